What follows belongs to an exercise in optimizing a design on an open flow for small area, a short achievable clock period and few clock cycles per item; a production flow would make more cautious choices.
In this exercise RTL edits were held to simulation tests only and were not proved equivalent to the original.
The runs stand in the order in which they began. Some may have run side by side, so a run need not build on the results above it, and the first need not be the original design.
Some runs may be left out. An edit can pass the tests and still lose a function that they never use.
No activity file was given, so power comes from the tool's default toggle rates.

### flow/config.mk
export PLATFORM = sky130hd
export DESIGN_NAME = bitw_core
export DESIGN_NICKNAME = bitw_core
export VERILOG_FILES = /design/flow/design.v
export SDC_FILE = /design/flow/constraint.sdc
export NUM_CORES = 4
export LEC_CHECK = 0
export CAP_MARGIN = 20
export CORE_MARGIN = 2
export CORE_UTILIZATION = 40
export SLEW_MARGIN = 20
### flow/constraint.sdc
create_clock -name core_clock -period 8.0 [get_ports {clk}]
set_input_delay 1.6000 -clock core_clock [delete_from_list [all_inputs] [get_ports {clk}]]
set_output_delay 1.6000 -clock core_clock [all_outputs]
set_load 0.01 [all_outputs]
### flow/design.v
module bitw_core (
    input  wire        clk,
    input  wire        rst,           
    input  wire        cmd_valid,
    output wire        cmd_ready,
    input  wire [2:0]  cmd_op,
    input  wire [7:0]  cmd_n,         
    input  wire [31:0] cmd_arg,       
    input  wire [31:0] cmd_num,       
    input  wire [31:0] cmd_den,       
    output reg         rsp_valid,
    output reg  [2:0]  rsp_status,
    output reg  [31:0] rsp_val,
    output reg  [2:0]  rsp_nbytes,
    output reg  [31:0] rsp_bytes
);
    localparam [2:0] OP_INIT    = 3'd0,
                     OP_WRITE   = 3'd1,
                     OP_SIZE    = 3'd2,
                     OP_EXTRACT = 3'd3,
                     OP_CAP     = 3'd4;
    localparam [2:0] ST_OK       = 3'd0,
                     ST_RATE     = 3'd1,
                     ST_BITCOUNT = 3'd3,
                     ST_CAPACITY = 3'd4,
                     ST_ILLEGAL  = 3'd5;
    localparam [2:0] S_IDLE = 3'd0,    
                     S_WW   = 3'd1,    
                     S_XW   = 3'd2,    
                     S_IA   = 3'd3,    
                     S_IB   = 3'd4,    
                     S_SLOW = 3'd5;    
    localparam [1:0] M_G = 2'd0,       
                     M_A = 2'd1,       
                     M_M = 2'd2;       
    reg [2:0]  state;
    reg [28:0] size_q;
    reg [30:0] cap_q;       
    reg [7:1]  cb_q;        
    reg [2:0]  nb_q;
    reg [30:0] den_q;
    reg [30:0] r_q;         
    reg [28:0] k_q;         
    reg [2:0]  pk_q;
    reg [7:1]  pcb_q;
    reg [2:0]  pnb_q;
    reg        chained_q;
    reg        iok_q, irate_q, ierr_q;
    reg [30:0] uR;
    reg [29:0] uQ;
    reg        uovf;
    reg [4:0]  uidx;
    reg        ucbit;
    reg        urun;
    reg        uvalid;
    reg [1:0]  umode;
    reg        ufirst;
    reg        ufin;
    reg [1:0]  udp;
    function [4:0] msb_idx(input [30:0] v);
        integer i;
        begin
            msb_idx = 5'd0;
            for (i = 0; i < 31; i = i + 1)
                if (v[i]) msb_idx = i[4:0];
        end
    endfunction
    wire [30:0] r_op   = (umode == M_M) ? rsp_bytes[30:0] :
                         (umode == M_A) ? 31'd1 : r_q;
    wire [28:0] k_op   = (umode == M_G) ? k_q : 29'd0;
    wire [31:0] den_op = (umode == M_M) ? 32'h8000_0000 : {1'b0, den_q};
    wire        cap_one = (cap_q == 31'd1);
    wire        ulast  = ufirst ? cap_one : (uidx == 5'd0);
    wire        rnd    = (umode == M_G) && ulast;
    wire        cbit   = ufirst | ucbit;
    wire [33:0] opA = {2'b00, uR, 1'b0};
    wire [33:0] opB = cbit ? {3'b000, r_op} : 34'd0;
    wire [33:0] nd1 = ~{2'b00, den_op};
    wire [33:0] nd2 = ~{1'b0, den_op, 1'b0};
    wire [33:0] s1  = opA ^ opB ^ nd1;
    wire [33:0] c1  = {(opA[32:0] & opB[32:0]) | (opA[32:0] & nd1[32:0]) | (opB[32:0] & nd1[32:0]), 1'b0};
    wire [33:0] s2  = opA ^ opB ^ nd2;
    wire [33:0] c2  = {(opA[32:0] & opB[32:0]) | (opA[32:0] & nd2[32:0]) | (opB[32:0] & nd2[32:0]), 1'b0};
    wire [33:0] uT  = opA + opB;
    wire [33:0] uS1 = s1 + c1 + {33'd0, ~rnd};
    wire [33:0] uS2 = s2 + c2 + {33'd0, ~rnd};
    wire        uge1 = ~uS1[33];
    wire        uge2 = ~uS2[33];
    wire        unz  = rnd && (uT != 34'd0);
    wire [1:0]  ud   = {1'b0, uge1} + {1'b0, uge2} + {1'b0, unz};
    wire [30:0] uRn  = uge2 ? uS2[30:0] : uge1 ? uS1[30:0] : uT[30:0];
    wire [31:0] uQn  = {1'b0, uQ, 1'b0} + (cbit ? {3'd0, k_op} : 32'd0) + {29'd0, udp, 1'b0};
    wire        uovfn = uovf | (uQn[31:30] != 2'b00);
    wire [30:0] uQf  = {1'b0, uQ} + {29'd0, udp};
    wire [30:0] c_src  = (umode == M_M) ? {2'b00, cmd_arg[28:0]} : cap_q;
    wire [4:0]  idx0   = msb_idx(cap_q);
    wire [4:0]  uidx_m1 = (ufirst ? idx0 : uidx) - 5'd1;
    wire        uq_zero = (uQ == 30'd0);
    wire [29:0] g_eff   = uq_zero ? 30'd1 : uQ;           
    wire        gover   = uovf | uQ[29] | (uQ[28] & (uQ[27:0] != 28'd0));
    wire idle    = (state == S_IDLE);
    assign cmd_ready = idle & ((cmd_op != OP_INIT) | iok_q);
    wire acc     = cmd_valid & cmd_ready;
    wire [5:0]  n6   = cmd_n[5:0];
    wire        n_bad = (cmd_n > 8'd32);
    wire [6:0]  tot  = {4'd0, nb_q} + {1'b0, n6};
    wire [2:0]  kin  = tot[5:3];
    wire [2:0]  nbin = tot[2:0];
    wire [31:0] amask = n6[5] ? 32'hFFFF_FFFF : ((32'd1 << n6[4:0]) - 32'd1);
    wire [31:0] arg_m = cmd_arg & amask;
    wire [5:0]  shamt = 6'd40 - tot[5:0];
    wire [39:0] stream = {cb_q, 33'd0} | ({8'd0, arg_m} << shamt);
    reg  [31:0] wbytes;
    reg  [7:1]  cbin;
    integer j;
    always @(*) begin
        for (j = 0; j < 4; j = j + 1)
            wbytes[8*j +: 8] = (j < kin) ? stream[39-8*j -: 8] : 8'd0;
        case (kin)
        3'd0: cbin = stream[39:33];
        3'd1: cbin = stream[31:25];
        3'd2: cbin = stream[23:17];
        3'd3: cbin = stream[15:9];
        default: cbin = stream[7:1];
        endcase
    end
    wire [28:0] room  = cap_q[28:0] - size_q;
    wire [29:0] groom = g_eff - {1'b0, size_q};
    wire [2:0]  kchk  = idle ? kin : pk_q;
    wire room_ok  = (room[28:3] != 26'd0) | (room[2:0] >= kchk);
    wire groom_ok = (groom[29:3] != 27'd0) | (groom[2:0] >= kchk);
    wire [2:0]  inc = (idle && cmd_op == OP_WRITE) ? kin :
                      (state == S_WW) ? pk_q : {2'b00, (nb_q != 3'd0)};
    wire [28:0] size_inc = size_q + {26'd0, inc};
    wire rate_bad = (cmd_den == 32'd0) | cmd_num[31] | (cmd_num <= cmd_den);
    wire l_bad    = (cmd_arg > 32'h1000_0000);
    wire quick    = (cmd_arg[31:4]  == 28'd0 && cmd_num[30:24] == 7'd0) ||
                    (cmd_arg[31:7]  == 25'd0 && cmd_num[30:21] == 10'd0) ||
                    (cmd_arg[31:10] == 22'd0 && cmd_num[30:18] == 13'd0) ||
                    (cmd_arg[31:14] == 18'd0 && cmd_num[30:14] == 17'd0) ||
                    (cmd_arg[31:18] == 14'd0 && cmd_num[30:10] == 21'd0) ||
                    (cmd_arg[31:21] == 11'd0 && cmd_num[30:7]  == 24'd0);
    wire [32:0] phi   = {uQ, uR[30:28]};
    wire        s_ovf = (phi > {1'b0, cmd_den}) |
                        ((phi == {1'b0, cmd_den}) & (uR[27:0] != 28'd0));
    reg        cap_we;
    reg [30:0] cap_d;
    reg [1:0]  ustart_mode;
    reg        ustart_m;
    always @(*) begin
        cap_we = 1'b0;
        cap_d  = cap_q;
        ustart_mode = M_G;
        ustart_m = 1'b0;
        case (state)
        S_IDLE: if (acc) begin
            case (cmd_op)
            OP_INIT: if (!irate_q && !ierr_q) begin
                cap_we = 1'b1; cap_d = cmd_num[30:0]; ustart_mode = M_A;
            end
            OP_WRITE: if (!n_bad && !room_ok && uvalid && !gover) begin
                cap_we = 1'b1; cap_d = {1'b0, g_eff};
            end
            OP_EXTRACT: if (nb_q == 3'd0 || room_ok || (uvalid && !gover)) begin
                cap_we = 1'b1; cap_d = {2'b00, size_inc};
            end
            default: ;
            endcase
        end else if (cmd_valid && cmd_op == OP_INIT && !iok_q) begin
            if (!(rate_bad || l_bad || quick)) ustart_m = 1'b1;
        end
        S_WW: if (uvalid) begin
            cap_we = 1'b1;
            cap_d  = gover ? (chained_q ? rsp_val[30:0] : cap_q) : {1'b0, g_eff};
        end
        S_XW: if (uvalid) begin
            cap_we = 1'b1;
            cap_d  = gover ? cap_q : {2'b00, size_inc};
        end
        S_IA: if (uvalid) begin
            cap_we = 1'b1; cap_d = {2'b00, size_q};
        end
        S_IB: if (uvalid) begin
            cap_we = 1'b1; cap_d = {1'b0, uQ};
        end
        S_SLOW: if (uvalid) begin
            cap_we = 1'b1; cap_d = cap_q;       
        end
        default: ;
        endcase
    end
    always @(posedge clk) begin
        if (rst) begin
            state     <= S_IDLE;
            size_q    <= 29'd0;
            cap_q     <= 31'd0;
            cb_q      <= 7'd0;
            nb_q      <= 3'd0;
            den_q     <= 31'd2;
            r_q       <= 31'd1;
            k_q       <= 29'd1;
            iok_q     <= 1'b0;
            irate_q   <= 1'b0;
            ierr_q    <= 1'b0;
            rsp_valid <= 1'b0;
            urun      <= 1'b0;
            uvalid    <= 1'b1;        
            uQ        <= 30'd0;
            uovf      <= 1'b0;
            umode     <= M_G;
            ufirst    <= 1'b0;
            ufin      <= 1'b0;
            udp       <= 2'd0;
        end else begin
            rsp_valid <= 1'b0;
            if (cap_we) begin
                cap_q  <= cap_d;
                umode  <= ustart_mode;
                uR     <= 31'd0;
                uQ     <= 30'd0;
                udp    <= 2'd0;
                uovf   <= 1'b0;
                ufirst <= 1'b1;
                ufin   <= 1'b0;
                urun   <= 1'b1;
                uvalid <= 1'b0;
            end else if (ustart_m) begin
                umode  <= M_M;
                uR     <= 31'd0;
                uQ     <= 30'd0;
                udp    <= 2'd0;
                uovf   <= 1'b0;
                uidx   <= 5'd28;
                ucbit  <= cmd_arg[28];
                ufirst <= 1'b0;
                ufin   <= 1'b0;
                urun   <= 1'b1;
                uvalid <= 1'b0;
            end else if (urun) begin
                if (ufin) begin
                    uQ     <= uQf[29:0];
                    uovf   <= uovf | uQf[30];
                    urun   <= 1'b0;
                    uvalid <= 1'b1;
                end else if (ufirst && cap_q == 31'd0) begin
                    urun   <= 1'b0;
                    uvalid <= 1'b1;
                end else begin
                    ufirst <= 1'b0;
                    uR   <= uRn;
                    uQ   <= uQn[29:0];
                    udp  <= ud;
                    uovf <= uovfn;
                    if (ulast)
                        ufin <= 1'b1;
                    else begin
                        uidx  <= uidx_m1;
                        ucbit <= c_src[uidx_m1];
                    end
                end
            end
            case (state)
            S_IDLE: begin
                if (acc) begin
                    rsp_valid  <= 1'b1;
                    rsp_status <= ST_OK;
                    rsp_val    <= 32'd0;
                    rsp_nbytes <= 3'd0;
                    rsp_bytes  <= 32'd0;
                    case (cmd_op)
                    OP_INIT: begin
                        iok_q <= 1'b0;
                        if (irate_q)
                            rsp_status <= ST_RATE;
                        else if (ierr_q)
                            rsp_status <= ST_CAPACITY;
                        else begin
                            rsp_valid <= 1'b0;
                            den_q  <= cmd_den[30:0];
                            size_q <= cmd_arg[28:0];
                            cb_q   <= 7'd0;
                            nb_q   <= 3'd0;
                            state  <= S_IA;
                        end
                    end
                    OP_WRITE: begin
                        if (n_bad)
                            rsp_status <= ST_BITCOUNT;
                        else if (room_ok || (uvalid && !gover && groom_ok)) begin
                            size_q     <= size_inc;
                            cb_q       <= cbin;
                            nb_q       <= nbin;
                            rsp_nbytes <= kin;
                            rsp_bytes  <= wbytes;
                        end else if (uvalid && gover)
                            rsp_status <= ST_CAPACITY;
                        else begin
                            rsp_valid  <= 1'b0;
                            rsp_nbytes <= kin;
                            rsp_bytes  <= wbytes;
                            rsp_val    <= {1'b0, cap_q};    
                            chained_q  <= uvalid;
                            pk_q       <= kin;
                            pcb_q      <= cbin;
                            pnb_q      <= nbin;
                            state      <= S_WW;
                        end
                    end
                    OP_SIZE:
                        rsp_val <= {3'd0, size_inc};
                    OP_EXTRACT: begin
                        if (nb_q == 3'd0)
                            rsp_val <= {3'd0, size_q};
                        else if (room_ok || (uvalid && !gover)) begin
                            size_q     <= size_inc;
                            cb_q       <= 7'd0;
                            nb_q       <= 3'd0;
                            rsp_val    <= {3'd0, size_inc};
                            rsp_nbytes <= 3'd1;
                            rsp_bytes  <= {24'd0, cb_q, 1'b0};
                        end else if (uvalid && gover)
                            rsp_status <= ST_CAPACITY;
                        else begin
                            rsp_valid <= 1'b0;
                            state     <= S_XW;
                        end
                    end
                    OP_CAP:
                        rsp_val <= {1'b0, cap_q};
                    default:
                        rsp_status <= ST_ILLEGAL;
                    endcase
                end else if (cmd_valid && cmd_op == OP_INIT && !iok_q) begin
                    irate_q <= rate_bad;
                    ierr_q  <= l_bad;
                    if (rate_bad || l_bad || quick)
                        iok_q <= 1'b1;
                    else begin
                        rsp_bytes <= cmd_num;
                        state     <= S_SLOW;
                    end
                end
            end
            S_WW: if (uvalid) begin
                if (gover) begin
                    rsp_valid  <= 1'b1;
                    rsp_status <= ST_CAPACITY;
                    rsp_val    <= 32'd0;
                    rsp_nbytes <= 3'd0;
                    rsp_bytes  <= 32'd0;
                    state      <= S_IDLE;
                end else begin
                    if (!chained_q) begin
                        chained_q <= 1'b1;
                    end
                    if (groom_ok) begin
                        size_q     <= size_inc;
                        cb_q       <= pcb_q;
                        nb_q       <= pnb_q;
                        rsp_valid  <= 1'b1;
                        rsp_status <= ST_OK;
                        rsp_val    <= 32'd0;
                        state      <= S_IDLE;
                    end
                end
            end
            S_XW: if (uvalid) begin
                rsp_valid <= 1'b1;
                state     <= S_IDLE;
                if (gover) begin
                    rsp_status <= ST_CAPACITY;
                    rsp_val    <= 32'd0;
                    rsp_nbytes <= 3'd0;
                    rsp_bytes  <= 32'd0;
                end else begin
                    size_q     <= size_inc;
                    cb_q       <= 7'd0;
                    nb_q       <= 3'd0;
                    rsp_status <= ST_OK;
                    rsp_val    <= {3'd0, size_inc};
                    rsp_nbytes <= 3'd1;
                    rsp_bytes  <= {24'd0, cb_q, 1'b0};
                end
            end
            S_IA: if (uvalid) begin
                r_q   <= uR;
                k_q   <= (uovf | uQ[29]) ? 29'h1FFF_FFFF : uQ[28:0];
                state <= S_IB;
            end
            S_IB: if (uvalid) begin
                rsp_valid  <= 1'b1;
                rsp_status <= ST_OK;
                rsp_val    <= 32'd0;
                rsp_nbytes <= 3'd0;
                rsp_bytes  <= 32'd0;
                state      <= S_IDLE;
            end
            S_SLOW: if (uvalid) begin
                ierr_q <= s_ovf;
                iok_q  <= 1'b1;
                state  <= S_IDLE;
            end
            default: state <= S_IDLE;
            endcase
        end
    end
endmodule
### flow/run.sh
#!/bin/bash
# synth_recipe.tcl (not shown) runs the flow's synth.tcl, then flattens the netlist and writes it again
# the make line also repeats each setting of config.mk as NAME=value (left out here)
make -C /OpenROAD-flow-scripts/flow DESIGN_CONFIG=/design/flow/config.mk WORK_HOME=/design/flow/orfs CLKGATE_MAP_FILE= SYNTH_SCRIPT=/design/flow/synth_recipe.tcl finish
==> flow_summary.json, run 1 <==
{
  "grt_first_pass_wirelength_mm": 253.8,
  "ys_top_cells_by_area": "dfxtp_1, ha_1, edfxtp_1",
  "post-route-worst-setup-slack_ns": 0.8734,
  "syn-mean-instance-area_um2": 7.453,
  "post_cts_resized": 0,
  "place_ws_ns": 0.1648,
  "post_synth_and_or_nand_nor_area_fraction_pct": 22.51,
  "max-vdd-ir-drop_uv": 369.2,
  "placed_cell_area_um2": 40760,
  "initial_antenna_violation_count": 8,
  "totalWireLength_mm": 174.9,
  "leakagePower_nw": 17.38,
  "initial_utilization_pct": 40.19,
  "utilization_pct": 45.39,
  "route.detailed.drc": 0,
  "fin_hold_ws_ns": 0.4497,
  "max_clock_freq_mhz": 140.3,
  "worstSkewPairLatency_ns": 0.61,
  "postSynth.asyncResetShare_pct": 0,
  "critical_path_type": "in2reg",
  "grt_setup_unrepaired": "no",
  "drt_iter0_drc": 4891,
  "fin_area_um2": 42230,
  "fin_worst_skew_ns": 0.02758,
  "route.detailed.wl_per_inst_um": 27.53,
  "cts.hold.buffers_added": 0,
  "syn_inst": 5018,
  "post_synth_mux_area_share_pct": 4.523,
  "finalPower_mw": 20.08,
  "synth.distinct_cells": 97,
  "clock-sinks": 327,
  "nFillCells": 9614,
  "worstPathRequired_ns": 8.31,
  "ys_seq_area_share_pct": 20.72,
  "worst-path-max-fanout": 18,
  "hold_viol": 0,
  "area.growth.synth_to_final_pct": 12.92,
  "yosys_register_bits": 327,
  "synth_top_area_share_pct": 11.08,
  "cap_violations": 0,
  "total_cts_buffers": 44,
  "placed_cells_incl_taps": 6272,
  "dr_total_vias": 40520,
  "critical_path_arrival_ns": 7.44,
  "timing.final.crit_period_ns": 7.127,
  "grt_util_all_layers_pct": 35.53,
  "synthDominantAreaCellType": "dfxtp_1",
  "synth_compound_gate_area_share_pct": 27.94,
  "antenna_left": 0,
  "synthAdderAreaFrac_pct": 13.60,
  "grt_overflow_total": 0,
  "final.setup.tns_ns": 0,
  "synth_area_um2": 37400,
  "fp-row-count": 112,
  "post_synth_xor_area_fraction_pct": 3.724,
  "combinational_family_with_the_most_area_after_synthesis": "compound AO/OA/AOI/OAI gates",
  "drive_gt1_share_pct": 6.966,
  "floorplan.core_area_um2": 93050,
  "hpwl_mm": 133.8,
  "detail_route.vias_per_cell": 6.376,
  "finalMaxSlewViolations": 0,
  "ys_warn_count": 1,
  "nets": 5537,
  "min_path_type": "reg2reg",
  "setup_fix_bufs_post_cts": 0,
  "report.final.setup_viol": 0,
  "finalCritPeriodShare_pct": 89.08,
  "clock_tree.buffer_depth": 3,
  "finalNonFillerCells": 6355,
  "routabilityCongestion": 0.9902,
  "synth_top_flop_cell": "dfxtp_1",
  "syn_nets": 5490,
  "grt_start_max_net_pins": 82,
  "slew_headroom_pct": 18.52,
  "count_of_pins_on_the_block_boundary": 182,
  "synth_enable_flop_cells": 120,
  "worst_margin_slew_ns": 1.213,
  "run_status": "complete, no violations",
  "io_buffer_count": 180,
  "drt_pre_antenna_iters": 6,
  "clk_root_buffer_cell": "clkbuf_16",
  "floorplan.die_area_um2": 95960,
  "clk_pin_slew_worst_paths_ns": 0.06,
  "die_w_um": 309.8,
  "critical_path.endpoint_type": "flip-flop",
  "tritoncts": "done",
  "worst_setup_path_start_kind": "input pin",
  "cts_htree_levels": 2,
  "power_density_nw_per_um2": 475.4,
  "first_global_vias": 37170,
  "die_h_um": 309.8
}
## worst max-delay path, stage by stage
cell	delay, ns
clkdlybuf4s50_1	0.58
ha_1	0.26
a21o_1	0.19
a21oi_1	0.26
nor2_1	0.10
xnor2_1	0.20
nor2_1	0.06
a21oi_1	0.66
ha_1	0.38
a22o_1	0.22
nor3_1	0.19
nand3_1	0.11
nor4_1	0.26
nand4_1	0.37
nor4b_1	0.45
a211oi_1	0.14
buf_4	0.17
nor2_1	0.21
nor2_1	0.16
a21oi_4	0.59
buf_16	0.24
## report_power, final
group          internal [mW]  switching, mW  leakage, nW
Combinational           5.58           9.40         13.9
Sequential              2.36          0.691         2.82
Clock                   1.18          0.862        0.696
Total                   9.12           11.0         17.4
## final timing paths
kind | from | to | slack, ns | cells after the start
setup reg to reg | cap_q[22] | uR[30] | 0.88 | 20
setup / recovery | cmd_n[1] | uR[16] | 0.87 | 21
hold reg to reg | den_q[10] | den_q[10] | 0.45 | 2
hold / removal | den_q[10] | den_q[10] | 0.45 | 2
## cell usage in the layout, fill, tap and decap left out, types with 82 or more instances in the layout
master,instances
nand3_1,87
clkdlybuf4s50_1,178
dfxtp_1,205
nor3_1,177
a211oi_1,113
inv_1,344
a21oi_1,456
edfxtp_1,120
nor2_1,453
mux2i_1,97
buf_4,147
ha_1,288
nand2_1,519
a21o_1,96
and2_1,82
xnor2_1,99
o21ai_0,298
## state kept, by name (all words and copies together), names as in the netlist, 5 cells and up
register   count
cap_q         31
cb_q           7
den_q         31
k_q           29
pcb_q          7
r_q           31
rsp_bytes     32
rsp_val       31
size_q        29
uQ            30
uR            31
uidx           5
## cell type report
class	count	area, um^2	area share, %
Sequential cell	327	7750	18.35
Clock inverter	19	202.7	0.4799
Timing Repair Buffer	331	2980	7.057
Clock buffer	58	1235	2.924
Antenna cell	5	12.51	0.02963
Tap cell	1254	1569	3.715
Multi-Input combinational cell	4010	27170	64.32
Inverter	351	1318	3.120
## logic make-up (layout without fill, tap and decap cells)
kind of cell,count (synthesis),count (layout)
other,1,6
xor gates and xnor gates,159,159
AOI/OAI and AO/OA,1584,1584
DFF,327,327
muxes,138,138
buffers and inverters,681,759
adders and majority gates,363,363
and+or+nand+nor,1765,1765
## cell usage after synthesis (56+ instances only)
| cell | n |
|---|---|
| a211oi_1 | 113 |
| a21o_1 | 96 |
| a21oi_1 | 458 |
| and2_1 | 82 |
| and3_1 | 74 |
| clkbuf_1 | 294 |
| dfxtp_1 | 207 |
| edfxtp_1 | 120 |
| fa_1 | 73 |
| ha_1 | 289 |
| inv_1 | 344 |
| mux2i_1 | 97 |
| nand2_1 | 520 |
| nand3_1 | 87 |
| nor2_1 | 457 |
| nor2b_1 | 58 |
| nor3_1 | 181 |
| nor4_1 | 79 |
| o21a_1 | 59 |
| o21ai_0 | 300 |
| xnor2_1 | 103 |
| xor2_1 | 56 |
## per-layer routing
metal  global-route usage, %  part of all wire, %  wire, um  vias to the layer above
met5                       0                0.065       113                        -
met3                   8.061                   11     18680                      485
met2                   54.52                   43     75080                     2181
met4                   19.03                  6.1     10720                       16
met1                   46.32                   40     70350                    19400
li1                        -                    -         -                    18430
Testbench counts, summed over its fixed seeds: cycles 38,329, cmds 24,000.
==> inputs of run 2 (changes only) <==
==> flow/design.v (replaced) <==
module bitw_core (
    input  wire        clk,
    input  wire        rst,           
    input  wire        cmd_valid,
    output wire        cmd_ready,
    input  wire [2:0]  cmd_op,
    input  wire [7:0]  cmd_n,         
    input  wire [31:0] cmd_arg,       
    input  wire [31:0] cmd_num,       
    input  wire [31:0] cmd_den,       
    output reg         rsp_valid,
    output reg  [2:0]  rsp_status,
    output reg  [31:0] rsp_val,
    output reg  [2:0]  rsp_nbytes,
    output reg  [31:0] rsp_bytes
);
    localparam [2:0] OP_INIT    = 3'd0,
                     OP_WRITE   = 3'd1,
                     OP_SIZE    = 3'd2,
                     OP_EXTRACT = 3'd3,
                     OP_CAP     = 3'd4;
    localparam [2:0] ST_OK       = 3'd0,
                     ST_RATE     = 3'd1,
                     ST_BITCOUNT = 3'd3,
                     ST_CAPACITY = 3'd4,
                     ST_ILLEGAL  = 3'd5;
    localparam [2:0] S_IDLE = 3'd0,    
                     S_WW   = 3'd1,    
                     S_XW   = 3'd2,    
                     S_I1   = 3'd3,    
                     S_IA   = 3'd4,    
                     S_IB   = 3'd5;    
    localparam [1:0] C_CAP = 2'd0,     
                     C_ARG = 2'd1,
                     C_NUM = 2'd2;
    reg [2:0]  state;
    reg [28:0] size_q;
    reg [28:0] cap_q;
    reg [7:1]  cb_q;        
    reg [2:0]  nb_q;
    reg [28:0] dq_q;        
    reg [3:0]  kp_q;        
    reg [30:0] den_q;
    reg [30:0] r_q;         
    reg [28:0] k_q;         
    reg        f32_q;       
    reg        f21_q;       
    reg        gst_q;       
    reg        gover_q;     
    reg [3:0]  gsat_q;      
    reg [2:0]  pk_q;
    reg [7:1]  pcb_q;
    reg [2:0]  pnb_q;
    reg        chained_q;
    reg        iok_q, irate_q, ierr_q, i32_q, i21_q, bf32_q, bf21_q;
    reg        lsm_q, lzero_q, lone_q;    
    reg        idir_q;                    
    reg [4:0]  lidx_q, nidx_q;            
    reg [30:0] uR;
    reg [29:0] uQ;
    reg [1:0]  udp;         
    reg        uovf;
    reg [4:0]  uidx;
    reg        ucbit;
    reg        urun;
    reg        uvalid;
    reg        ufloor;      
    reg        ufirst;
    reg [1:0]  ucsel;
    function [4:0] msb_idx(input [30:0] v);
        integer i;
        begin
            msb_idx = 5'd0;
            for (i = 0; i < 31; i = i + 1)
                if (v[i]) msb_idx = i[4:0];
        end
    endfunction
    wire [30:0] c_src  = (ucsel == C_ARG) ? {2'b00, cmd_arg[28:0]} :
                         (ucsel == C_NUM) ? cmd_num[30:0] : {2'b00, cap_q};
    wire        ccap   = (ucsel == C_CAP);
    wire        c_zero = ccap ? (cap_q == 29'd0) : (ucsel == C_ARG) & lzero_q;
    wire        c_one  = ccap ? (cap_q == 29'd1) : (ucsel == C_ARG) & lone_q;
    wire [4:0]  idx0   = ccap ? msb_idx({2'b00, cap_q}) : (ucsel == C_ARG) ? lidx_q : nidx_q;
    wire        ulast  = ufirst ? c_one : (uidx == 5'd0);
    wire        cbit   = ufirst | ucbit;
    wire [30:0] uRe    = ufirst ? 31'd0 : uR;      
    wire [29:0] uQe    = ufirst ? 30'd0 : uQ;
    wire [1:0]  udpe   = ufirst ? 2'd0 : udp;
    wire        uovfe  = ~ufirst & uovf;
    wire [33:0] opA = {2'b00, uRe, 1'b0};
    wire [33:0] opB = cbit ? {3'b000, r_q} : 34'd0;
    wire [33:0] nd1 = ~{3'b000, den_q};
    wire [33:0] nd2 = ~{2'b00, den_q, 1'b0};
    wire [33:0] s1  = opA ^ opB ^ nd1;
    wire [33:0] c1  = {(opA[32:0] & opB[32:0]) | (opA[32:0] & nd1[32:0]) | (opB[32:0] & nd1[32:0]), 1'b0};
    wire [33:0] s2  = opA ^ opB ^ nd2;
    wire [33:0] c2  = {(opA[32:0] & opB[32:0]) | (opA[32:0] & nd2[32:0]) | (opB[32:0] & nd2[32:0]), 1'b0};
    wire [33:0] uT  = opA + opB;
    wire [33:0] uS1 = s1 + c1 + 34'd1;
    wire [33:0] uS2 = s2 + c2 + 34'd1;
    wire        uge1 = ~uS1[33];
    wire        uge2 = ~uS2[33];
    wire [1:0]  ud   = {uge2, uge1 & ~uge2};
    wire [30:0] uRn  = uge2 ? uS2[30:0] : uge1 ? uS1[30:0] : uT[30:0];
    wire [31:0] uQn  = {1'b0, uQe, 1'b0} + (cbit ? {3'd0, k_q} : 32'd0) + {29'd0, udpe, 1'b0};
    wire        uovfn = uovfe | (uQn[31:30] != 2'b00);
    wire        ufast  = ~ufloor & ccap & (f32_q | f21_q);
    wire [29:0] gfast  = f32_q ? ({1'b0, cap_q} + {2'b00, cap_q[28:1]} + {29'd0, cap_q[0]})
                               : {cap_q, 1'b0};
    wire [4:0]  uidx_m1 = (ufirst ? idx0 : uidx) - 5'd1;
    wire        fland   = urun & ufirst & (c_zero | ufast);
    wire [28:0] gxtra   = f32_q ? ({1'b0, cap_q[28:1]} + {28'd0, cap_q[0]}) : cap_q;
    wire        fbig    = (gxtra[28:4] != 25'd0) | (dcomb[28:4] != 25'd0);
    wire [4:0]  fsum    = {1'b0, gxtra[3:0]} + {1'b0, dcomb[3:0]};
    wire [3:0]  gsat_f  = c_zero ? 4'd1 : (fbig | fsum[4]) ? 4'd15 : fsum[3:0];
    wire        gover_f = ~c_zero & (f32_q ? (cap_q >= 29'd178956971) : (cap_q > 29'h0800_0000));
    wire        rnz     = ~ufloor & (uR != 31'd0);
    wire [30:0] gs0     = {1'b0, uQ} + {29'd0, udp};       
    wire [30:0] gsum    = gs0 + {30'd0, rnz};              
    wire        gs0_zero = (uQ == 30'd0) & (udp == 2'd0);
    wire        uq_zero = gs0_zero & ~rnz;
    wire [28:0] g_eff   = {gsum[28:1], gsum[0] | uq_zero};  
    wire        gs0_hi  = gs0[30] | gs0[29];
    wire        gs0_lo0 = (gs0[27:0] == 28'd0);
    wire        gover   = uovf | gs0_hi | (gs0[28] & (~gs0_lo0 | rnz));
    wire idle    = (state == S_IDLE);
    wire ib_done = (state == S_IB) & uvalid & idir_q;    
    assign cmd_ready = (idle & ((cmd_op != OP_INIT) | iok_q)) | ib_done;
    wire acc     = cmd_valid & cmd_ready;
    wire [5:0]  n6   = cmd_n[5:0];
    wire        n_bad = (cmd_n > 8'd32);
    wire [3:0]  lo4  = {1'b0, nb_q} + {1'b0, n6[2:0]};
    wire [2:0]  kin  = n6[5:3] + {2'b00, lo4[3]};
    wire [2:0]  nbin = lo4[2:0];
    wire [5:0]  tot  = {kin, nbin};
    wire [31:0] amask = n6[5] ? 32'hFFFF_FFFF : ((32'd1 << n6[4:0]) - 32'd1);
    wire [31:0] arg_m = cmd_arg & amask;
    wire [5:0]  shamt = 6'd40 - tot;
    wire [39:0] stream = {cb_q, 33'd0} | ({8'd0, arg_m} << shamt);
    reg  [31:0] wbytes;
    reg  [7:1]  cbin;
    integer j;
    always @(*) begin
        for (j = 0; j < 4; j = j + 1)
            wbytes[8*j +: 8] = (j < kin) ? stream[39-8*j -: 8] : 8'd0;
        case (kin)
        3'd0: cbin = stream[39:33];
        3'd1: cbin = stream[31:25];
        3'd2: cbin = stream[23:17];
        3'd3: cbin = stream[15:9];
        default: cbin = stream[7:1];
        endcase
    end
    wire [29:0] groom0    = uQ + {28'd0, udp} - {1'b0, size_q};
    wire        ginc      = rnz | gs0_zero;                
    wire [28:0] dcomb = cap_q - size_q;                
    wire        room_nz = (dq_q[28:4] != 25'd0) | (dq_q[3:0] != kp_q) | kp_q[3];
    wire [4:0]  room_t = {1'b0, dq_q[3:0]} - {kp_q[3], kp_q};
    wire [3:0]  room_s = ((dq_q[28:4] != 25'd0) | room_t[4]) ? 4'd15 : room_t[3:0];
    wire        fit0   = ({1'b0, n6[5:3]} <= room_s);
    wire        fit1   = ({1'b0, n6[5:3]} + 4'd1 <= room_s);
    wire        room_ok = lo4[3] ? fit1 : fit0;
    wire [3:0]  gsat_d = ((groom0[29:4] != 26'd0) | (groom0[3:0] == 4'hF)) ? 4'd15
                                                                          : groom0[3:0] + {3'd0, ginc};
    wire        gv2    = uvalid & gst_q;                   
    wire [3:0]  groom_s = gsat_q - kp_q;
    wire        gfit0   = ({1'b0, n6[5:3]} <= groom_s);
    wire        gfit1   = ({1'b0, n6[5:3]} + 4'd1 <= groom_s);
    wire        gbig    = lo4[3] ? gfit1 : gfit0;          
    wire        groom_ok = (gsat_q >= {1'b0, pk_q});       
    wire [2:0]  inc_r = (state == S_WW) ? pk_q : {2'b00, (nb_q != 3'd0)};
    wire [3:0]  size_lo  = {1'b0, size_q[2:0]} + {1'b0, inc_r};
    wire [3:0]  size_low = {1'b0, size_q[2:0]} + {1'b0, kin};
    wire [25:0] size_flip = size_q[28:3] ^ (size_q[28:3] + 26'd1);
    wire [28:0] size_inc = {size_q[28:3] ^ (size_flip & {26{size_lo[3]}}), size_lo[2:0]};
    wire [28:0] size_incw = {size_q[28:3] ^ (size_flip & {26{size_low[3]}}), size_low[2:0]};
    wire rate_bad = (cmd_den == 32'd0) | cmd_num[31] | (cmd_num <= cmd_den);
    wire l_bad    = (cmd_arg > 32'h1000_0000);
    wire is32 = (cmd_num == 32'd3) & (cmd_den == 32'd2);
    wire is21 = (cmd_num == 32'd2) & (cmd_den == 32'd1);
    wire lsm  = (cmd_arg[31:27] == 5'd0);
    wire ifast = (is32 | is21) & lsm;      
    wire iseen = idle & cmd_valid & (cmd_op == OP_INIT) & ~iok_q;
    reg        cap_we;
    reg [28:0] cap_d;
    reg        ustart;       
    reg        ustart_floor;
    reg [1:0]  ustart_csel;
    always @(*) begin
        cap_we = 1'b0;
        cap_d  = cap_q;
        ustart = 1'b0;
        ustart_floor = 1'b0;
        ustart_csel  = C_CAP;
        case (state)
        S_IDLE: if (iseen & ifast) begin
            cap_we = 1'b1; cap_d = cmd_arg[28:0];
        end else if (acc) begin
            case (cmd_op)
            OP_WRITE: if (!n_bad && !room_ok && gv2 && !gover_q && gbig) begin
                cap_we = 1'b1; cap_d = g_eff;
            end
            OP_EXTRACT: if (nb_q == 3'd0 || room_nz || (gv2 && !gover_q)) begin
                cap_we = 1'b1; cap_d = size_inc;
            end
            default: ;
            endcase
        end
        S_WW: if (gv2) begin
            cap_we = 1'b1;
            cap_d  = gover_q ? (chained_q ? rsp_val[28:0] : cap_q) : g_eff;
        end
        S_XW: if (gv2) begin
            cap_we = 1'b1;
            cap_d  = gover_q ? cap_q : size_inc;
        end
        S_I1: begin
            ustart = 1'b1;
            ustart_floor = ~(i32_q | i21_q);
            ustart_csel  = (i32_q | i21_q) ? C_ARG : C_NUM;
        end
        S_IA: if (uvalid) begin
            ustart = 1'b1;
            ustart_csel = C_ARG;
        end
        S_IB: if (uvalid) begin
            cap_we = 1'b1;                  
            cap_d  = gover ? cap_q : gsum[28:0];
        end
        default: ;
        endcase
    end
    always @(posedge clk) begin
        if (rst) begin
            state     <= S_IDLE;
            size_q    <= 29'd0;
            cap_q     <= 29'd0;
            cb_q      <= 7'd0;
            nb_q      <= 3'd0;
            dq_q      <= 29'd0;
            kp_q      <= 4'd0;
            gst_q     <= 1'b0;
            den_q     <= 31'd2;
            r_q       <= 31'd1;
            k_q       <= 29'd1;
            f32_q     <= 1'b1;
            f21_q     <= 1'b0;
            iok_q     <= 1'b0;
            irate_q   <= 1'b0;
            ierr_q    <= 1'b0;
            rsp_valid <= 1'b0;
            urun      <= 1'b0;
            uvalid    <= 1'b1;        
            uQ        <= 30'd0;
            uR        <= 31'd0;
            udp       <= 2'd0;
            uovf      <= 1'b0;
            ufloor    <= 1'b0;
            ufirst    <= 1'b0;
            ucsel     <= C_CAP;
        end else begin
            rsp_valid <= 1'b0;
            if (urun) begin
                if (ufirst && (c_zero || ufast)) begin
                    uR     <= 31'd0;
                    uQ     <= c_zero ? 30'd0 : gfast;
                    udp    <= 2'd0;
                    uovf   <= 1'b0;
                    ufirst <= 1'b0;
                    urun   <= 1'b0;
                    uvalid <= 1'b1;
                end else begin
                    ufirst <= 1'b0;
                    uR   <= uRn;
                    uQ   <= uQn[29:0];
                    udp  <= ud;
                    uovf <= uovfn;
                    if (ulast) begin
                        urun   <= 1'b0;
                        uvalid <= 1'b1;
                    end else begin
                        uidx  <= uidx_m1;
                        ucbit <= c_src[uidx_m1];
                    end
                end
            end
            if (cap_we | ustart) begin
                ufloor <= ustart_floor;
                ucsel  <= ustart_csel;
                ufirst <= 1'b1;
                urun   <= 1'b1;
                uvalid <= 1'b0;
            end
            if (cap_we)
                cap_q <= cap_d;
            gst_q   <= (uvalid | fland) & ~cap_we & ~ustart;
            gover_q <= fland ? gover_f : gover;
            gsat_q  <= fland ? gsat_f : gsat_d;
            if (state == S_IDLE || state == S_XW) begin
                dq_q <= dcomb;
                kp_q <= 4'd0;
            end
            case (state)
            S_IDLE: begin
                if (acc) begin
                    rsp_valid  <= 1'b1;
                    rsp_status <= ST_OK;
                    rsp_val    <= 32'd0;
                    rsp_nbytes <= 3'd0;
                    rsp_bytes  <= 32'd0;
                    case (cmd_op)
                    OP_INIT: begin
                        iok_q <= 1'b0;
                        if (irate_q)
                            rsp_status <= ST_RATE;
                        else if (ierr_q)
                            rsp_status <= ST_CAPACITY;
                    end
                    OP_WRITE: begin
                        if (n_bad)
                            rsp_status <= ST_BITCOUNT;
                        else if (room_ok || (gv2 && !gover_q && gbig)) begin
                            size_q     <= size_incw;
                            dq_q       <= room_ok ? dcomb : groom0[28:0];
                            kp_q       <= {1'b0, kin} - {3'd0, ginc & ~room_ok};
                            cb_q       <= cbin;
                            nb_q       <= nbin;
                            rsp_nbytes <= kin;
                            rsp_bytes  <= wbytes;
                        end else if (gv2 && gover_q)
                            rsp_status <= ST_CAPACITY;
                        else begin
                            rsp_valid  <= 1'b0;
                            rsp_nbytes <= kin;
                            rsp_bytes  <= wbytes;
                            rsp_val    <= {3'd0, cap_q};    
                            chained_q  <= 1'b0;
                            pk_q       <= kin;
                            pcb_q      <= cbin;
                            pnb_q      <= nbin;
                            state      <= S_WW;
                        end
                    end
                    OP_SIZE:
                        rsp_val <= {3'd0, size_inc};
                    OP_EXTRACT: begin
                        if (nb_q == 3'd0) begin
                            rsp_val <= {3'd0, size_q};
                            dq_q    <= 29'd0;
                        end else if (room_nz || (gv2 && !gover_q)) begin
                            size_q     <= size_inc;
                            dq_q       <= 29'd0;
                            cb_q       <= 7'd0;
                            nb_q       <= 3'd0;
                            rsp_val    <= {3'd0, size_inc};
                            rsp_nbytes <= 3'd1;
                            rsp_bytes  <= {24'd0, cb_q, 1'b0};
                        end else if (gv2 && gover_q)
                            rsp_status <= ST_CAPACITY;
                        else begin
                            rsp_valid <= 1'b0;
                            state     <= S_XW;
                        end
                    end
                    OP_CAP:
                        rsp_val <= {3'd0, cap_q};
                    default:
                        rsp_status <= ST_ILLEGAL;
                    endcase
                end else if (iseen & ifast) begin
                    den_q  <= cmd_den[30:0];
                    f32_q  <= is32;
                    f21_q  <= is21;
                    r_q    <= {30'd0, is32};
                    k_q    <= {27'd0, is21, is32};
                    size_q <= cmd_arg[28:0];
                    cb_q   <= 7'd0;
                    nb_q   <= 3'd0;
                    idir_q <= 1'b1;
                    state  <= S_IB;
                end else if (iseen) begin
                    idir_q  <= 1'b0;
                    irate_q <= rate_bad;
                    ierr_q  <= l_bad;
                    i32_q   <= is32;
                    i21_q   <= is21;
                    lsm_q   <= (cmd_arg[31:27] == 5'd0);
                    lzero_q <= (cmd_arg == 32'd0);
                    lone_q  <= (cmd_arg == 32'd1);
                    lidx_q  <= msb_idx({2'b00, cmd_arg[28:0]});
                    nidx_q  <= msb_idx(cmd_num[30:0]);
                    if (rate_bad || l_bad)
                        iok_q <= 1'b1;
                    else
                        state <= S_I1;
                end
            end
            S_WW: if (gv2) begin
                if (gover_q) begin
                    rsp_valid  <= 1'b1;
                    rsp_status <= ST_CAPACITY;
                    rsp_val    <= 32'd0;
                    rsp_nbytes <= 3'd0;
                    rsp_bytes  <= 32'd0;
                    state      <= S_IDLE;
                end else begin
                    chained_q <= 1'b1;
                    if (groom_ok) begin
                        size_q     <= size_inc;
                        dq_q       <= groom0[28:0];
                        kp_q       <= {1'b0, pk_q} - {3'd0, ginc};
                        cb_q       <= pcb_q;
                        nb_q       <= pnb_q;
                        rsp_valid  <= 1'b1;
                        rsp_status <= ST_OK;
                        rsp_val    <= 32'd0;
                        state      <= S_IDLE;
                    end
                end
            end
            S_XW: if (gv2) begin
                rsp_valid <= 1'b1;
                state     <= S_IDLE;
                if (gover_q) begin
                    rsp_status <= ST_CAPACITY;
                    rsp_val    <= 32'd0;
                    rsp_nbytes <= 3'd0;
                    rsp_bytes  <= 32'd0;
                end else begin
                    size_q     <= size_inc;
                    dq_q       <= 29'd0;
                    cb_q       <= 7'd0;
                    nb_q       <= 3'd0;
                    rsp_status <= ST_OK;
                    rsp_val    <= {3'd0, size_inc};
                    rsp_nbytes <= 3'd1;
                    rsp_bytes  <= {24'd0, cb_q, 1'b0};
                end
            end
            S_I1: begin
                rsp_val   <= {1'b0, den_q};
                rsp_bytes <= {1'b0, r_q};
                dq_q      <= k_q;
                bf32_q    <= f32_q;
                bf21_q    <= f21_q;
                den_q     <= cmd_den[30:0];
                f32_q     <= i32_q;
                f21_q     <= i21_q;
                if (i32_q | i21_q) begin
                    r_q   <= {30'd0, i32_q};
                    k_q   <= {27'd0, i21_q, i32_q};
                    state <= S_IB;
                end else begin
                    r_q   <= 31'd1;         
                    k_q   <= 29'd0;
                    state <= S_IA;
                end
            end
            S_IA: if (uvalid) begin
                r_q   <= uR;
                k_q   <= (uovf | gs0_hi) ? 29'h1FFF_FFFF : gs0[28:0];
                state <= S_IB;
            end
            S_IB: if (uvalid) begin
                state <= S_IDLE;
                if (idir_q) begin
                    rsp_valid  <= 1'b1;
                    rsp_status <= ST_OK;
                    rsp_val    <= 32'd0;
                    rsp_nbytes <= 3'd0;
                    rsp_bytes  <= 32'd0;
                    dq_q       <= groom0[28:0];
                    kp_q       <= {4{rnz}};
                end else
                    iok_q <= 1'b1;
                if (gover) begin
                    ierr_q <= 1'b1;
                    den_q  <= rsp_val[30:0];
                    r_q    <= rsp_bytes[30:0];
                    k_q    <= dq_q;
                    f32_q  <= bf32_q;
                    f21_q  <= bf21_q;
                end else begin
                    size_q <= cmd_arg[28:0];
                    cb_q   <= 7'd0;
                    nb_q   <= 3'd0;
                end
            end
            default: state <= S_IDLE;
            endcase
        end
    end
endmodule
==> flow/flow/run.sh (new file) <==
#!/bin/bash
# The standard layout, except that the port buffers are ordinary buf_4
# cells instead of the delay cells buffer_ports picks on its own.
set -euo pipefail
export BUFFER_PORTS_ARGS="-buffer_cell sky130_fd_sc_hd__buf_4"
bash standard.sh > standard.log 2>&1
==> flow/standard.sh (new file) <==
#!/bin/bash
# synth_recipe.tcl (not shown) runs the flow's synth.tcl, then flattens the netlist and writes it again
# the make line also repeats each setting of config.mk as NAME=value (left out here)
make -C /OpenROAD-flow-scripts/flow DESIGN_CONFIG=/design/flow/config.mk WORK_HOME=/design/flow/orfs CLKGATE_MAP_FILE= SYNTH_SCRIPT=/design/flow/synth_recipe.tcl "${@:-finish}"
--- a/flow/config.mk
+++ b/flow/config.mk
@@ -8,4 +8,5 @@
 export CAP_MARGIN = 20
 export CORE_MARGIN = 2
-export CORE_UTILIZATION = 40
+export CORE_UTILIZATION = 35
+export SETUP_SLACK_MARGIN = 3.5
 export SLEW_MARGIN = 20
removed: flow/run.sh
==> run 2 against run 1 <==
Still clean on timing, DRC and antenna. Register-to-register slack improved by 2.5 ns. Synthesized cell count increased by 20%. Cell area increased by 30%. Non-clock buffer count increased by 204. Utilization decreased by 2.3 points. Count of clock-buffer cells in the layout increased by 13. Area after synthesis increased by 19%. Sequential power increased by 6.9%. Setup slack improved by 2.5 ns. Combinational power increased by 43%. Global-route usage increased by 0.36 points. Largest cell class unchanged. Highest routed layer unchanged.
==> flow_summary.json, run 2 <==
{
  "run_status": "complete, no violations",
  "count_of_pins_on_the_block_boundary": 182,
  "synth.distinct_cells": 95,
  "grt_overflow_total": 0,
  "worst_margin_slew_ns": 1.290,
  "min_delay_worst_endpoint": "bf21_q",
  "worst_setup_path_start_kind": "input pin",
  "grt_setup_unrepaired": "yes",
  "route.detailed.drc": 0,
  "antenna_left": 0,
  "rrSetupSlack_ns": 3.39,
  "critical_path.endpoint_type": "flip-flop",
  "route.detailed.wl_per_inst_um": 31.28,
  "initial_utilization_pct": 35.16,
  "finalPower_mw": 27.34,
  "synth_area_um2": 44660,
  "worstPathRequired_ns": 8.57,
  "fin_area_um2": 54720,
  "detail_route.vias_per_cell": 6.661,
  "nFillCells": 12820,
  "clock_tree.buffer_depth": 3,
  "die_h_um": 361.2,
  "cts_htree_levels": 2,
  "hold_viol": 0,
  "report.final.setup_viol": 0,
  "min_path_type": "reg2reg",
  "max_clock_freq_mhz": 215.5,
  "finalMaxSlewViolations": 0,
  "ys_top_cells_by_area": "dfxtp_1, ha_1, edfxtp_1",
  "ys_warn_count": 1,
  "regToRegEndpoint": "gsat_q[1]",
  "drive_gt1_share_pct": 18.64,
  "first_global_vias": 47830,
  "min_path_cells": 0,
  "rr_worst_depth": 13,
  "area.growth.synth_to_final_pct": 22.52,
  "fin_worst_skew_ns": 0.03274,
  "syn_nets": 6603,
  "synth_top_cells_by_count": "nand2_1, nor2_1, a21oi_1",
  "cts.hold.buffers_added": 0,
  "timing.final.crit_period_ns": 4.640,
  "worstSkewPairLatency_ns": 0.68,
  "initial_antenna_violation_count": 24,
  "yosys_register_bits": 383,
  "dr_total_vias": 53100,
  "placed_cell_area_um2": 48180,
  "die_w_um": 361.2,
  "largest_register_ffs": 32,
  "finalCritPeriodShare_pct": 58.00,
  "totalWireLength_mm": 249.3,
  "grt_first_pass_wirelength_mm": 346.1,
  "floorplan.core_area_um2": 127000,
  "critical_path_type": "in2reg",
  "regMostFlops": "rsp_bytes",
  "grt_util_all_layers_pct": 35.89,
  "power_density_nw_per_um2": 499.6,
  "clk_root_buffer_cell": "clkbuf_16",
  "critical_path_arrival_ns": 5.21,
  "drt_pre_antenna_iters": 11,
  "final.setup.tns_ns": 0,
  "routabilityCongestion": 1.053,
  "total_cts_buffers": 51,
  "synth_top_flop_cell": "dfxtp_1",
  "slew_headroom_pct": 13.59,
  "postSynth.asyncResetShare_pct": 0,
  "syn-mean-instance-area_um2": 7.420,
  "min_delay_src": "f21_q",
  "ys_seq_area_share_pct": 19.66,
  "final-seq-area_um2": 8859,
  "cap_violations": 0,
  "syn_inst": 6019,
  "leakagePower_nw": 22.07,
  "clk_pin_slew_worst_paths_ns": 0.07,
  "tritoncts": "done",
  "floorplan.die_area_um2": 130500,
  "synth_enable_flop_cells": 111,
  "worst-path-max-fanout": 29,
  "drt_iter0_drc": 8601,
  "multiInputGateArea_um2": 35460,
  "hpwl_mm": 182.7,
  "mostFrequentLayoutCells": "nand2_1, nor2_1, buf_4",
  "utilization_pct": 43.08,
  "nets": 6835,
  "clock-sinks": 383,
  "max-vdd-ir-drop_uv": 439.8,
  "synthDominantAreaCellType": "dfxtp_1",
  "mostFrequentLayoutCell": "nand2_1",
  "grt_start_max_net_pins": 146,
  "fp-row-count": 131,
  "io_buffer_count": 180,
  "synthMostInstantiatedCell": "nand2_1",
  "synth_top_area_share_pct": 12.19
}
==> run 2: changes by cell type in the layout (fill, tap and decap cells not counted), moves of 72 or more <==
cell / delta
a22oi_1: +86
xnor2_1: +72
buf_4: +314
o21ai_0: +74
clkdlybuf4s50_1: -178
nor2_1: +81
==> run 2: timing repair <==
| item | 4_1_cts | 5_1_grt |
|---|---|---|
| resized for setup | 264 | 370 |
| pin swaps | 43 | 151 |
| endpoints found under the hold margin | 0 | 0 |
| setup buffers | 86 | 118 |
| endpoints found under the setup margin | 346 | 274 |
| gates cloned | 13 | 16 |
==> run 2: logic make-up (layout without fill, tap and decap cells) <==
family	count (synthesis)	count (layout)	synth area share, %
muxes	103	103	2.597
buffers and inverters	797	1063	6.772
DFF	383	383	19.66
adders and majority gates	474	474	14.57
and+or+nand+nor	1971	1976	20.78
xor gates and xnor gates	275	275	5.393
AOI/OAI and AO/OA	2015	2018	30.22
other	1	17	0.008397
==> run 2: critical path, stage by stage <==
cell	delay (ns)
buf_12	0.14
ha_4	0.24
a21o_1	0.18
a21o_4	0.23
ha_4	0.16
ha_4	0.17
xnor2_4	0.25
clkinv_4	0.17
ha_1	0.34
a21o_2	0.26
nor2_1	0.66
nor2_4	0.13
buf_12	0.18
clkbuf_16	0.16
buf_4	0.13
o211a_1	0.19
==> run 2: how the worst max path moves through the flow <==
stage          startpoint           end  slack, ns
3_5_place_dp     cmd_n[0]      pcb_q[4]       1.86
4_1_cts          cmd_n[0]       cb_q[4]       3.47
2_1_floorplan    cmd_n[1]  rsp_bytes[6]       3.38
5_1_grt           dq_q[0]     flip-flop       3.26
6_report         cmd_n[1]     flip-flop       3.36
3_3_place_gp     cmd_n[5]     flip-flop       1.85
==> run 2: cell type report <==
cell class,instances,share of cell area [%]
timing repair inverter,1,0.01372
inverter,432,3.121
clock inverter,24,0.5762
tap,1662,3.800
timing repair buffer,535,8.733
clock buffer,71,2.694
sequential,383,16.19
antenna,16,0.07317
multi-input combinational,4847,64.80
==> run 2: report_power, final <==
group	switching, mW	total, mW	internal [mW]
Sequential	0.769	3.26	2.49
Clock	1.08	2.57	1.48
Combinational	12.8	21.5	8.72
Total	14.6	27.3	12.7
==> run 2: through the flow <==
step / std cells / setup WS [ns] / hold WS [ns]
finish: 7971 / 3.360 / 0.4929
global route: 7960 / 3.260 / 0.5058
CTS: 7821 / 3.475 / 0.4856
detailed placement: 7627 / 1.860 / 0.4702
global placement: 7627 / 1.852 / 0.4804
floorplan: 6019 / 3.384 / 0.4064
==> run 2: metal layers <==
layer	vias up	share of wire, %	global-route usage, %
met5	-	0.071	0
met4	18	6.4	18.36
met3	779	14	9.845
met2	3871	40	51.49
met1	25670	40	48.85
li1	22760	-	-
Testbench counts for the RTL of run 2, summed over its fixed seeds: cycles 30,215, cmds 24,000.
==> inputs of run 3 (changes only) <==
--- a/flow/design.v
+++ b/flow/design.v
@@ -134,8 +134,9 @@
     wire [2:0]  nbin = lo4[2:0];
     wire [5:0]  tot  = {kin, nbin};
-    wire [31:0] amask = n6[5] ? 32'hFFFF_FFFF : ((32'd1 << n6[4:0]) - 32'd1);
-    wire [31:0] arg_m = cmd_arg & amask;
-    wire [5:0]  shamt = 6'd40 - tot;
-    wire [39:0] stream = {cb_q, 33'd0} | ({8'd0, arg_m} << shamt);
+    wire [5:0]  a40nb = 6'd40 - {3'd0, nb_q};         
+    wire [5:0]  shamt = a40nb - n6;                   
+    wire [39:0] ashift = {8'd0, cmd_arg} << shamt;
+    wire [7:0]  cbmask = ~(8'hFF >> nb_q);
+    wire [39:0] stream = {cb_q, 1'b0, 32'd0} | (ashift & ~{cbmask, 32'd0});
     reg  [31:0] wbytes;
     reg  [7:1]  cbin;
@@ -168,5 +169,5 @@
     wire        gfit1   = ({1'b0, n6[5:3]} + 4'd1 <= groom_s);
     wire        gbig    = lo4[3] ? gfit1 : gfit0;          
-    wire        groom_ok = (gsat_q >= {1'b0, pk_q});       
+    wire        groom_ok = (groom0[29:3] != 27'd0) | ({1'b0, groom0[2:0]} + {3'd0, ginc} >= {1'b0, pk_q});
     wire [2:0]  inc_r = (state == S_WW) ? pk_q : {2'b00, (nb_q != 3'd0)};
     wire [3:0]  size_lo  = {1'b0, size_q[2:0]} + {1'b0, inc_r};
@@ -207,11 +208,11 @@
             endcase
         end
-        S_WW: if (gv2) begin
+        S_WW: if (uvalid) begin
             cap_we = 1'b1;
-            cap_d  = gover_q ? (chained_q ? rsp_val[28:0] : cap_q) : g_eff;
+            cap_d  = gover ? (chained_q ? rsp_val[28:0] : cap_q) : g_eff;
         end
-        S_XW: if (gv2) begin
+        S_XW: if (uvalid) begin
             cap_we = 1'b1;
-            cap_d  = gover_q ? cap_q : size_inc;
+            cap_d  = gover ? cap_q : size_inc;
         end
         S_I1: begin
@@ -396,6 +397,6 @@
                 end
             end
-            S_WW: if (gv2) begin
-                if (gover_q) begin
+            S_WW: if (uvalid) begin
+                if (gover) begin
                     rsp_valid  <= 1'b1;
                     rsp_status <= ST_CAPACITY;
@@ -419,8 +420,8 @@
                 end
             end
-            S_XW: if (gv2) begin
+            S_XW: if (uvalid) begin
                 rsp_valid <= 1'b1;
                 state     <= S_IDLE;
-                if (gover_q) begin
+                if (gover) begin
                     rsp_status <= ST_CAPACITY;
                     rsp_val    <= 32'd0;
==> run 3 against run 2 <==
Via count is 2.1% lower. Count of clock-buffer cells in the layout up 4. Power grew 8.9%. Still clean on timing, DRC and antenna. Wire length is 1.1% higher. Critical path depth fell by 1. Sequential share of layout area fell by 0.47 points. First-iteration DRC count fell by 9.0%. Synthesized cell count shrank 3.3%. Global-route usage grew 0.76 points. Utilization up 2.2 points. Sequential cell count is the same.
==> flow_summary.json, run 3 <==
{
  "clk_pin_slew_worst_paths_ns": 0.07,
  "hold_viol": 0,
  "finalMaxSlewViolations": 0,
  "syn_inst": 5820,
  "post-route-worst-setup-slack_ns": 3.218,
  "grt_overflow_total": 0,
  "yosys_register_bits": 383,
  "total_cts_buffers": 51,
  "synthMostInstantiatedCell": "nor2_1",
  "grt_util_all_layers_pct": 36.65,
  "cts.hold.buffers_added": 0,
  "initial_utilization_pct": 35.22,
  "cts_htree_levels": 2,
  "switching_portion_of_total_power_pct": 52.40,
  "ys_warn_count": 1,
  "crit_path_start": "cap_q[21]",
  "critical_path.endpoint_type": "flip-flop",
  "ys_top_cells_by_area": "dfxtp_1, ha_1, edfxtp_1",
  "worst_setup_path_start_kind": "flip-flop",
  "finalCritPeriodShare_pct": 59.78,
  "synth_top_flop_cell": "dfxtp_1",
  "routabilityCongestion": 1.045,
  "min_path_type": "reg2reg",
  "run_status": "complete, no violations",
  "antenna_left": 0,
  "power_density_nw_per_um2": 523.1,
  "synth_top_cells_by_count": "nor2_1, nand2_1, a21oi_1",
  "grt_first_pass_wirelength_mm": 349.6,
  "worstPathRequired_ns": 8.60,
  "fin_area_um2": 56910,
  "fp-row-count": 130,
  "ys_seq_area_share_pct": 19.85,
  "io_buffer_count": 180,
  "max-vdd-ir-drop_uv": 393.1,
  "critical_path_arrival_ns": 5.39,
  "leakagePower_nw": 22.96,
  "initial_antenna_violation_count": 20,
  "place_ws_ns": 1.720,
  "rr_startpoint": "cap_q[21]",
  "synth_enable_flop_cells": 111,
  "slew_headroom_pct": 8.229,
  "count_of_pins_on_the_block_boundary": 182,
  "route.detailed.drc": 0,
  "mostFrequentLayoutCell": "nor2_1",
  "clock_tree.buffer_depth": 3,
  "grt_start_max_net_pins": 85,
  "syn_nets": 6407,
  "dr_total_vias": 51990,
  "synthDominantAreaCellType": "dfxtp_1",
  "worstSkewPairLatency_ns": 0.68,
  "clock-sinks": 383,
  "min_delay_src": "dq_q[8]",
  "area.growth.synth_to_final_pct": 28.68,
  "floorplan.core_area_um2": 125600,
  "synth.distinct_cells": 105,
  "tritoncts": "done",
  "total_switching_power_mw": 15.60,
  "die_h_um": 359.5,
  "mostFrequentLayoutCells": "nor2_1, buf_4, nand2_1",
  "postSynth.asyncResetShare_pct": 0,
  "synth_area_um2": 44220,
  "totalWireLength_mm": 252.0,
  "finalNonFillerCells": 7844,
  "power_frac_clock_pct": 9.0,
  "hpwl_mm": 180.5,
  "drive_gt1_share_pct": 24.22,
  "drt_pre_antenna_iters": 10,
  "drt_iter0_drc": 7828,
  "timing.final.crit_period_ns": 4.782,
  "floorplan.die_area_um2": 129200,
  "die_w_um": 359.5,
  "combinationalPowerShare_pct": 80.1,
  "placed_cell_area_um2": 47400,
  "regMostFlops": "rsp_bytes",
  "placed_cells_incl_taps": 7383,
  "detail_route.vias_per_cell": 6.628,
  "syn-mean-instance-area_um2": 7.599,
  "clk_root_buffer_cell": "clkbuf_16",
  "cap_violations": 0,
  "worst-path-max-fanout": 19,
  "cellInternalPower_mw": 14.17,
  "first_global_vias": 48030,
  "route.detailed.wl_per_inst_um": 32.13,
  "grt_setup_unrepaired": "yes",
  "report.final.setup_viol": 0,
  "fin_worst_skew_ns": 0.05254,
  "sequential_group_share_of_total_power_pct": 10.9,
  "nFillCells": 12410,
  "worst_margin_slew_ns": 1.362,
  "max_clock_freq_mhz": 209.1,
  "largest_register_ffs": 32,
  "final.setup.tns_ns": 0,
  "synth_top_area_share_pct": 12.31,
  "nets": 6726,
  "finalPower_mw": 29.77,
  "critical_path_type": "reg2reg"
}
-- run 3: changes by cell type after synthesis, sizes merged, moves of 14 or more --
cell | before | now
mux4 | 8 | 33
nand2 | 584 | 506
a31oi | 67 | 53
a21oi | 459 | 435
o211a | 8 | 31
nor3 | 157 | 143
nand2b | 59 | 81
buf | 32 | 59
o31a | 20 | 6
a21o | 96 | 77
a211oi | 135 | 158
nor2b | 60 | 80
o21ai | 447 | 371
-- run 3: power by group through the flow --
stage          logic, mW  clock network [mW]  registers (mW)
2_1_floorplan       11.1                   0            2.74
3_3_place_gp        16.0                   0            3.15
3_5_place_dp        16.1                   0            3.15
4_1_cts             21.1                2.66            3.15
5_1_grt             24.9                2.73            3.24
6_report            23.8                2.67            3.26
-- run 3: metal layers --
| layer | vias up | routed length (um) | GRT usage, % | part of all wire (%) |
|---|---|---|---|---|
| met2 | 3738 | 106000 | 55.57 | 42 |
| li1 | 22090 | - | - | - |
| met5 | - | 224 | 0 | 0.089 |
| met1 | 25080 | 92830 | 44.89 | 37 |
| met3 | 1068 | 29410 | 9.445 | 12 |
| met4 | 14 | 23570 | 26.75 | 9.4 |
-- run 3: critical path, cell delays in order, from the launching register on --
cell	delay (ns)
dfxtp_1	0.69
buf_4	0.33
inv_1	0.10
ha_1	0.19
nand3_1	0.07
nor2_1	0.07
and3_1	0.20
a32o_1	0.46
o21a_1	0.41
nor2_1	0.14
buf_4	0.30
nand2_1	0.66
or3_4	0.68
buf_4	0.16
buf_8	0.15
o221ai_2	0.12
-- run 3: area by class of cell --
type	count	area, um^2	share of cell area (%)
timing repair buffer	638	5978	10.50
clock buffer	75	1466	2.577
sequential	383	8946	15.72
clock inverter	21	396.6	0.6969
antenna	12	30.03	0.05277
tap	1650	2064	3.628
multi-input combinational	4645	36370	63.90
inverter	420	1660	2.918
-- run 3: what timing repair did --
item,CTS,global route
setup buffers,201,118
endpoints found under the setup margin,419,311
pin swaps,195,224
resized for setup,616,402
cloned,25,8
-- run 3: path summary, 6_finish.rpt --
kind	endpoint	slack [ns]	depth (start not counted)
worst min register to register	dq_q[8]	0.48	2
worst max-delay path	uR[26]	3.22	15
worst min-delay path	dq_q[8]	0.48	2
worst max register to register	uR[26]	3.22	15
-- run 3: cells by family after synthesis --
logic type,after synthesis,share of synthesized area [%]
simple gates,1891,20.43
flops,383,19.85
buf+inv,805,7.011
mux,124,3.805
compound gates,1852,28.36
xor+xnor,287,5.701
other cells,1,0.008479
fa+ha+maj,477,14.84
-- run 3: metrics by stage --
| stage | hold WS [ns] | utilization (%) |
|---|---|---|
| detailed placement | 0.4530 | 37.74 |
| CTS | 0.4721 | 42.97 |
| finish | 0.4790 | 45.32 |
| floorplan | 0.4064 | - |
| global route | 0.4912 | 45.30 |
| global placement | 0.4459 | 37.74 |
Testbench counts for the RTL of run 3, summed over its fixed seeds: cycles 29,572, cmds 24,000.
==> inputs of run 4 (changes only) <==
--- a/flow/config.mk
+++ b/flow/config.mk
@@ -9,4 +9,4 @@
 export CORE_MARGIN = 2
 export CORE_UTILIZATION = 35
-export SETUP_SLACK_MARGIN = 3.5
+export SETUP_SLACK_MARGIN = 4
 export SLEW_MARGIN = 20
==> run 4 against run 3 <==
Sequential share of layout area fell by 0.72 points. Largest cell class unchanged. Clock power fell by 9.4%. Largest power group unchanged. Fmax rose by 1.1%. Critical path depth rose by 2. Utilization rose by 2.1 points. Synthesized cell count did not move. Global-route usage rose by 0.40 points. Area after synthesis did not move. Power rose by 5.5%. Cell count rose by 0.69%. Wire length rose by 1.3%. Sequential power barely moved.
==> flow_summary.json, run 4 <==
{
  "run_status": "complete, no violations",
  "place_ws_ns": 1.997,
  "syn-mean-instance-area_um2": 7.599,
  "clock_tree.buffer_depth": 3,
  "cp_num_cells": 17,
  "worstPathRequired_ns": 8.53,
  "max_clock_freq_mhz": 211.3,
  "hpwl_mm": 179.7,
  "clk_root_buffer_cell": "clkbuf_16",
  "yosys_register_bits": 383,
  "postSynth.asyncResetShare_pct": 0,
  "worst_margin_slew_ns": 1.269,
  "min_path_type": "reg2reg",
  "max-vdd-ir-drop_uv": 507.1,
  "drive_gt1_share_pct": 28.62,
  "rrSetupSlack_ns": 3.27,
  "min_delay_src": "f21_q",
  "ys_warn_count": 1,
  "synthDominantAreaCellType": "dfxtp_1",
  "totalWireLength_mm": 255.2,
  "grt_first_pass_wirelength_mm": 354.2,
  "floorplan.core_area_um2": 125600,
  "multiInputGateArea_um2": 38020,
  "route.detailed.drc": 0,
  "worst_path_max_delay_cell": "xor2_1",
  "route.detailed.wl_per_inst_um": 32.31,
  "grt_setup_unrepaired": "yes",
  "critical_path_arrival_ns": 5.26,
  "power_density_nw_per_um2": 528.0,
  "synth_top_flop_cell": "dfxtp_1",
  "rr_worst_depth": 17,
  "cts_htree_levels": 2,
  "initial_antenna_violation_count": 13,
  "synthMostInstantiatedCell": "nor2_1",
  "regToRegEndpoint": "dq_q[24]",
  "io_buffer_count": 180,
  "min_delay_worst_endpoint": "bf21_q",
  "first_global_vias": 49230,
  "cts.hold.buffers_added": 0,
  "ys_top_cells_by_area": "dfxtp_1, ha_1, edfxtp_1",
  "critPathBufInv": 4,
  "nets": 6786,
  "finalCritPeriodShare_pct": 59.15,
  "synth_top_cells_by_count": "nor2_1, nand2_1, a21oi_1",
  "mostFrequentLayoutCells": "nor2_1, buf_4, nand2_1",
  "final-seq-area_um2": 8922,
  "worst-path-max-fanout": 8,
  "finalNonFillerCells": 7898,
  "final.setup.tns_ns": 0,
  "syn_inst": 5820,
  "syn_nets": 6407,
  "path_delay_family": "simple AND/OR/NAND/NOR gates",
  "largest_register_ffs": 32,
  "routabilityCongestion": 1.053,
  "initial_utilization_pct": 35.22,
  "slew_headroom_pct": 15.25,
  "die_h_um": 359.5,
  "nFillCells": 11990,
  "critical_path_type": "reg2reg",
  "min_path_cells": 0,
  "drt_iter0_drc": 7761,
  "synth.distinct_cells": 105,
  "cp_cell_sequence": "inv_1 > ha_1 > ha_1 > nand2_1 > nor3_4 > a21oi_2 > a211o_1 > xor2_1 > and4_4 > nand4_1 > buf_6 > a21boi_4 > buf_12 > buf_12 > o22ai_1 > a21oi_1 > o22ai_1",
  "grt_start_max_net_pins": 74,
  "tritoncts": "done",
  "placed_cell_area_um2": 48090,
  "fin_area_um2": 59490,
  "regMostFlops": "rsp_bytes",
  "post-route-worst-setup-slack_ns": 3.268,
  "timing.final.crit_period_ns": 4.732,
  "count_of_pins_on_the_block_boundary": 182,
  "critical_path.endpoint_type": "flip-flop",
  "clk_pin_slew_worst_paths_ns": 0.06,
  "finalPower_mw": 31.41,
  "synth_enable_flop_cells": 111,
  "fin_worst_skew_ns": 0.05465,
  "total_cts_buffers": 50,
  "die_w_um": 359.5,
  "grt_util_all_layers_pct": 37.05,
  "drt_pre_antenna_iters": 12,
  "clock-sinks": 383,
  "report.final.setup_viol": 0,
  "detail_route.vias_per_cell": 6.646,
  "dr_total_vias": 52490,
  "finalMaxSlewViolations": 0,
  "critical_path.max_stage_delay_ns": 0.52,
  "worstSkewPairLatency_ns": 0.71,
  "worst_setup_path_start_kind": "flip-flop",
  "grt_overflow_total": 0,
  "leakagePower_nw": 23.73,
  "floorplan.die_area_um2": 129200,
  "antenna_left": 0,
  "cap_violations": 0,
  "ys_seq_area_share_pct": 19.85,
  "placed_cells_incl_taps": 7384,
  "hold_viol": 0,
  "synth_area_um2": 44220,
  "mostFrequentLayoutCell": "nor2_1",
  "area.growth.synth_to_final_pct": 34.52,
  "fp-row-count": 130,
  "synth_top_area_share_pct": 12.31
}
==> run 4: cell count changes in the layout (fill, tap and decap cells not counted), moves of 29 or more <==
| cell | previous run | this run |
|---|---|---|
| nor2_4 | 29 | 58 |
| o21ai_2 | 21 | 51 |
| o21ai_1 | 49 | 90 |
| nor2_1 | 529 | 483 |
| o21ai_0 | 294 | 215 |
| a211oi_1 | 107 | 78 |
| buf_6 | 63 | 106 |
==> run 4: worst reg2reg max path, delay by kind of cell, from the launching register on <==
family,cells,cell delay (ns)
and+or+nand+nor,4,1.07
AOI/OAI and AO/OA,6,0.98
adders and majority gates,2,0.84
buffers and inverters,4,0.72
xor gates and xnor gates,1,0.52
DFF,1,0.45
==> run 4: layer usage <==
metal  vias to the layer above  GRT usage, %  wire length (um)
met3                      1134         9.823             29300
met4                        12         27.68             24730
met1                     25340         45.05             94040
met2                      3794         56.06            107000
li1                      22210             -                 -
met5                         -             0                91
==> run 4: worst max-delay path by stage <==
stage,start,endpoint,slack (ns)
after floorplan,cmd_n[1],cb_q[6],3.51
after global placement,uQ[17],dq_q[14],2.01
after detailed placement,cmd_arg[31],flip-flop,2.00
after CTS,ucbit,uR[11],3.34
after global routing,ucbit,uQ[22],3.20
final,flip-flop,dq_q[24],3.27
==> run 4: logic make-up (layout without fill, tap and decap cells) <==
logic type	count (synthesis)	in the layout	synth area share [%]
flops	383	383	19.85
simple gates	1891	1897	20.43
xor+xnor	287	289	5.701
fa+ha+maj	477	477	14.84
mux	124	124	3.805
other cells	1	8	0.008479
buf+inv	805	1214	7.011
compound gates	1852	1856	28.36
==> run 4: power breakdown <==
group / switching [mW] / internal (mW)
clock: 1.08 / 1.33
sequential: 0.818 / 2.45
combinational: 14.7 / 11.0
==> run 4: cell type report <==
type / instances / area share (%)
multi-input cells: 4644 / 63.90
well taps: 1650 / 3.470
repair inverters: 1 / 0.01472
diodes: 7 / 0.02944
repair buffers: 699 / 12.04
inverters: 420 / 2.757
clock inverters: 20 / 0.3512
flip-flops and latches: 383 / 15.00
clock buffers: 74 / 2.444
==> run 4: timing repair <==
action                                  CTS  global route
setup buffers                           264           100
gates resized for setup                 857           401
endpoints found under the setup margin  432           430
hold endpoints to repair                  0             0
cloned                                   35            14
pin swaps                               322           264
==> run 4: per-stage QoR <==
stage               util [%]  hold WS (ns)
finish                 47.38        0.4888
global route           47.37        0.4917
CTS                    45.02        0.4744
detailed placement     38.30        0.4761
global placement       38.28        0.4690
floorplan                  -        0.4064
==> inputs of run 5 (changes only) <==
--- a/flow/design.v
+++ b/flow/design.v
@@ -56,5 +56,4 @@
     reg        lsm_q, lzero_q, lone_q;    
     reg        idir_q;                    
-    reg [4:0]  lidx_q, nidx_q;            
     reg [30:0] uR;
     reg [29:0] uQ;
@@ -81,5 +80,5 @@
     wire        c_zero = ccap ? (cap_q == 29'd0) : (ucsel == C_ARG) & lzero_q;
     wire        c_one  = ccap ? (cap_q == 29'd1) : (ucsel == C_ARG) & lone_q;
-    wire [4:0]  idx0   = ccap ? msb_idx({2'b00, cap_q}) : (ucsel == C_ARG) ? lidx_q : nidx_q;
+    wire [4:0]  idx0   = msb_idx(c_src);
     wire        ulast  = ufirst ? c_one : (uidx == 5'd0);
     wire        cbit   = ufirst | ucbit;
@@ -389,6 +388,4 @@
                     lzero_q <= (cmd_arg == 32'd0);
                     lone_q  <= (cmd_arg == 32'd1);
-                    lidx_q  <= msb_idx({2'b00, cmd_arg[28:0]});
-                    nidx_q  <= msb_idx(cmd_num[30:0]);
                     if (rate_bad || l_bad)
                         iok_q <= 1'b1;
--- a/flow/config.mk
+++ b/flow/config.mk
@@ -9,4 +9,4 @@
 export CORE_MARGIN = 2
 export CORE_UTILIZATION = 35
-export SETUP_SLACK_MARGIN = 4
+export SETUP_SLACK_MARGIN = 3
 export SLEW_MARGIN = 20
==> run 5 against run 4 <==
Still clean on timing, DRC and antenna. Area after synthesis fell by 1.9%. Critical path depth is 2 lower. Cell count down 4.5%. Fmax down 6.3%. Critical endpoint is now gsat_q[2]. Highest routed layer unchanged.
==> flow_summary.json, run 5 <==
{
  "routabilityCongestion": 1.061,
  "clock-sinks": 372,
  "critical_path_type": "reg2reg",
  "ys_seq_area_share_pct": 19.49,
  "die_w_um": 356.1,
  "finalMaxSlewViolations": 0,
  "cap_violations": 0,
  "synthMostInstantiatedCell": "nand2_1",
  "regToRegEndpoint": "gsat_q[2]",
  "synth_enable_flop_cells": 101,
  "hpwl_mm": 184.2,
  "worst_margin_slew_ns": 1.265,
  "syn_nets": 6325,
  "fin_worst_skew_ns": 0.03729,
  "detail_route.vias_per_cell": 6.556,
  "worstSetupEndpoint": "gsat_q[2]",
  "grt_first_pass_wirelength_mm": 336.5,
  "io_buffer_count": 180,
  "worst-path-max-fanout": 7,
  "final.setup.tns_ns": 0,
  "clk_pin_slew_worst_paths_ns": 0.06,
  "route.detailed.drc": 0,
  "rrSetupSlack_ns": 2.95,
  "min_delay_src": "ierr_q",
  "synth_area_um2": 43390,
  "critical_path.endpoint_type": "flip-flop",
  "die_h_um": 356.1,
  "syn_inst": 5738,
  "initial_utilization_pct": 35.19,
  "min_path_type": "reg2reg",
  "dr_total_vias": 49450,
  "drt_pre_antenna_iters": 10,
  "slew_headroom_pct": 15.05,
  "fin_area_um2": 50550,
  "leakagePower_nw": 20.71,
  "drt_iter0_drc": 6730,
  "cts.hold.buffers_added": 0,
  "max_clock_freq_mhz": 198.1,
  "grt_setup_unrepaired": "yes",
  "first_global_vias": 46040,
  "syn-mean-instance-area_um2": 7.562,
  "count_of_pins_on_the_block_boundary": 182,
  "antenna_left": 0,
  "grt_start_max_net_pins": 67,
  "power_density_nw_per_um2": 412.4,
  "synthDominantAreaCellType": "dfxtp_1",
  "grt_overflow_total": 0,
  "synth_top_area_share_pct": 12.50,
  "grt_util_all_layers_pct": 36.33,
  "nets": 6447,
  "worstSkewPairLatency_ns": 0.67,
  "tritoncts": "done",
  "worstPathRequired_ns": 8.36,
  "ys_warn_count": 1,
  "crit_path_start": "size_q[2]",
  "critical_path_arrival_ns": 5.41,
  "postSynth.asyncResetShare_pct": 0,
  "hold_viol": 0,
  "route.detailed.wl_per_inst_um": 32.04,
  "max-vdd-ir-drop_uv": 375.7,
  "floorplan.core_area_um2": 123300,
  "synth_top_cells_by_count": "nand2_1, nor2_1, a21oi_1",
  "ys_top_cells_by_area": "dfxtp_1, ha_1, edfxtp_1",
  "synth_top_flop_cell": "dfxtp_1",
  "rr_worst_depth": 15,
  "finalCritPeriodShare_pct": 63.11,
  "regMostFlops": "rsp_bytes",
  "clk_root_buffer_cell": "clkbuf_16",
  "yosys_register_bits": 372,
  "mostFrequentLayoutCell": "nand2_1",
  "cts_htree_levels": 2,
  "mostFrequentLayoutCells": "nand2_1, nor2_1, buf_4",
  "floorplan.die_area_um2": 126800,
  "run_status": "complete, no violations",
  "largest_register_ffs": 32,
  "area.growth.synth_to_final_pct": 16.50,
  "timing.final.crit_period_ns": 5.049,
  "fp-row-count": 129,
  "rr_startpoint": "size_q[2]",
  "clock_tree.buffer_depth": 3,
  "synth.distinct_cells": 95,
  "initial_antenna_violation_count": 16,
  "total_cts_buffers": 49,
  "totalWireLength_mm": 241.7,
  "worst_setup_path_start_kind": "flip-flop",
  "drive_gt1_share_pct": 14.54,
  "report.final.setup_viol": 0,
  "placed_cell_area_um2": 46840
}
run 5: cell types whose count changed in the layout (fill, tap and decap cells not counted), sizes merged, moves of 26 or more:
cell,change
buf,-268
nor3,-28
a211oi,-64
or3b,+26
nand2,+39
a31oi,+74
a21oi,-32
nor2,-38
run 5: layout make-up:
class	instances	area (um^2)
sequential	372	8519
inverter	401	1539
timing repair buffer	423	3431
antenna	6	15.01
clock inverter	18	231.5
multi-input combinational	4613	33300
fill	12740	72760
clock buffer	73	1469
tap	1637	2048
run 5: repair_timing:
item | 4_1_cts | 5_1_grt
hold endpoints to repair | 0 | 0
endpoints found under the setup margin | 366 | 288
setup buffers | 32 | 46
pin swaps | 19 | 53
gates resized for setup | 149 | 152
cloned | 4 | 5
run 5: power breakdown:
group / switching [mW] / internal, mW
clock network: 1.05 / 1.41
registers: 0.861 / 2.40
logic: 9.69 / 5.44
run 5: how the worst min path moves through the flow:
stage / endpoint / depth (start not counted) / slack [ns]
3_3_place_gp: ierr_q / 2 / 0.48
2_1_floorplan: bf32_q / 0 / 0.43
3_5_place_dp: ierr_q / 2 / 0.49
4_1_cts: ierr_q / 2 / 0.50
5_1_grt: bf21_q / 0 / 0.56
6_report: ierr_q / 2 / 0.50
run 5: metrics by stage:
| stage | setup slack [ns] | total power, mW | utilization, % | cells | hold slack [ns] |
|---|---|---|---|---|---|
| floorplan | 3.008 | 11.46 | - | 5738 | 0.4283 |
| global placement | 1.580 | 16.45 | 37.97 | 7359 | 0.4849 |
| detailed placement | 1.449 | 16.44 | 37.98 | 7359 | 0.4921 |
| CTS | 2.995 | 19.59 | 40.14 | 7486 | 0.5013 |
| global route | 2.885 | 21.66 | 40.98 | 7538 | 0.5580 |
| finish | 2.951 | 20.85 | 40.99 | 7543 | 0.4989 |
run 5: cell families after synthesis:
group | count (synthesis) | synth area share [%]
flip-flops | 372 | 19.49
other | 1 | 0.008643
buffers and inverters | 758 | 6.664
adder cells (fa/ha/maj) | 477 | 15.10
AND/OR/NAND/NOR | 1870 | 20.52
multiplexers | 113 | 3.414
XOR/XNOR | 287 | 5.793
AO/OA/AOI/OAI | 1860 | 29.00
run 5: per-layer routing:
metal  vias to the layer above  GRT usage (%)  wire length [um]
met2                      3207          55.79            103600
met3                       935          7.785             24630
met1                     23780          44.44             90410
met5                         -              0               240
met4                        18          27.53             22780
li1                      21520              -                 -
run 5: critical path: stages, from the launching register on:
cell      delay (ns)
dfxtp_1         0.48
inv_1           0.19
ha_1            0.43
o21a_1          0.22
o31a_1          0.13
o41a_1          0.40
a31o_2          0.30
a21oi_2         0.41
xor2_1          0.52
nor4bb_2        0.44
nand4_1         0.15
nor4_1          0.29
nand4_1         0.13
buf_4           0.20
nor4_1          0.31
o21ai_0         0.13
Testbench counts for the RTL of run 5, summed over its fixed seeds: cycles 29,572, cmds 24,000.
==> inputs of run 6 (changes only) <==
--- a/flow/design.v
+++ b/flow/design.v
@@ -168,5 +168,5 @@
     wire        gfit1   = ({1'b0, n6[5:3]} + 4'd1 <= groom_s);
     wire        gbig    = lo4[3] ? gfit1 : gfit0;          
-    wire        groom_ok = (groom0[29:3] != 27'd0) | ({1'b0, groom0[2:0]} + {3'd0, ginc} >= {1'b0, pk_q});
+    wire        groom_ok = (gsat_q >= {1'b0, pk_q});       
     wire [2:0]  inc_r = (state == S_WW) ? pk_q : {2'b00, (nb_q != 3'd0)};
     wire [3:0]  size_lo  = {1'b0, size_q[2:0]} + {1'b0, inc_r};
@@ -207,11 +207,11 @@
             endcase
         end
-        S_WW: if (uvalid) begin
+        S_WW: if (gv2) begin
             cap_we = 1'b1;
-            cap_d  = gover ? (chained_q ? rsp_val[28:0] : cap_q) : g_eff;
+            cap_d  = gover_q ? (chained_q ? rsp_val[28:0] : cap_q) : g_eff;
         end
-        S_XW: if (uvalid) begin
+        S_XW: if (gv2) begin
             cap_we = 1'b1;
-            cap_d  = gover ? cap_q : size_inc;
+            cap_d  = gover_q ? cap_q : size_inc;
         end
         S_I1: begin
@@ -394,6 +394,6 @@
                 end
             end
-            S_WW: if (uvalid) begin
-                if (gover) begin
+            S_WW: if (gv2) begin
+                if (gover_q) begin
                     rsp_valid  <= 1'b1;
                     rsp_status <= ST_CAPACITY;
@@ -417,8 +417,8 @@
                 end
             end
-            S_XW: if (uvalid) begin
+            S_XW: if (gv2) begin
                 rsp_valid <= 1'b1;
                 state     <= S_IDLE;
-                if (gover) begin
+                if (gover_q) begin
                     rsp_status <= ST_CAPACITY;
                     rsp_val    <= 32'd0;
--- a/flow/config.mk
+++ b/flow/config.mk
@@ -9,4 +9,4 @@
 export CORE_MARGIN = 2
 export CORE_UTILIZATION = 35
-export SETUP_SLACK_MARGIN = 3
+export SETUP_SLACK_MARGIN = 3.5
 export SLEW_MARGIN = 20
==> run 6 against run 5 <==
Area after synthesis down 1.2%. Clock power up 2%. Die area down 1.2%. Sequential share of layout area down 1.1 points. Combinational power up 62%. Clock skew up 0.0054 ns. Cell area up 7.5%. Non-clock buffer count up 154. Largest cell class unchanged. Largest power group unchanged.
==> flow_summary.json, run 6 <==
{
  "run_status": "complete, no violations",
  "synth_enable_flop_cells": 101,
  "ys_warn_count": 1,
  "drive_gt1_share_pct": 22.50,
  "worstSkewPairLatency_ns": 0.69,
  "floorplan.core_area_um2": 121700,
  "cts_htree_levels": 2,
  "largest_register_ffs": 32,
  "synth_top_cells_by_count": "nand2_1, ha_1, inv_1",
  "fin_area_um2": 54360,
  "critical_path_type": "reg2reg",
  "mostFrequentLayoutCell": "buf_4",
  "finalCritPeriodShare_pct": 59.75,
  "worst_margin_slew_ns": 1.197,
  "nets": 6364,
  "routabilityCongestion": 1.074,
  "synth_top_area_share_pct": 12.70,
  "post_synth_mux_area_share_pct": 4.450,
  "timing.final.crit_period_ns": 4.780,
  "max_clock_freq_mhz": 209.2,
  "synthAdderAreaFrac_pct": 15.24,
  "syn-mean-instance-area_um2": 7.854,
  "post_synth_xor_area_fraction_pct": 5.658,
  "critical_path.endpoint_type": "flip-flop",
  "cts.hold.buffers_added": 0,
  "final.setup.tns_ns": 0,
  "syn_inst": 5460,
  "route.detailed.drc": 0,
  "power_density_nw_per_um2": 555.2,
  "tritoncts": "done",
  "synth_compound_gate_area_share_pct": 29.68,
  "drt_iter0_drc": 7245,
  "leakagePower_nw": 22.50,
  "detail_route.vias_per_cell": 6.643,
  "dr_total_vias": 49500,
  "multiInputGateArea_um2": 35240,
  "report.final.setup_viol": 0,
  "yosys_register_bits": 373,
  "io_buffer_count": 180,
  "synthMostInstantiatedCell": "nand2_1",
  "min_path_type": "reg2reg",
  "nFillCells": 12030,
  "floorplan.die_area_um2": 125300,
  "ys_seq_area_share_pct": 19.77,
  "grt_start_max_net_pins": 93,
  "grt_overflow_total": 0,
  "hpwl_mm": 179.9,
  "ys_top_cells_by_area": "dfxtp_1, ha_1, edfxtp_1",
  "die_h_um": 354.0,
  "final-seq-area_um2": 8543,
  "fin_worst_skew_ns": 0.04273,
  "worst_setup_path_start_kind": "flip-flop",
  "finalMaxSlewViolations": 0,
  "post_synth_and_or_nand_nor_area_fraction_pct": 18.87,
  "area.growth.synth_to_final_pct": 26.78,
  "critical_path_arrival_ns": 5.16,
  "count_of_pins_on_the_block_boundary": 182,
  "finalPower_mw": 30.18,
  "grt_first_pass_wirelength_mm": 343.8,
  "clock_tree.buffer_depth": 3,
  "grt_setup_unrepaired": "yes",
  "fp-row-count": 128,
  "hold_viol": 0,
  "clk_root_buffer_cell": "clkbuf_16",
  "die_w_um": 354.0,
  "regMostFlops": "rsp_bytes",
  "clock-sinks": 373,
  "grt_util_all_layers_pct": 37.55,
  "first_global_vias": 45750,
  "total_cts_buffers": 50,
  "worst-path-max-fanout": 5,
  "placed_cell_area_um2": 46420,
  "synth_area_um2": 42880,
  "route.detailed.wl_per_inst_um": 33.21,
  "combinational_family_with_the_most_area_after_synthesis": "compound AO/OA/AOI/OAI gates",
  "worstPathRequired_ns": 8.38,
  "synthDominantAreaCellType": "dfxtp_1",
  "clk_pin_slew_worst_paths_ns": 0.06,
  "cap_violations": 0,
  "antenna_left": 0,
  "initial_utilization_pct": 35.23,
  "totalWireLength_mm": 247.5,
  "synth.distinct_cells": 100,
  "synth_top_flop_cell": "dfxtp_1",
  "slew_headroom_pct": 19.87,
  "syn_nets": 6045,
  "mostFrequentLayoutCells": "buf_4, nand2_1, inv_1",
  "drt_pre_antenna_iters": 10,
  "postSynth.asyncResetShare_pct": 0,
  "initial_antenna_violation_count": 11,
  "max-vdd-ir-drop_uv": 904.4
}
==> run 6: cell types whose count changed after synthesis, sizes merged, moves of 30 or more <==
cell     delta
o2bb2ai    +59
nor2      -153
a31oi      -60
a21oi      -30
clkbuf     -57
nand2      -57
==> run 6: kinds of logic after synthesis <==
| kind of cell | Yosys count |
|---|---|
| adders and majority gates | 475 |
| and+or+nand+nor | 1647 |
| AOI/OAI and AO/OA | 1821 |
| DFF | 373 |
| buffers and inverters | 709 |
| muxes | 157 |
| xor gates and xnor gates | 277 |
| other | 1 |
==> run 6: timing repair <==
action | CTS | global route
setup endpoints to repair | 314 | 280
endpoints found under the hold margin | 0 | 0
resized for setup | 473 | 317
setup buffers | 153 | 87
pin swaps | 163 | 172
cloned | 22 | 3
==> run 6: cell type report <==
cell class | instances | share of cell area, %
inverters | 393 | 2.755
flip-flops and latches | 373 | 15.71
diodes | 6 | 0.02762
clock buffers | 64 | 2.532
multi-input cells | 4384 | 64.83
well taps | 1625 | 3.740
clock inverters | 30 | 0.7227
repair buffers | 577 | 9.680
==> run 6: path summary, 6_finish.rpt <==
kind              cells after the start         to   start  slack, ns
setup / recovery                     14  gsat_q[0]  udp[1]       3.22
hold / removal                        0     bf21_q   f21_q       0.48
setup reg to reg                     14  gsat_q[0]  udp[1]       3.22
hold reg to reg                       0     bf21_q   f21_q       0.48
==> run 6: routing by layer <==
layer  wire (um)  part of all wire (%)  GRT usage, %  vias to the layer above
li1            -                     -             -                    21170
met1       94850                    38         47.94                    24070
met2      101300                    41         54.95                     3430
met3       29720                    12         10.52                      821
met4       21240                   8.6         24.80                       12
met5         398                  0.16         1.434                        -
==> run 6: power by group <==
group / switching [mW] / internal, mW
Combinational: 14.2 / 10.4
Clock: 1.06 / 1.46
Sequential: 0.728 / 2.41
==> run 6: stage by stage <==
| stage | util, % | hold WS (ns) | setup WS (ns) | std cells |
|---|---|---|---|---|
| after floorplan | - | 0.4315 | 3.042 | 5460 |
| after global placement | 38.13 | 0.4579 | 1.830 | 7087 |
| after detailed placement | 38.14 | 0.4603 | 1.972 | 7087 |
| after CTS | 42.82 | 0.4743 | 3.179 | 7356 |
| after global routing | 44.65 | 0.4929 | 3.149 | 7446 |
| final | 44.66 | 0.4798 | 3.220 | 7452 |
==> run 6: worst max-delay path, stage by stage (launching register included) <==
cell	delay (ns)
dfxtp_4	0.42
inv_2	0.05
fa_1	0.51
inv_2	0.05
fa_2	0.35
xor2_1	0.27
and3_1	0.27
a211oi_2	0.38
nand4_1	0.15
a211o_1	0.28
or4_1	0.40
or4_4	0.45
or4_4	0.48
nor4b_4	0.26
a32oi_1	0.15
Testbench counts for the RTL of run 6, summed over its fixed seeds: cycles 30,215, cmds 24,000.
==> inputs of run 7 (changes only) <==
--- a/flow/config.mk
+++ b/flow/config.mk
@@ -8,5 +8,5 @@
 export CAP_MARGIN = 20
 export CORE_MARGIN = 2
-export CORE_UTILIZATION = 35
-export SETUP_SLACK_MARGIN = 3.5
+export CORE_UTILIZATION = 40
+export SETUP_SLACK_MARGIN = 3.25
 export SLEW_MARGIN = 20
==> run 7 against run 6 <==
Setup slack worse by 0.095 ns. Wire length shrank 9.2%. Utilization rose by 2.0 points. Global-route usage grew 1.2 points. Hold slack improved by 0.0018 ns. Fmax down 1.9%. Power is 17% lower. Cell count down 5.5%. Clock skew fell by 0.012 ns. Critical path type unchanged.
==> flow_summary.json, run 7 <==
{
  "fp-row-count": 120,
  "combinationalPowerShare_pct": 77.4,
  "grt_util_met2_pct": 55.11,
  "run_status": "complete, no violations",
  "regMostFlops": "rsp_bytes",
  "cap_violations": 0,
  "syn-mean-instance-area_um2": 7.854,
  "finalCritPeriodShare_pct": 60.94,
  "worst-path-max-fanout": 2,
  "yosys_register_bits": 373,
  "io_buffer_count": 180,
  "path_delay_family": "simple AND/OR/NAND/NOR gates",
  "worstSkewPairLatency_ns": 0.65,
  "total_switching_power_mw": 13.80,
  "post-route-worst-setup-slack_ns": 3.125,
  "critical_path_arrival_ns": 5.23,
  "synth_enable_flop_cells": 101,
  "first_global_vias": 43540,
  "drive_gt1_share_pct": 14.78,
  "initial_antenna_violation_count": 13,
  "grt_setup_unrepaired": "yes",
  "drt_pre_antenna_iters": 9,
  "syn_nets": 6045,
  "clock-sinks": 373,
  "power_density_nw_per_um2": 503.7,
  "dr_total_vias": 47440,
  "rrSetupSlack_ns": 3.13,
  "grt_util_all_layers_pct": 38.73,
  "clock_tree.buffer_depth": 3,
  "grt_first_pass_wirelength_mm": 315.0,
  "total_cts_buffers": 50,
  "detail_route.vias_per_cell": 6.737,
  "min_path_type": "reg2reg",
  "worst_margin_slew_ns": 1.175,
  "mostFrequentLayoutCell": "nand2_1",
  "finalPower_mw": 25.11,
  "floorplan.die_area_um2": 109800,
  "critical_path.endpoint_type": "flip-flop",
  "worst_path_max_delay_cell": "fa_1",
  "timing.final.crit_period_ns": 4.875,
  "antenna_left": 0,
  "fin_worst_skew_ns": 0.03093,
  "min_delay_src": "k_q[13]",
  "totalWireLength_mm": 224.6,
  "rr_startpoint": "udp[1]",
  "critPathBufInv": 3,
  "min_path_cells": 1,
  "critical_path.max_stage_delay_ns": 0.50,
  "tritoncts": "done",
  "grt_overflow_total": 0,
  "die_h_um": 331.4,
  "place_ws_ns": 1.653,
  "placed_cell_area_um2": 45920,
  "cts_htree_levels": 2,
  "initial_utilization_pct": 40.17,
  "max_clock_freq_mhz": 205.1,
  "synth_area_um2": 42880,
  "mostFrequentLayoutCells": "nand2_1, ha_1, inv_1",
  "final.setup.tns_ns": 0,
  "grt.met1_usage_pct": 50.85,
  "nets": 6174,
  "cellInternalPower_mw": 11.31,
  "multiInputGateArea_um2": 33110,
  "die_w_um": 331.4,
  "synthDominantAreaCellType": "dfxtp_1",
  "syn_inst": 5460,
  "grt_start_max_net_pins": 121,
  "switching_portion_of_total_power_pct": 54.95,
  "synthMostInstantiatedCell": "nand2_1",
  "ys_warn_count": 1,
  "hpwl_mm": 171.1,
  "sequential_group_share_of_total_power_pct": 12.4,
  "ys_seq_area_share_pct": 19.77,
  "layer_with_the_highest_usage_after_global_routing": "met2",
  "clk_root_buffer_cell": "clkbuf_16",
  "rr_worst_depth": 16,
  "area.growth.synth_to_final_pct": 16.26,
  "drt_iter0_drc": 7026,
  "fin_area_um2": 49850,
  "hold_viol": 0,
  "ys_top_cells_by_area": "dfxtp_1, ha_1, edfxtp_1",
  "slew_headroom_pct": 21.66,
  "power_frac_clock_pct": 10.2,
  "synth_top_area_share_pct": 12.70,
  "clk_pin_slew_worst_paths_ns": 0.06,
  "floorplan.core_area_um2": 106800,
  "min_delay_worst_endpoint": "k_q[13]",
  "worst_setup_path_start_kind": "flip-flop",
  "routabilityCongestion": 1.039,
  "worstPathRequired_ns": 8.36,
  "largest_register_ffs": 32,
  "nFillCells": 10600,
  "count_of_pins_on_the_block_boundary": 182,
  "cp_cell_sequence": "buf_6 > inv_2 > fa_1 > inv_2 > fa_2 > a21o_1 > a21oi_2 > xnor2_2 > a211oi_4 > nand4_1 > a211o_1 > or4_1 > or4_4 > or4_4 > nor4b_4 > a32oi_1",
  "finalMaxSlewViolations": 0,
  "postSynth.asyncResetShare_pct": 0,
  "critical_path_type": "reg2reg",
  "report.final.setup_viol": 0,
  "regToRegEndpoint": "gsat_q[0]",
  "route.detailed.wl_per_inst_um": 31.90,
  "final-seq-area_um2": 8521,
  "groute.layer.met3.usage_pct": 12.60,
  "synth_top_flop_cell": "dfxtp_1",
  "max-vdd-ir-drop_uv": 428.2,
  "synth.distinct_cells": 100,
  "route.detailed.drc": 0,
  "synth_top_cells_by_count": "nand2_1, ha_1, inv_1",
  "leakagePower_nw": 20.88
}
[run 7: cell counts after synthesis]
Identical to the previous run, type by type.
[run 7: cell families after synthesis]
group,count (synthesis),share of synthesized area [%]
flip-flops,373,19.77
adder cells (fa/ha/maj),475,15.24
multiplexers,157,4.450
AO/OA/AOI/OAI,1821,29.68
other,1,0.008745
AND/OR/NAND/NOR,1647,18.87
XOR/XNOR,277,5.658
buffers and inverters,709,6.320
[run 7: worst max-delay path by stage]
stage	start	to	slack (ns)	depth (start not counted)
floorplan	cmd_arg[26]	ucbit	3.04	18
global placement	cmd_den[11]	flip-flop	1.71	12
detailed placement	ufirst	uR[2]	1.65	16
CTS	size_q[3]	gsat_q[0]	3.09	15
global route	flip-flop	gsat_q[0]	3.04	14
finish	udp[1]	gsat_q[0]	3.13	16
[run 7: metal layers]
metal | routed length (um) | part of all wire [%]
met1 | 88570 | 39
met3 | 29670 | 13
met4 | 16360 | 7.3
met2 | 89930 | 40
met5 | 88 | 0.039
[run 7: layout make-up]
| type | count | share of cell area, % |
|---|---|---|
| multi-input cells | 4381 | 66.42 |
| flip-flops and latches | 373 | 17.09 |
| repair buffers | 390 | 6.335 |
| well taps | 1403 | 3.521 |
| inverters | 393 | 2.959 |
| clock buffers | 64 | 2.781 |
| clock inverters | 30 | 0.8483 |
| diodes | 8 | 0.04016 |
[run 7: stage by stage]
step                      util [%]  hold slack, ns  cells
after floorplan                  -          0.4315   5460
after global placement       42.98          0.4616   6847
after detailed placement     43.02          0.4699   6848
after CTS                    45.73          0.4825   6990
after global routing         46.69          0.4919   7037
final                        46.70          0.4816   7042
[run 7: worst reg2reg max path: cells and delay by family (launching register included)]
kind / cells / cell delay, ns
AOI/OAI and AO/OA: 5 / 1.15
xor gates and xnor gates: 1 / 0.14
adders and majority gates: 2 / 0.87
buffers and inverters: 3 / 0.24
DFF: 1 / 0.33
and+or+nand+nor: 5 / 1.87
[run 7: power groups by stage]
stage	clock, mW	sequential, mW	combinational, mW
floorplan	0	2.77	11.4
finish	2.55	3.11	19.4
global route	2.61	3.11	20.5
detailed placement	0	3.09	16.6
CTS	2.55	3.06	17.9
global placement	0	3.09	16.6
[run 7: timing repair]
| item | CTS | global route |
|---|---|---|
| endpoints found under the setup margin | 325 | 251 |
| setup buffers | 46 | 41 |
| cloned | 2 | 2 |
| hold buffers | 0 | 0 |
| gates resized for setup | 167 | 135 |
| pin swaps | 42 | 59 |
==> inputs of run 8 (changes only) <==
--- a/flow/design.v
+++ b/flow/design.v
@@ -168,5 +168,5 @@
     wire        gfit1   = ({1'b0, n6[5:3]} + 4'd1 <= groom_s);
     wire        gbig    = lo4[3] ? gfit1 : gfit0;          
-    wire        groom_ok = (gsat_q >= {1'b0, pk_q});       
+    wire        groom_ok = (groom0[29:3] != 27'd0) | ({1'b0, groom0[2:0]} + {3'd0, ginc} >= {1'b0, pk_q});
     wire [2:0]  inc_r = (state == S_WW) ? pk_q : {2'b00, (nb_q != 3'd0)};
     wire [3:0]  size_lo  = {1'b0, size_q[2:0]} + {1'b0, inc_r};
@@ -207,11 +207,11 @@
             endcase
         end
-        S_WW: if (gv2) begin
+        S_WW: if (uvalid) begin
             cap_we = 1'b1;
-            cap_d  = gover_q ? (chained_q ? rsp_val[28:0] : cap_q) : g_eff;
+            cap_d  = gover ? (chained_q ? rsp_val[28:0] : cap_q) : g_eff;
         end
-        S_XW: if (gv2) begin
+        S_XW: if (uvalid) begin
             cap_we = 1'b1;
-            cap_d  = gover_q ? cap_q : size_inc;
+            cap_d  = gover ? cap_q : size_inc;
         end
         S_I1: begin
@@ -394,6 +394,6 @@
                 end
             end
-            S_WW: if (gv2) begin
-                if (gover_q) begin
+            S_WW: if (uvalid) begin
+                if (gover) begin
                     rsp_valid  <= 1'b1;
                     rsp_status <= ST_CAPACITY;
@@ -417,8 +417,8 @@
                 end
             end
-            S_XW: if (gv2) begin
+            S_XW: if (uvalid) begin
                 rsp_valid <= 1'b1;
                 state     <= S_IDLE;
-                if (gover_q) begin
+                if (gover) begin
                     rsp_status <= ST_CAPACITY;
                     rsp_val    <= 32'd0;
==> run 8 against run 7 <==
Critical path depth is 1 higher. Highest routed layer unchanged. Global-route usage is 1.6 points higher. Power is 11% lower. Register-to-register slack hardly changed. Utilization is 2.7 points higher.
==> flow_summary.json, run 8 <==
{
  "run_status": "complete, no violations",
  "fp-row-count": 120,
  "cap_violations": 0,
  "largest_register_ffs": 32,
  "rrSetupSlack_ns": 3.11,
  "synth_top_area_share_pct": 12.50,
  "finalCritPeriodShare_pct": 61.11,
  "drive_gt1_share_pct": 19.13,
  "yosys_register_bits": 372,
  "ys_top_cells_by_area": "dfxtp_1, ha_1, edfxtp_1",
  "grt_overflow_total": 0,
  "synth_enable_flop_cells": 101,
  "fin_hold_ws_ns": 0.5096,
  "total_switching_power_mw": 12.25,
  "switching_portion_of_total_power_pct": 54.62,
  "detail_route.vias_per_cell": 6.846,
  "tritoncts": "done",
  "regMostFlops": "rsp_bytes",
  "drt_pre_antenna_iters": 10,
  "hpwl_mm": 177.1,
  "antenna_left": 0,
  "worstSkewPairLatency_ns": 0.66,
  "placed_cells_incl_taps": 7108,
  "count_of_pins_on_the_block_boundary": 182,
  "synthMostInstantiatedCell": "nand2_1",
  "routabilityCongestion": 1.075,
  "synth_area_um2": 43390,
  "io_buffer_count": 180,
  "finalPower_mw": 22.42,
  "synth.distinct_cells": 95,
  "initial_antenna_violation_count": 6,
  "die_w_um": 333.4,
  "utilization_pct": 49.41,
  "grt_util_all_layers_pct": 40.37,
  "rr_worst_depth": 17,
  "min_path_type": "reg2reg",
  "max-vdd-ir-drop_uv": 321.5,
  "synth_top_flop_cell": "dfxtp_1",
  "synth_top_cells_by_count": "nand2_1, nor2_1, a21oi_1",
  "grt_start_max_net_pins": 90,
  "nFillCells": 10550,
  "fin_worst_skew_ns": 0.03274,
  "grt_setup_unrepaired": "yes",
  "min_path_cells": 2,
  "multiInputGateArea_um2": 34810,
  "syn_inst": 5738,
  "clk_pin_slew_worst_paths_ns": 0.07,
  "floorplan.core_area_um2": 107400,
  "syn_nets": 6325,
  "mostFrequentLayoutCell": "nand2_1",
  "cts_htree_levels": 2,
  "synthDominantAreaCellType": "dfxtp_1",
  "worstPathRequired_ns": 8.52,
  "ys_warn_count": 1,
  "power_frac_clock_pct": 10.8,
  "first_global_vias": 46010,
  "leakagePower_nw": 21.62,
  "combinationalPowerShare_pct": 74.7,
  "final.setup.tns_ns": 0,
  "drt_iter0_drc": 7701,
  "clock_tree.buffer_depth": 3,
  "max_clock_freq_mhz": 204.6,
  "route.detailed.drc": 0,
  "totalWireLength_mm": 241.3,
  "grt_first_pass_wirelength_mm": 330.7,
  "clk_root_buffer_cell": "clkbuf_16",
  "area.growth.synth_to_final_pct": 22.25,
  "hold_viol": 0,
  "worst_margin_slew_ns": 1.308,
  "sequential_group_share_of_total_power_pct": 14.5,
  "critical_path_type": "reg2reg",
  "clock-sinks": 372,
  "critical_path.endpoint_type": "flip-flop",
  "slew_headroom_pct": 12.68,
  "dr_total_vias": 50570,
  "floorplan.die_area_um2": 111100,
  "mostFrequentLayoutCells": "nand2_1, nor2_1, buf_4",
  "route.detailed.wl_per_inst_um": 32.66,
  "die_h_um": 333.4,
  "finalNonFillerCells": 7387,
  "nets": 6524,
  "critical_path_arrival_ns": 5.41,
  "total_cts_buffers": 48,
  "worst_setup_path_start_kind": "flip-flop",
  "report.final.setup_viol": 0,
  "postSynth.asyncResetShare_pct": 0,
  "final-seq-area_um2": 8554,
  "power_density_nw_per_um2": 422.6,
  "worst-path-max-fanout": 8,
  "finalMaxSlewViolations": 0,
  "ys_seq_area_share_pct": 19.49,
  "syn-mean-instance-area_um2": 7.562,
  "cellInternalPower_mw": 10.17,
  "initial_utilization_pct": 40.42,
  "timing.final.crit_period_ns": 4.889
}
## run 8: critical path, cell delays in order (launching register included)
cell and delay (ns):
dfxtp_1 0.65, inv_1 0.31, ha_1 0.36, ha_1 0.41, a21o_1 0.19, a21o_1 0.19
a221oi_2 0.31, a21oi_2 0.12, o41a_1 0.52, mux2i_2 0.22, a21oi_2 0.27, nand3_2 0.15
buf_12 0.18, o21ai_4 0.26, buf_6 0.16, nor2_4 0.06, buf_6 0.19, a32o_1 0.20
## run 8: repair_timing
item,CTS,global route
pin swaps,50,167
cloned,11,20
hold buffers,0,0
endpoints found under the setup margin,367,305
setup buffers,61,90
gates resized for setup,229,442
## run 8: per-layer routing
metal  up-vias  global-route usage, %  share of wire (%)
li1      21700                      -                  -
met1     24140                  50.07                 37
met2      3704                  60.50                 42
met3      1018                  7.838                 11
met4         8                  33.53                 10
met5         -                 0.3040              0.028
## run 8: path summary, 6_finish.rpt
kind                                 from        end
worst max-delay path            flip-flop  flip-flop
worst min-delay path               ierr_q     ierr_q
worst max register to register  flip-flop  flip-flop
worst min register to register     ierr_q     ierr_q
## run 8: power groups by stage
stage | sequential (mW) | clock [mW] | combinational, mW
after global placement | 3.17 | 0 | 13.2
after floorplan | 2.76 | 0 | 8.78
after global routing | 3.23 | 2.47 | 17.4
final | 3.25 | 2.43 | 16.7
after CTS | 3.15 | 2.40 | 14.5
after detailed placement | 3.16 | 0 | 13.3
## run 8: final cells by class
type | instances | share of cell area [%]
clock inverter | 19 | 0.5048
multi-input combinational | 4615 | 65.62
antenna | 9 | 0.04246
tap | 1403 | 3.309
sequential | 372 | 16.13
inverter | 401 | 2.871
clock buffer | 69 | 2.606
timing repair buffer | 499 | 8.916
## run 8: cells by family after synthesis
family,after synthesis,share of synthesized area [%]
multiplexers,113,3.414
AND/OR/NAND/NOR,1870,20.52
XOR/XNOR,287,5.793
other,1,0.008643
adder cells (fa/ha/maj),477,15.10
flip-flops,372,19.49
buffers and inverters,758,6.664
AO/OA/AOI/OAI,1860,29.00
## run 8: metrics by stage
step           setup WS, ns  instance area (um^2)
2_1_floorplan         3.240                 43560
3_3_place_gp          1.512                 46520
3_5_place_dp          1.482                 46530
4_1_cts               3.156                 49940
5_1_grt               3.060                 53020
6_report              3.111                 53040
Testbench counts for the RTL of run 8, summed over its fixed seeds: cycles 29,572, cmds 24,000.
==> inputs of run 9 (changes only) <==
==> flow/design.v: back to that of run 2 <==
--- a/flow/config.mk
+++ b/flow/config.mk
@@ -9,4 +9,4 @@
 export CORE_MARGIN = 2
 export CORE_UTILIZATION = 40
-export SETUP_SLACK_MARGIN = 3.25
+export SETUP_SLACK_MARGIN = 3.5
 export SLEW_MARGIN = 20
==> run 9 against run 8 <==
Still clean on timing, DRC and antenna. Hold slack worse by 0.0063 ns. Critical path depth is 3 lower. Cell area is 1.8% higher. Global-route usage is 0.27 points lower.
==> flow_summary.json, run 9 <==
{
  "fin_worst_skew_ns": 0.03409,
  "syn-mean-instance-area_um2": 7.420,
  "ys_top_cells_by_area": "dfxtp_1, ha_1, edfxtp_1",
  "synthDominantAreaCellType": "dfxtp_1",
  "cts_htree_levels": 2,
  "nFillCells": 11000,
  "mostFrequentLayoutCell": "nand2_1",
  "tritoncts": "done",
  "worst_setup_path_start_kind": "flip-flop",
  "drt_iter0_drc": 7982,
  "fin_hold_ws_ns": 0.5034,
  "route.detailed.wl_per_inst_um": 31.60,
  "mostFrequentLayoutCells": "nand2_1, nor2_1, buf_4",
  "synth.distinct_cells": 95,
  "final-seq-area_um2": 8879,
  "min_path_cells": 2,
  "nets": 6797,
  "finalPower_mw": 27.72,
  "clk_pin_slew_worst_paths_ns": 0.06,
  "finalCritPeriodShare_pct": 56.25,
  "syn_inst": 6019,
  "antenna_left": 0,
  "cap_violations": 0,
  "detail_route.vias_per_cell": 6.766,
  "cp_cell_sequence": "or4_1 > nor4_1 > a41oi_4 > buf_4 > and4b_1 > nand4_1 > nor4_4 > buf_4 > a22oi_2 > a2111oi_4 > buf_4 > buf_12 > nor2_1 > a311oi_4",
  "synth_top_area_share_pct": 12.19,
  "rrSetupSlack_ns": 3.50,
  "grt_start_max_net_pins": 94,
  "worst_margin_slew_ns": 1.287,
  "placed_cell_area_um2": 47950,
  "die_h_um": 338.1,
  "run_status": "complete, no violations",
  "synthMostInstantiatedCell": "nand2_1",
  "critical_path.max_stage_delay_ns": 0.56,
  "report.final.setup_viol": 0,
  "count_of_pins_on_the_block_boundary": 182,
  "worst_path_max_delay_cell": "or4_1",
  "floorplan.core_area_um2": 110700,
  "io_buffer_count": 180,
  "area.growth.synth_to_final_pct": 20.93,
  "synth_top_cells_by_count": "nand2_1, nor2_1, a21oi_1",
  "clock-sinks": 383,
  "floorplan.die_area_um2": 114300,
  "grt_overflow_total": 0,
  "grt_util_all_layers_pct": 40.10,
  "critical_path.most_common_cell": "buf_4",
  "multiInputGateArea_um2": 35590,
  "worstPathRequired_ns": 8.53,
  "worstSkewPairLatency_ns": 0.69,
  "route.detailed.drc": 0,
  "clock_tree.buffer_depth": 3,
  "worst-path-max-fanout": 15,
  "grt_first_pass_wirelength_mm": 341.7,
  "yosys_register_bits": 383,
  "dr_total_vias": 52410,
  "ys_warn_count": 1,
  "regMostFlops": "rsp_bytes",
  "totalWireLength_mm": 244.7,
  "max_clock_freq_mhz": 222.2,
  "routabilityCongestion": 1.032,
  "fp-row-count": 122,
  "ys_seq_area_share_pct": 19.66,
  "min_path_type": "reg2reg",
  "critical_path.endpoint_type": "flip-flop",
  "hpwl_mm": 180.2,
  "rr_worst_depth": 14,
  "critPathBufInv": 4,
  "synth_enable_flop_cells": 111,
  "postSynth.asyncResetShare_pct": 0,
  "final.setup.tns_ns": 0,
  "slew_headroom_pct": 13.78,
  "largest_register_ffs": 32,
  "fin_area_um2": 54010,
  "drt_pre_antenna_iters": 10,
  "clk_root_buffer_cell": "clkbuf_16",
  "timing.final.crit_period_ns": 4.500,
  "power_density_nw_per_um2": 513.2,
  "critical_path_arrival_ns": 5.03,
  "drive_gt1_share_pct": 18.04,
  "initial_antenna_violation_count": 15,
  "cp_num_cells": 14,
  "syn_nets": 6603,
  "hold_viol": 0,
  "path_delay_family": "simple AND/OR/NAND/NOR gates",
  "total_cts_buffers": 51,
  "die_w_um": 338.1,
  "synth_area_um2": 44660,
  "grt_setup_unrepaired": "yes",
  "max-vdd-ir-drop_uv": 547.8,
  "leakagePower_nw": 21.88,
  "critical_path_type": "reg2reg",
  "finalMaxSlewViolations": 0,
  "first_global_vias": 47350,
  "initial_utilization_pct": 40.35,
  "synth_top_flop_cell": "dfxtp_1"
}
==> run 9: final timing paths <==
kind,from,to
worst max register to register,uR[19],cap_q[1]
worst min-delay path,dq_q[16],dq_q[16]
worst min register to register,dq_q[16],dq_q[16]
worst max-delay path,uR[19],cap_q[1]
==> run 9: cell type report <==
type | count | share of cell area [%]
Antenna cell | 4 | 0.01853
Clock buffer | 65 | 2.669
Clock inverter | 29 | 0.5375
Inverter | 432 | 3.130
Multi-Input combinational cell | 4847 | 65.90
Sequential cell | 383 | 16.44
Tap cell | 1488 | 3.447
Timing Repair Buffer | 497 | 7.849
Timing Repair inverter | 1 | 0.009267
==> run 9: cell families after synthesis <==
family	count (synthesis)	synth area share, %
AND/OR/NAND/NOR	1971	20.78
adder cells (fa/ha/maj)	474	14.57
other	1	0.008397
XOR/XNOR	275	5.393
buffers and inverters	797	6.772
flip-flops	383	19.66
AO/OA/AOI/OAI	2015	30.22
multiplexers	103	2.597
==> run 9: power breakdown <==
group	internal (mW)	total (mW)	switching, mW
clock network	1.38	2.48	1.10
logic	8.84	22.0	13.1
registers	2.49	3.28	0.790
==> run 9: metal layers <==
layer	share of wire, %	wire length, um	GRT usage, %	vias up
met5	0.038	92	0	-
met4	6.0	14610	19.19	14
met3	14	35210	12.40	661
met2	39	95020	54.83	3948
met1	41	99800	56.46	25140
li1	-	-	-	22650
==> run 9: worst min-delay path, stage by stage, from the launching register on <==
cell and delay, ns:
dfxtp_1 0.32, o21ai_0 0.07, a21oi_1 0.06
==> run 9: what timing repair did <==
action,4_1_cts,5_1_grt
setup endpoints to repair,342,289
gates resized for setup,265,338
gates cloned,11,10
setup buffers,75,106
pin swaps,47,124
hold buffers,0,0
==> run 9: stage by stage <==
stage	setup slack [ns]	instances	utilization, %
finish	3.500	7746	48.80
global placement	1.738	7446	43.30
floorplan	3.384	6019	-
global route	3.408	7743	48.79
CTS	3.420	7626	46.56
detailed placement	1.788	7446	43.32
Testbench counts for the RTL of run 9, summed over its fixed seeds: cycles 30,215, cmds 24,000.
==> inputs of run 10 (changes only) <==
==> flow/design.v: back to that of run 5 <==
--- a/flow/config.mk
+++ b/flow/config.mk
@@ -8,5 +8,5 @@
 export CAP_MARGIN = 20
 export CORE_MARGIN = 2
-export CORE_UTILIZATION = 40
-export SETUP_SLACK_MARGIN = 3.5
+export CORE_UTILIZATION = 45
+export SETUP_SLACK_MARGIN = 3
 export SLEW_MARGIN = 20
==> run 10 against run 9 <==
Non-clock buffer count down 101. Critical path type unchanged. Cell area down 7.5%. Die area down 13%. Still clean on timing, DRC and antenna. Synthesized cell count down 4.7%. Sequential cell count down 11.
==> flow_summary.json, run 10 <==
{
  "run_status": "complete, no violations",
  "postSynth.asyncResetShare_pct": 0,
  "groute.layer.met3.usage_pct": 10.76,
  "initial_utilization_pct": 45.53,
  "worstSkewPairLatency_ns": 0.71,
  "critical_path.max_stage_delay_ns": 0.41,
  "power_frac_clock_pct": 12.1,
  "synthDominantAreaCellType": "dfxtp_1",
  "hold_viol": 0,
  "timing.final.crit_period_ns": 5.001,
  "grt_start_max_net_pins": 78,
  "switching_portion_of_total_power_pct": 55.46,
  "synth_area_um2": 43390,
  "finalCritPeriodShare_pct": 62.51,
  "layer_with_the_highest_usage_after_global_routing": "met2",
  "critical_path.most_common_cell": "ha_1",
  "place_ws_ns": 1.495,
  "finalNonFillerCells": 7148,
  "max-vdd-ir-drop_uv": 347.4,
  "grt_util_all_layers_pct": 45.20,
  "clock_tree.buffer_depth": 3,
  "routabilityCongestion": 1.085,
  "min_path_type": "reg2reg",
  "combinationalPowerShare_pct": 71.9,
  "critPathBufInv": 5,
  "critical_path_arrival_ns": 5.60,
  "count_of_pins_on_the_block_boundary": 182,
  "grt_setup_unrepaired": "yes",
  "synthAdderAreaFrac_pct": 15.10,
  "synthMostInstantiatedCell": "nand2_1",
  "cts.hold.buffers_added": 0,
  "grt.met1_usage_pct": 53.22,
  "clk_root_buffer_cell": "clkbuf_16",
  "post-route-worst-setup-slack_ns": 2.999,
  "nets": 6423,
  "post_synth_and_or_nand_nor_area_fraction_pct": 20.52,
  "total_cts_buffers": 51,
  "worst_margin_slew_ns": 1.290,
  "mostFrequentLayoutCell": "nand2_1",
  "drt_pre_antenna_iters": 9,
  "cellInternalPower_mw": 9.230,
  "max_clock_freq_mhz": 200.0,
  "cap_violations": 0,
  "fin_area_um2": 49970,
  "fin_hold_ws_ns": 0.5108,
  "totalWireLength_mm": 232.4,
  "multiInputGateArea_um2": 33290,
  "antenna_left": 0,
  "combinational_family_with_the_most_area_after_synthesis": "compound AO/OA/AOI/OAI gates",
  "regMostFlops": "rsp_bytes",
  "grt_util_met2_pct": 68.72,
  "synth_compound_gate_area_share_pct": 29.00,
  "first_global_vias": 45750,
  "area.growth.synth_to_final_pct": 15.17,
  "path_delay_family": "simple AND/OR/NAND/NOR gates",
  "synth_enable_flop_cells": 101,
  "detail_route.vias_per_cell": 6.915,
  "mostFrequentLayoutCells": "nand2_1, nor2_1, a21oi_1",
  "floorplan.die_area_um2": 98920,
  "leakagePower_nw": 20.62,
  "syn_inst": 5738,
  "worst_path_max_delay_cell": "or3_1",
  "route.detailed.wl_per_inst_um": 32.51,
  "worst_setup_path_start_kind": "flip-flop",
  "total_switching_power_mw": 11.49,
  "slew_headroom_pct": 13.38,
  "initial_antenna_violation_count": 10,
  "clock-sinks": 372,
  "final.setup.tns_ns": 0,
  "die_h_um": 314.5,
  "critical_path_type": "reg2reg",
  "ys_warn_count": 1,
  "drive_gt1_share_pct": 14.34,
  "placed_cells_incl_taps": 6963,
  "io_buffer_count": 180,
  "grt_overflow_total": 0,
  "placed_cell_area_um2": 46200,
  "fp-row-count": 113,
  "final-seq-area_um2": 8526,
  "ys_seq_area_share_pct": 19.49,
  "largest_register_ffs": 32,
  "yosys_register_bits": 372,
  "utilization_pct": 52.44,
  "synth_top_flop_cell": "dfxtp_1",
  "drt_iter0_drc": 6774,
  "syn_nets": 6325,
  "die_w_um": 314.5,
  "ys_top_cells_by_area": "dfxtp_1, ha_1, edfxtp_1",
  "tritoncts": "done",
  "post_synth_mux_area_share_pct": 3.414,
  "sequential_group_share_of_total_power_pct": 16.0,
  "nFillCells": 9386,
  "synth.distinct_cells": 95,
  "syn-mean-instance-area_um2": 7.562,
  "synth_top_cells_by_count": "nand2_1, nor2_1, a21oi_1",
  "route.detailed.drc": 0,
  "dr_total_vias": 49430,
  "post_synth_xor_area_fraction_pct": 5.793,
  "floorplan.core_area_um2": 95290,
  "fin_worst_skew_ns": 0.04056,
  "grt_first_pass_wirelength_mm": 326.9,
  "worstPathRequired_ns": 8.60,
  "finalPower_mw": 20.72,
  "cp_cell_sequence": "nor4_4 > and4_2 > a41oi_1 > buf_4 > o21bai_4 > ha_1 > ha_1 > xor2_2 > ha_1 > inv_1 > o21ai_0 > or3_1 > nor4_4 > and3_4 > buf_4 > a21boi_4 > buf_12 > clkbuf_16 > a31o_2 > a21oi_1",
  "power_density_nw_per_um2": 414.7,
  "synth_top_area_share_pct": 12.50,
  "clk_pin_slew_worst_paths_ns": 0.07,
  "hpwl_mm": 176.7,
  "finalMaxSlewViolations": 0,
  "report.final.setup_viol": 0,
  "worst-path-max-fanout": 7,
  "critical_path.endpoint_type": "flip-flop",
  "cts_htree_levels": 2
}
run 10: cell type report:
| cell class | count | area share (%) |
|---|---|---|
| diodes | 4 | 0.02003 |
| repair inverters | 1 | 0.01502 |
| clock buffers | 61 | 2.774 |
| clock inverters | 35 | 0.7512 |
| well taps | 1265 | 3.167 |
| inverters | 401 | 3.050 |
| multi-input cells | 4613 | 66.61 |
| flip-flops and latches | 372 | 17.06 |
| repair buffers | 396 | 6.548 |
run 10: timing repair:
item / CTS / global route
gates cloned: 7 / 4
setup buffers: 26 / 48
pin swaps: 18 / 57
endpoints found under the setup margin: 337 / 264
endpoints found under the hold margin: 0 / 0
gates resized for setup: 133 / 151
run 10: power groups by stage:
stage / registers (mW) / logic (mW) / clock network (mW)
detailed placement: 3.25 / 13.0 / 0
floorplan: 2.75 / 8.70 / 0
finish: 3.32 / 14.9 / 2.50
global route: 3.29 / 15.7 / 2.57
CTS: 3.23 / 13.7 / 2.49
global placement: 3.25 / 12.9 / 0
run 10: cell families (layout without fill, tap and decap cells):
family                     Yosys count  count (layout)
muxes                              113             113
xor gates and xnor gates           287             287
and+or+nand+nor                   1870            1872
DFF                                372             372
other                                1               5
buffers and inverters              758             894
AOI/OAI and AO/OA                 1860            1863
adders and majority gates          477             477
run 10: worst paths after layout:
check / from / end / slack (ns) / cells after the start
max: uR[29] / flip-flop / 3.00 / 20
min: ierr_q / ierr_q / 0.51 / 2
max reg2reg: uR[29] / flip-flop / 3.00 / 20
min reg2reg: ierr_q / ierr_q / 0.51 / 2
run 10: worst reg2reg max path, delay by kind of cell (launching register included):
kind / cells / cell delay, ns
AND/OR/NAND/NOR: 5 / 1.81
AO/OA/AOI/OAI: 6 / 0.91
buffers and inverters: 5 / 0.83
adder cells (fa/ha/maj): 3 / 0.76
flip-flops: 1 / 0.40
XOR/XNOR: 1 / 0.19
run 10: per-layer routing:
layer  routed length [um]  up-vias
met4                26020       10
met5                  115        -
met2                98940     3421
li1                     -    21460
met3                24400     1026
met1                82880    23510
Testbench counts for the RTL of run 10, summed over its fixed seeds: cycles 29,572, cmds 24,000.
==> inputs of run 11 (changes only) <==
--- a/flow/design.v
+++ b/flow/design.v
@@ -168,5 +168,5 @@
     wire        gfit1   = ({1'b0, n6[5:3]} + 4'd1 <= groom_s);
     wire        gbig    = lo4[3] ? gfit1 : gfit0;          
-    wire        groom_ok = (groom0[29:3] != 27'd0) | ({1'b0, groom0[2:0]} + {3'd0, ginc} >= {1'b0, pk_q});
+    wire        groom_ok = (gsat_q >= {1'b0, pk_q});       
     wire [2:0]  inc_r = (state == S_WW) ? pk_q : {2'b00, (nb_q != 3'd0)};
     wire [3:0]  size_lo  = {1'b0, size_q[2:0]} + {1'b0, inc_r};
@@ -207,11 +207,11 @@
             endcase
         end
-        S_WW: if (uvalid) begin
+        S_WW: if (gv2) begin
             cap_we = 1'b1;
-            cap_d  = gover ? (chained_q ? rsp_val[28:0] : cap_q) : g_eff;
+            cap_d  = gover_q ? (chained_q ? rsp_val[28:0] : cap_q) : g_eff;
         end
-        S_XW: if (uvalid) begin
+        S_XW: if (gv2) begin
             cap_we = 1'b1;
-            cap_d  = gover ? cap_q : size_inc;
+            cap_d  = gover_q ? cap_q : size_inc;
         end
         S_I1: begin
@@ -394,6 +394,6 @@
                 end
             end
-            S_WW: if (uvalid) begin
-                if (gover) begin
+            S_WW: if (gv2) begin
+                if (gover_q) begin
                     rsp_valid  <= 1'b1;
                     rsp_status <= ST_CAPACITY;
@@ -417,8 +417,8 @@
                 end
             end
-            S_XW: if (uvalid) begin
+            S_XW: if (gv2) begin
                 rsp_valid <= 1'b1;
                 state     <= S_IDLE;
-                if (gover) begin
+                if (gover_q) begin
                     rsp_status <= ST_CAPACITY;
                     rsp_val    <= 32'd0;
--- a/flow/config.mk
+++ b/flow/config.mk
@@ -8,5 +8,5 @@
 export CAP_MARGIN = 20
 export CORE_MARGIN = 2
-export CORE_UTILIZATION = 45
+export CORE_UTILIZATION = 40
 export SETUP_SLACK_MARGIN = 3
 export SLEW_MARGIN = 20
==> run 11 against run 10 <==
Sequential power down 5%. Non-clock buffer count down 48. Register-to-register slack about the same. Fmax down 0.26%. Count of clock-buffer cells in the layout down 1. Area after synthesis down 1.2%. Via count down 4.4%. Synthesized cell count down 4.8%. Cell count down 2.2%.
==> flow_summary.json, run 11 <==
{
  "power_frac_clock_pct": 9.9,
  "max_clock_freq_mhz": 199.4,
  "min_path_cells": 2,
  "hpwl_mm": 166.5,
  "finalMaxSlewViolations": 0,
  "mostFrequentLayoutCells": "nand2_1, ha_1, inv_1",
  "hold_viol": 0,
  "crit_path_start": "cap_q[13]",
  "worst_path_max_delay_cell": "dfxtp_2",
  "die_w_um": 331.4,
  "syn_inst": 5460,
  "synthDominantAreaCellType": "dfxtp_1",
  "placed_cells_incl_taps": 6844,
  "detail_route.vias_per_cell": 6.762,
  "rr_startpoint": "cap_q[13]",
  "route.detailed.wl_per_inst_um": 31.08,
  "antenna_left": 0,
  "fp-row-count": 120,
  "mostFrequentLayoutCell": "nand2_1",
  "postSynth.asyncResetShare_pct": 0,
  "critical_path_type": "reg2reg",
  "die_h_um": 331.4,
  "groute.layer.met3.usage_pct": 10.70,
  "switching_portion_of_total_power_pct": 55.31,
  "grt_overflow_total": 0,
  "floorplan.core_area_um2": 106800,
  "combinationalPowerShare_pct": 76.9,
  "first_global_vias": 42790,
  "min_delay_src": "ufloor",
  "finalPower_mw": 23.81,
  "placed_cell_area_um2": 45820,
  "worstPathRequired_ns": 8.33,
  "cts.hold.buffers_added": 0,
  "largest_register_ffs": 32,
  "tritoncts": "done",
  "post-route-worst-setup-slack_ns": 2.986,
  "grt_util_met2_pct": 52.89,
  "rr_worst_depth": 14,
  "clock_tree.buffer_depth": 3,
  "synth_top_cells_by_count": "nand2_1, ha_1, inv_1",
  "fin_worst_skew_ns": 0.02184,
  "fin_hold_ws_ns": 0.4763,
  "sequential_group_share_of_total_power_pct": 13.2,
  "power_density_nw_per_um2": 488.7,
  "critical_path.endpoint_type": "flip-flop",
  "grt_setup_unrepaired": "yes",
  "regMostFlops": "rsp_bytes",
  "worst_margin_slew_ns": 1.193,
  "min_path_type": "reg2reg",
  "initial_utilization_pct": 40.17,
  "initial_antenna_violation_count": 13,
  "worst-path-max-fanout": 9,
  "routabilityCongestion": 1.049,
  "route.detailed.drc": 0,
  "cp_cell_sequence": "buf_4 > inv_1 > ha_1 > nand4_1 > nor3_1 > a32o_1 > o211ai_1 > nand4_1 > a211o_1 > or4_4 > or4_4 > or4_4 > nor4b_4 > a32oi_2",
  "count_of_pins_on_the_block_boundary": 182,
  "cellInternalPower_mw": 10.64,
  "drt_pre_antenna_iters": 12,
  "min_delay_worst_endpoint": "ufloor",
  "worstSkewPairLatency_ns": 0.64,
  "clk_root_buffer_cell": "clkbuf_16",
  "finalCritPeriodShare_pct": 62.68,
  "report.final.setup_viol": 0,
  "run_status": "complete, no violations",
  "total_cts_buffers": 48,
  "worst_setup_path_start_kind": "flip-flop",
  "timing.final.crit_period_ns": 5.014,
  "drt_iter0_drc": 7500,
  "synthMostInstantiatedCell": "nand2_1",
  "syn_nets": 6045,
  "final.setup.tns_ns": 0,
  "io_buffer_count": 180,
  "utilization_pct": 45.64,
  "grt_start_max_net_pins": 96,
  "synth_area_um2": 42880,
  "finalNonFillerCells": 6989,
  "synth_top_flop_cell": "dfxtp_1",
  "area.growth.synth_to_final_pct": 13.61,
  "regToRegEndpoint": "gsat_q[0]",
  "max-vdd-ir-drop_uv": 442.8,
  "synth_top_area_share_pct": 12.70,
  "rrSetupSlack_ns": 2.99,
  "ys_top_cells_by_area": "dfxtp_1, ha_1, edfxtp_1",
  "synth.distinct_cells": 100,
  "cts_htree_levels": 2,
  "grt_first_pass_wirelength_mm": 307.9,
  "critical_path.max_stage_delay_ns": 0.55,
  "fin_area_um2": 48720,
  "place_ws_ns": 1.443,
  "yosys_register_bits": 373,
  "total_switching_power_mw": 13.17,
  "clock-sinks": 373,
  "cap_violations": 0,
  "drive_gt1_share_pct": 12.76,
  "synth_enable_flop_cells": 101,
  "totalWireLength_mm": 217.2,
  "ys_seq_area_share_pct": 19.77,
  "critical_path.most_common_cell": "or4_4",
  "grt.met1_usage_pct": 51.13,
  "slew_headroom_pct": 20.37,
  "nets": 6129,
  "syn-mean-instance-area_um2": 7.854,
  "leakagePower_nw": 20.43,
  "layer_with_the_highest_usage_after_global_routing": "met2",
  "floorplan.die_area_um2": 109800,
  "critical_path_arrival_ns": 5.35,
  "dr_total_vias": 47260,
  "grt_util_all_layers_pct": 37.64,
  "ys_warn_count": 1,
  "clk_pin_slew_worst_paths_ns": 0.06
}
==> run 11: cell types whose count changed in the layout (fill, tap and decap cells not counted), sizes merged, moves of 27 or more <==
| cell | before | now |
|---|---|---|
| nand3 | 128 | 99 |
| nor2 | 540 | 387 |
| o311a | 5 | 34 |
| o22ai | 54 | 27 |
| mux2i | 76 | 104 |
| a21oi | 405 | 373 |
| a31oi | 127 | 68 |
| o2bb2ai | 0 | 59 |
| nand2 | 545 | 488 |
| buf | 391 | 346 |
==> run 11: power groups by stage <==
stage	clock, mW	sequential, mW	combinational (mW)
2_1_floorplan	0	2.77	11.4
3_3_place_gp	0	3.12	16.3
3_5_place_dp	0	3.11	16.3
4_1_cts	2.35	3.07	17.0
5_1_grt	2.42	3.14	19.4
6_report	2.36	3.14	18.3
==> run 11: repair_timing <==
item	in CTS	in global routing
pin swaps	21	25
setup buffers	25	24
gates resized for setup	98	97
endpoints found under the setup margin	277	204
cloned	2	1
==> run 11: worst max-delay path by stage <==
stage                            to  slack, ns
after CTS                  dq_q[18]       3.00
after global placement       uR[13]       1.54
final                     gsat_q[0]       2.99
after floorplan               ucbit       3.00
after detailed placement     uR[13]       1.44
after global routing        k_q[15]       2.87
==> run 11: cells by family (layout without fill, tap and decap cells) <==
family	after synthesis	count (layout)	synth area share [%]
AOI/OAI and AO/OA	1821	1822	29.68
and+or+nand+nor	1647	1648	18.87
buffers and inverters	709	829	6.320
adders and majority gates	475	475	15.24
DFF	373	373	19.77
xor gates and xnor gates	277	277	5.658
muxes	157	157	4.450
other	1	5	0.008745
==> run 11: cell type report <==
type / instances / area (um^2)
fillers: 10700 / 58030
multi-input cells: 4380 / 32550
flip-flops and latches: 373 / 8529
repair buffers: 348 / 2774
well taps: 1403 / 1755
inverters: 393 / 1479
clock buffers: 60 / 1297
clock inverters: 28 / 322.8
diodes: 4 / 10.01
==> run 11: worst max-delay path: cells and delay by family (launching register included) <==
kind,cells,cell delay (ns)
AOI/OAI and AO/OA,4,1.44
adders and majority gates,1,0.19
buffers and inverters,2,0.35
DFF,1,0.55
and+or+nand+nor,7,2.19
==> run 11: per-layer routing <==
layer	part of all wire [%]	up-vias
met2	39	3225
met1	40	22710
li1	-	20680
met4	7.0	16
met3	13	630
met5	0.11	-
Testbench counts for the RTL of run 11, summed over its fixed seeds: cycles 30,215, cmds 24,000.

[afterwards: timing with drivers on the ports]
No port has a modelled driver above. Below, the same layouts with a new extraction and two added sets of constraints.
Step 1, drivers: a clkbuf_16 drives clk and a buf_2 each remaining input, both assumed.
Step 2 adds t to the input delays and takes it off the output delays; t is the mean of the earliest and latest rising clock arrival at the registers after step 1. Input paths then give back, and output paths get back, about the clock's delay inside the block.
a / b / c = ideal / step 1 / step 2; a / b = the first two.
| run | t, ns | slack for setup (ns) | hold WS [ns] | clock arrival spread, ns | slew at the worst register clock pin (ns) |
|---|---|---|---|---|---|
| run 1 | 0.669 | 0.873 / 0.884 / 0.245 | 0.450 / 0.450 / 0.450 | 0.027 / 0.028 | 0.06 / 0.06 |
| run 2 | 0.743 | 3.360 / 3.375 / 2.632 | 0.493 / 0.493 / 0.493 | 0.033 / 0.034 | 0.07 / 0.07 |
| run 3 | 0.734 | 3.218 / 3.218 / 2.667 | 0.479 / 0.479 / 0.479 | 0.052 / 0.052 | 0.07 / 0.07 |
| run 4 | 0.752 | 3.268 / 3.268 / 2.729 | 0.489 / 0.489 / 0.489 | 0.054 / 0.055 | 0.07 / 0.07 |
| run 5 | 0.722 | 2.951 / 2.951 / 2.449 | 0.499 / 0.499 / 0.499 | 0.038 / 0.037 | 0.07 / 0.07 |
| run 6 | 0.742 | 3.220 / 3.220 / 2.677 | 0.480 / 0.480 / 0.480 | 0.043 / 0.043 | 0.07 / 0.07 |
| run 7 | 0.710 | 3.125 / 3.125 / 2.617 | 0.482 / 0.482 / 0.482 | 0.031 / 0.031 | 0.07 / 0.07 |
| run 8 | 0.710 | 3.111 / 3.111 / 2.605 | 0.510 / 0.510 / 0.510 | 0.033 / 0.033 | 0.07 / 0.07 |
| run 9 | 0.752 | 3.500 / 3.500 / 2.814 | 0.503 / 0.503 / 0.503 | 0.034 / 0.034 | 0.07 / 0.07 |
| run 10 | 0.766 | 2.999 / 2.999 / 2.425 | 0.511 / 0.511 / 0.511 | 0.040 / 0.040 | 0.08 / 0.08 |
| run 11 | 0.702 | 2.986 / 2.986 / 2.454 | 0.476 / 0.476 / 0.476 | 0.022 / 0.022 | 0.07 / 0.07 |
After both steps setup and hold are still met in every run listed. The setup slack of run 2, which loses most, moves by +0.015 ns with the drivers and by -0.728 ns with both steps.
